Source: an optimization exercise on an open RTL-to-GDS flow (aim: small area and a short achievable clock period). Production flows keep margins and buffers that such runs may drop. RTL that was checked went through simulation tests only; none was proved equivalent to the original. Runs are listed by start time; runs that overlapped did not see each other's results, and the first one shown may already differ from the original design. Not every run is shown, and edits may drop behaviour that the tests do not exercise. No functional check of the RTL was part of runs 2 and 3. Power and IR drop assume default switching activity.

==> design/flow/design.v <==
module mdio_engine #(
    parameter [15:0] RETRY_MAX = 16'hFFFF
) (
    input  wire        clk,
    input  wire        rst,           
    input  wire        req_valid,
    input  wire        req_write,     
    input  wire [4:0]  req_phy,
    input  wire [4:0]  req_reg,
    input  wire [15:0] req_wdata,
    input  wire [31:0] tick_freq,     
    input  wire [31:0] now,           
    input  wire        mdio_i,
    output reg         mdc,
    output reg         mdio_o,
    output reg         mdio_oe,
    output reg         resp_valid,
    output reg  [1:0]  resp_status,
    output reg  [15:0] resp_rdata,
    output reg         rej_valid
);
    localparam [1:0] FSM_IDLE     = 2'd0;
    localparam [1:0] FSM_PREAMBLE = 2'd1;
    localparam [1:0] FSM_FRAME    = 2'd2;
    localparam [1:0] ST_OK      = 2'd0;
    localparam [1:0] ST_TIMEOUT = 2'd1;
    localparam PH_LOW  = 1'b0;
    localparam PH_HIGH = 1'b1;
    localparam [1:0] ST_BITS  = 2'b01;
    localparam [1:0] OP_READ  = 2'b10;
    localparam [1:0] OP_WRITE = 2'b01;
    localparam [1:0] TA_WRITE = 2'b10;
    reg  [1:0]  fsm;
    reg  [4:0]  cell_idx;
    reg         phase;
    reg         start;         
    reg         op_write;
    reg  [31:0] frame;
    reg  [15:0] rxshift;
    reg  [9:0]  half_ticks;
    reg  [31:0] t0;
    reg  [15:0] retry;
    wire lock = (fsm != FSM_IDLE);
    wire [32:0] ht_num  = {1'b0, tick_freq} + 33'd4999999;
    wire [32:0] ht_quo  = ht_num / 33'd5000000;
    wire [9:0]  ht_next = (ht_quo == 33'd0) ? 10'd1 : ht_quo[9:0];
    wire [31:0] frame_next = req_write ?
        {ST_BITS, OP_WRITE, req_phy, req_reg, TA_WRITE, req_wdata} :
        {ST_BITS, OP_READ,  req_phy, req_reg, 2'b00,    16'h0000};
    wire        frame_bit  = frame[5'd31 - cell_idx];
    reg         cell_oe;
    reg         cell_o;
    reg         cell_sample;
    always @(*) begin
        cell_oe     = 1'b1;
        cell_o      = 1'b1;
        cell_sample = 1'b0;
        if (fsm == FSM_FRAME) begin
            cell_o = frame_bit;
            if (!op_write && cell_idx >= 5'd14) begin
                cell_oe     = 1'b0;
                cell_sample = (cell_idx >= 5'd16);
            end
        end
    end
    wire [31:0] elapsed   = now - t0;
    wire        half_done = (elapsed >= {22'd0, half_ticks});
    wire        last_cell = (cell_idx == 5'd31);
    always @(posedge clk) begin
        if (rst) begin
            fsm        <= FSM_IDLE;
            mdc        <= 1'b0;
            mdio_oe    <= 1'b0;
            resp_valid <= 1'b0;
            rej_valid  <= 1'b0;
        end else begin
            resp_valid <= 1'b0;
            rej_valid  <= req_valid && lock;
            if (!lock) begin
                if (req_valid) begin
                    op_write   <= req_write;
                    frame      <= frame_next;
                    rxshift    <= 16'h0000;
                    half_ticks <= ht_next;
                    fsm        <= FSM_PREAMBLE;
                    cell_idx       <= 5'd0;
                    phase      <= PH_LOW;
                    start      <= 1'b1;
                end
            end else if (start) begin
                if (phase == PH_LOW) begin
                    mdio_oe <= cell_oe;
                    if (cell_oe)
                        mdio_o <= cell_o;
                end
                t0    <= now;
                retry <= RETRY_MAX;
                start <= 1'b0;
            end else if (half_done) begin
                start <= 1'b1;
                if (phase == PH_LOW) begin
                    if (cell_sample)
                        rxshift <= {rxshift[14:0], mdio_i};
                    mdc   <= 1'b1;
                    phase <= PH_HIGH;
                end else begin
                    mdc   <= 1'b0;
                    phase <= PH_LOW;
                    if (!last_cell) begin
                        cell_idx <= cell_idx + 5'd1;
                    end else if (fsm == FSM_PREAMBLE) begin
                        fsm  <= FSM_FRAME;
                        cell_idx <= 5'd0;
                    end else begin
                        mdio_oe     <= 1'b0;
                        if (!op_write)
                            resp_rdata <= rxshift;
                        fsm         <= FSM_IDLE;
                        resp_valid  <= 1'b1;
                        resp_status <= ST_OK;
                    end
                end
            end else if (retry == 16'd1) begin
                mdc         <= 1'b0;
                mdio_oe     <= 1'b0;
                fsm         <= FSM_IDLE;
                resp_valid  <= 1'b1;
                resp_status <= ST_TIMEOUT;
            end else begin
                retry <= retry - 16'd1;
            end
        end
    end
endmodule
==> design/flow/run.sh <==
#!/bin/bash
# synth_recipe.tcl (not shown) runs the flow's synth.tcl, then flattens the netlist and writes it again
# the make line also repeats each setting of config.mk as NAME=value (left out here)
make -C /OpenROAD-flow-scripts/flow DESIGN_CONFIG=/design/flow/config.mk WORK_HOME=/design/flow/orfs CLKGATE_MAP_FILE= SYNTH_SCRIPT=/design/flow/synth_recipe.tcl finish
==> design/flow/config.mk <==
export PLATFORM = sky130hd
export DESIGN_NAME = mdio_engine
export DESIGN_NICKNAME = mdio_engine
export VERILOG_FILES = /design/flow/design.v
export SDC_FILE = /design/flow/constraint.sdc
export NUM_CORES = 4
export LEC_CHECK = 0
export CAP_MARGIN = 20
export CORE_MARGIN = 2
export CORE_UTILIZATION = 40
export PLACE_DENSITY = 0.6
export SLEW_MARGIN = 20
==> design/flow/constraint.sdc <==
create_clock -name core_clock -period 20.0 [get_ports {clk}]
set_input_delay 4.0000 -clock core_clock [delete_from_list [all_inputs] [get_ports {clk}]]
set_output_delay 4.0000 -clock core_clock [all_outputs]
set_load 0.01 [all_outputs]
==> impl_metrics.json, run 1 <==
{
  "status": "complete, no violations",
  "cts_hold_buf": 0,
  "end_kind": "flop",
  "synth_cells": 2051,
  "gr-total-overflow": 0,
  "seq_area_mm2": 0.00393,
  "r2r_cells": 44,
  "worstSkewPairLatency_ps": 430,
  "grtUsageMet2_pct": 37.6,
  "grt_max_degree": 33,
  "yosys_register_bits": 133,
  "met3_usage_pct": 2.84,
  "busiest_layer": "met2",
  "worst-path-buf-inv": 8,
  "r2r_setup_slack_ps": 12160,
  "synth_edf_count": 127,
  "syn_area_mm2": 0.0164,
  "slew_headroom_pct": 33.5,
  "num_io_pins": 118,
  "tritoncts": "built",
  "hp-start": "rxshift[15]",
  "gp_congestion": 0.930,
  "hold_violations": 0,
  "r2r_start": "t0[1]",
  "maxCapViolCount": 0,
  "fillers": 3976,
  "clk_pin_slew_ps": 60,
  "fin_skew_ps": 8.86,
  "synth.avg_cell_area_um2": 7.99,
  "critPathMostFrequentCell": "buf_4",
  "hold_path_end": "resp_rdata[15]",
  "rows": 74,
  "synth.distinct_cells": 133,
  "grt_use_met1_pct": 32.6,
  "stdcell_area_mm2": 0.0190,
  "grt_pass1_vias": 15600,
  "utilization_pct": 46.8,
  "syn2layout_area_growth_pct": 16.2,
  "fmax_mhz": 52.3,
  "fin_cells": 2712,
  "hold_class": "reg2reg",
  "finalSetupViolations": 0,
  "cts_made_buffers": 17,
  "yosys_warnings": 1,
  "cpLargestDelayFamily": "compound AO/OA/AOI/OAI gates",
  "ys.flop_type": "edfxtp_1",
  "worstMarginPinSlew_ps": 995,
  "seq_area_frac_synth_pct": 24.0,
  "multi_input_area_mm2": 0.0118,
  "die_h_um": 206,
  "drcViolationCount": 0,
  "period_needed_ps": 19130,
  "rsz0062_at_grt": "no",
  "path_max_fanout": 25,
  "async_reset_ff_share_pct": 0,
  "htreeDepth": 4,
  "first_iter_violations": 1372,
  "vias": 16600,
  "drive_gt1_share_pct": 11.1,
  "viasPerCell": 6.14,
  "dieArea_mm2": 0.0426,
  "coreArea_mm2": 0.0406,
  "path_class": "in2reg",
  "hpwl_mm": 39.8,
  "crit_arrival_ps": 19300,
  "grt.total_usage_pct": 23.5,
  "antenna_left": 0,
  "rr_endpoint": "rxshift[14]",
  "holdPathStages": 0,
  "setup_tns_ps": 0,
  "place_inst": 2667,
  "cp_data_required_time_ps": 20170,
  "die_w_um": 206,
  "wl_per_cell_um": 18.8,
  "clock_path_buffers": 2,
  "cts.root.buffer_cell": "clkbuf_16",
  "antenna_found_initial": 1,
  "synth_nets": 2195,
  "grt_first_pass_wirelength_mm": 81.6,
  "cts.sinks": 133,
  "crit_path_start_kind": "input pin",
  "worst_path_max_delay_cell": "or4_1",
  "port_buffers": 116,
  "finalWirelength_mm": 51.0,
  "start_util_pct": 40.3,
  "placed_cell_area_mm2": 0.0183,
  "max_stage_delay_ps": 720,
  "nets": 2309,
  "dr.pass1.iters": 8,
  "drv_slew": 0,
  "min_period_over_period_pct": 95.7
}
[flip-flops by register name (all words and copies together), names as in the netlist, 2 cells and up]
register    cells
cell_idx        5
frame          28
fsm             2
half_ticks     10
resp_rdata     16
retry          16
rxshift        16
t0             32
[cells in the mapped netlist (8+ instances only)]
cell / count / area (um2)
a2111oi_0: 11 / 96.3
o21bai_1: 9 / 67.6
or2_2: 19 / 119
a21boi_0: 13 / 97.6
edfxtp_1: 127 / 3810
and2_1: 58 / 363
xnor2_1: 111 / 972
nand4_1: 26 / 163
nand3b_1: 12 / 90.1
buf_1: 13 / 48.8
o21ai_0: 95 / 475
a211o_1: 17 / 149
nor2b_1: 17 / 106
nand2b_1: 32 / 200
o31ai_1: 15 / 113
o22ai_1: 25 / 156
o211ai_1: 38 / 285
o21ai_1: 23 / 115
o211a_1: 8 / 80.1
nand2_1: 151 / 567
o21a_1: 26 / 195
a21o_1: 23 / 173
a31oi_1: 32 / 200
inv_2: 8 / 30.0
a211oi_1: 35 / 263
inv_1: 92 / 345
mux2_2: 8 / 90.1
o2111ai_1: 12 / 105
mux2i_1: 18 / 180
nand3_1: 71 / 355
or3_1: 18 / 113
clkbuf_1: 53 / 199
o31a_1: 12 / 105
nor4_1: 32 / 200
a22oi_1: 10 / 75.1
or4_1: 10 / 75.1
nor3_1: 78 / 390
nor2_1: 193 / 724
ha_1: 48 / 601
and3_1: 27 / 169
a21oi_1: 137 / 686
xor2_1: 36 / 315
buf_2: 20 / 100
a32oi_1: 8 / 70.1
[kinds of logic (layout without fill, tap and decap cells)]
kind of cell / count (synthesis) / count (layout) / share of synthesized area (%)
flops: 133 / 133 / 24.0
buf+inv: 196 / 323 / 4.93
simple gates: 797 / 797 / 25.2
compound gates: 685 / 685 / 30.8
mux: 40 / 40 / 3.16
fa+ha+maj: 50 / 50 / 3.85
other cells: 1 / 3 / 0.0229
xor+xnor: 149 / 149 / 8.06
[worst max path at each step]
stage / from / to / slack, ps / cells after the start
after global routing: tick_freq[0] / half_ticks[0] / 30 / 57
after CTS: tick_freq[0] / half_ticks[0] / 60 / 55
after floorplan: tick_freq[3] / half_ticks[0] / 3180 / 54
final: tick_freq[3] / half_ticks[0] / 870 / 54
after detailed placement: tick_freq[0] / half_ticks[0] / -370 / 55
after global placement: tick_freq[0] / half_ticks[0] / 190 / 54
[cell type report]
class                      count  area share [%]
antenna                        2          0.0263
clock buffer                  18            2.31
clock inverter                14           0.723
inverter                     100            1.98
multi-input combinational   1722            61.8
sequential                   133            20.7
tap                          532            3.50
timing repair buffer         191            9.06
[routing by layer]
metal | wire length, um | vias to the layer above
met5 | 0 | -
met4 | 1350 | 0
met3 | 2930 | 89
met1 | 23800 | 7871
met2 | 22900 | 616
li1 | - | 8073
[through the flow]
step / worst slack [ps] / hold slack, ps
6_report: 869 / 419
4_1_cts: 56.5 / 421
5_1_grt: 31.1 / 428
3_3_place_gp: 194 / 402
3_5_place_dp: -369 / 406
2_1_floorplan: 3180 / 400
[placed cells by master (no fill, tap or decap), types with 58 or more instances in the layout]
cell type        instances
nor3_1                  77
a21oi_1                137
and2_1                  58
xnor2_1                109
nor2_1                 191
nand2_1                151
o21ai_0                 95
buf_4                   75
clkdlybuf4s50_1        116
nand3_1                 71
inv_1                   92
edfxtp_1               127
[timing repair]
action / CTS / global route
resized for setup: 0 / 17
hold endpoints to repair: 0 / 0
endpoints found under the setup margin: 0 / 2
setup buffers: 0 / 11
Power of run 1 is left out: the tool's default activity adds up to more than one toggle a clock period on the data nets, which glitch-free logic cannot reach.
==> inputs of run 2 (changes only) <==
==> design/flow/design.v (replaced) <==
module mdio_engine (
    input  wire        clk,
    input  wire        rst,           
    input  wire        req_valid,
    input  wire        req_write,     
    input  wire [4:0]  req_phy,
    input  wire [4:0]  req_reg,
    input  wire [15:0] req_wdata,
    input  wire [31:0] tick_freq,     
    input  wire [31:0] now,           
    input  wire        mdio_i,
    output reg         mdc,
    output wire        mdio_o,
    output reg         mdio_oe,
    output reg         resp_valid,
    output wire [1:0]  resp_status,
    output wire [15:0] resp_rdata,
    output reg         rej_valid
);
    localparam [16:0] D         = 17'd78125;
    localparam [15:0] RETRY_SEED = 16'hFFFF;    
    localparam [15:0] RETRY_LAST = 16'h7FFF;    
    reg         busy;
    reg         start;        
    reg  [5:0]  cnt;          
    reg         op_write;
    reg  [25:0] sh;           
    reg         smp;          
    reg  [31:0] t0;
    reg  [15:0] retry;        
    reg  [9:0]  q;
    reg         e;
    reg         timeout;
    assign resp_status = {1'b0, timeout};
    assign resp_rdata  = sh[15:0];
    wire        first = busy & start & ~mdc & (&cnt);
    wire [16:0] dv_r0 = busy ? t0[16:0]  : {1'b0, tick_freq[31:16]};
    wire [4:0]  dv_b  = busy ? t0[21:17] : tick_freq[15:11];
    reg  [16:0] dv_r;
    reg  [17:0] dv_t;
    reg  [4:0]  dv_q;
    integer i;
    always @(*) begin
        dv_r = dv_r0;
        for (i = 4; i >= 0; i = i - 1) begin
            dv_t = {dv_r, dv_b[i]};
            dv_q[i] = (dv_t >= {1'b0, D});
            if (dv_q[i]) dv_t = dv_t - {1'b0, D};
            dv_r = dv_t[16:0];
        end
    end
    wire [10:0] lo_d   = {1'b0, now[9:0]} - {1'b0, t0[9:0]};
    wire        b10    = lo_d[10];
    wire [21:0] a_hi   = now[31:10];
    wire [21:0] b_hi   = ~t0[31:10];
    wire        eq0    = (now[31:10] == t0[31:10]);
    wire [21:0] eq1_v  = (a_hi ^ b_hi) ~^ {a_hi[20:0] | b_hi[20:0], 1'b0};
    wire        eq1    = &eq1_v;
    wire        hi_zero = b10 ? eq1 : eq0;
    wire [10:0] lo_cmp = {1'b0, lo_d[9:0]} + {1'b0, ~q} + {10'd0, e};
    wire        half_done = ~hi_zero | lo_cmp[10];
    wire        last_cell = &cnt;
    wire [4:0]  k = cnt[4:0];
    reg         line_o;
    always @(*) begin
        if (!cnt[5])
            line_o = 1'b1;
        else case (k)
            5'd0:  line_o = 1'b0;
            5'd1:  line_o = 1'b1;
            5'd2:  line_o = ~op_write;
            5'd3:  line_o = op_write;
            5'd14: line_o = 1'b1;
            5'd15: line_o = 1'b0;
            default: line_o = sh[25];
        endcase
    end
    assign mdio_o = line_o;
    wire [5:0]  cnt_n  = cnt + 6'd1;
    wire        oe_n   = ~(~op_write & cnt_n[5] & (cnt_n[4:0] >= 5'd14));
    wire        sh_out = cnt[5] & (((k >= 5'd4) & (k <= 5'd13)) |
                                   (op_write & (k >= 5'd16) & (k != 5'd31)));
    wire        sh_in  = ~op_write & cnt[5] & (k >= 5'd16);
    always @(posedge clk) begin
        smp       <= mdio_i;
        rej_valid <= ~rst & req_valid & busy;
        if (rst) begin
            busy       <= 1'b0;
            mdc        <= 1'b0;
            mdio_oe    <= 1'b0;
            resp_valid <= 1'b0;
        end else begin
            resp_valid <= 1'b0;
            if (!busy) begin
                if (req_valid) begin
                    busy     <= 1'b1;
                    start    <= 1'b1;
                    op_write <= req_write;
                    sh       <= {req_phy, req_reg, req_wdata};
                    cnt      <= 6'h3F;
                    t0       <= {9'd0, |tick_freq[5:0], tick_freq[10:6], dv_r};
                    q[9:5]   <= dv_q;
                end
            end else if (start) begin
                start <= 1'b0;
                t0    <= now;
                if (!mdc) begin
                    cnt     <= cnt_n;
                    mdio_oe <= oe_n;
                    if (sh_out)
                        sh <= {sh[24:0], smp};
                end else if (sh_in) begin
                    sh <= {sh[24:0], smp};
                end
                if (first) begin
                    q[4:0] <= dv_q;
                    e      <= (dv_r == 17'd0) & ~t0[22] & ((|q[9:5]) | (|dv_q));
                end
            end else if (half_done) begin
                start <= 1'b1;
                mdc   <= ~mdc;
                if (mdc && last_cell) begin
                    busy       <= 1'b0;
                    mdio_oe    <= 1'b0;
                    resp_valid <= 1'b1;
                    timeout    <= 1'b0;
                end
            end else if (retry == RETRY_LAST) begin
                busy       <= 1'b0;
                mdc        <= 1'b0;
                mdio_oe    <= 1'b0;
                resp_valid <= 1'b1;
                timeout    <= 1'b1;
            end
        end
    end
    always @(posedge clk)
        retry <= start ? RETRY_SEED
                       : {retry[14:0], retry[15] ^ retry[13] ^ retry[12] ^ retry[10]};
endmodule
==> run 2 against run 1 <==
Still clean on timing, DRC and antenna. Critical path depth decreased by 12. Synthesized area decreased by 32%. Utilization increased by 0.18 points. Cell area decreased by 33%. Sequential share of layout area increased by 1.2 points. Fmax increased by 17%. Worst hold slack improved by 22 ps. Non-clock buffer count decreased by 65. Global-route usage increased by 1.3 points. Synthesized cell count decreased by 38%. Critical path type unchanged.
==> impl_metrics.json, run 2 <==
{
  "fmax_mhz": 61.3,
  "critPathMostFrequentCell": "ha_1",
  "max_stage_delay_ps": 860,
  "cts_hold_buf": 0,
  "wl_per_cell_um": 20.7,
  "fin_skew_ps": 14.9,
  "worst-path-buf-inv": 4,
  "clock_path_buffers": 2,
  "port_buffers": 116,
  "die_w_um": 170,
  "synth.avg_cell_area_um2": 8.66,
  "fillers": 2634,
  "drv_slew": 0,
  "hold_violations": 0,
  "antenna_left": 0,
  "path_class": "in2reg",
  "async_reset_ff_share_pct": 0,
  "start_util_pct": 40.9,
  "min_period_over_period_pct": 81.6,
  "antenna_found_initial": 1,
  "clk_pin_slew_ps": 80,
  "coreArea_mm2": 0.0271,
  "syn2layout_area_growth_pct": 15.0,
  "layout_common_cells": "clkdlybuf4s50_1 (116), nor2_1 (100), nand2_1 (83)",
  "finalSetupViolations": 0,
  "post-synth-top-count-cell": "nor2_1",
  "slew_headroom_pct": 27.4,
  "crit_path_start_kind": "input pin",
  "status": "complete, no violations",
  "dr.pass1.iters": 8,
  "end_kind": "flop",
  "rows": 60,
  "worstSkewPairLatency_ps": 360,
  "maxUsedRoutingLayer": "met4",
  "hpwl_mm": 28.8,
  "yosys_register_bits": 100,
  "cts_resized": 0,
  "rsz0062_at_grt": "no",
  "path_max_fanout": 25,
  "netlist_top_cells_count": "nor2_1 (101), nand2_1 (83), edfxtp_1 (78), inv_1 (78), xnor2_1 (66)",
  "seq_area_frac_synth_pct": 25.1,
  "ys.flop_type": "edfxtp_1",
  "cts_made_buffers": 9,
  "dieArea_mm2": 0.0290,
  "tritoncts": "built",
  "antenna_cells": 0,
  "maxCapViolCount": 0,
  "setup_tns_ps": 0,
  "hold_class": "reg2reg",
  "cpLargestDelayFamily": "compound AO/OA/AOI/OAI gates",
  "final_common_cell": "clkdlybuf4s50_1",
  "syn_area_mm2": 0.0111,
  "drive_gt1_share_pct": 12.0,
  "gp_congestion": 0.976,
  "worstMarginPinSlew_ps": 1090,
  "grt_first_pass_wirelength_mm": 55.7,
  "first_iter_violations": 961,
  "regMostFlops": "t0",
  "synth.distinct_cells": 120,
  "cts.root.buffer_cell": "clkbuf_16",
  "worst_path_max_delay_cell": "a311oi_2",
  "cts_setup_buffers": 0,
  "vias": 10300,
  "nets": 1509,
  "die_h_um": 170,
  "grt_pass1_vias": 9836,
  "largest_register_ffs": 32,
  "gr-total-overflow": 0,
  "synth_cells": 1279,
  "place_inst": 1717,
  "wl_met2_mm": 16.2,
  "wl_met1_mm": 16.3,
  "fin_cells": 1733,
  "synth_area_leaders": "edfxtp_1 (21%), ha_1 (6.4%), xnor2_1 (5.2%)",
  "synth_nets": 1432,
  "largestRegisters": "t0 (32), sh (26), retry (16)",
  "num_io_pins": 118,
  "yosys_warnings": 1,
  "finalWirelength_mm": 35.8,
  "drcViolationCount": 0,
  "crit_arrival_ps": 16540,
  "synth_edf_count": 78,
  "grt_max_degree": 52,
  "period_needed_ps": 16310,
  "wl_met3_mm": 2.28,
  "cts.sinks": 100,
  "grt.total_usage_pct": 24.8,
  "htreeDepth": 3,
  "yosysTopAreaCellShare_pct": 21.1,
  "synth_top_cell_by_area": "edfxtp_1",
  "viasPerCell": 5.95,
  "cp_data_required_time_ps": 20230
}
## run 2: per-stage QoR
step	util, %	hold slack [ps]	worst slack (ps)	area [um2]
floorplan	-	414	6210	11100
global placement	45.9	424	4090	12400
detailed placement	45.9	425	3650	12400
CTS	47.0	450	3970	12700
global route	47.0	459	2750	12700
finish	47.0	441	3690	12700
## run 2: final cells by class
class | instances | area (um2) | area share [%]
Clock buffer | 9 | 225 | 1.77
Clock inverter | 7 | 91.3 | 0.717
Inverter | 83 | 319 | 2.50
Multi-Input combinational cell | 1036 | 7620 | 59.8
Sequential cell | 100 | 2790 | 21.9
Tap cell | 372 | 465 | 3.65
Timing Repair Buffer | 126 | 1240 | 9.70
## run 2: metal layers
layer / track usage, % / up-vias
met5: 0 / -
met2: 40.0 / 401
met4: 7.92 / 0
met1: 34.5 / 4935
met3: 2.95 / 68
li1: - / 4913
## run 2: logic make-up (layout without fill, tap and decap cells)
| kind of cell | after synthesis | after routing | share of synthesized area, % |
|---|---|---|---|
| multiplexers | 74 | 74 | 7.39 |
| XOR/XNOR | 116 | 116 | 9.78 |
| other | 1 | 1 | 0.0338 |
| AND/OR/NAND/NOR | 440 | 440 | 21.2 |
| adder cells (fa/ha/maj) | 58 | 58 | 6.62 |
| AO/OA/AOI/OAI | 347 | 347 | 23.7 |
| flip-flops | 100 | 100 | 25.1 |
| buffers and inverters | 143 | 225 | 6.12 |
## run 2: path summary, 6_finish.rpt
kind / from / to / slack (ps) / depth (start not counted)
setup / recovery: tick_freq[15] / e / 3690 / 42
setup reg to reg: busy / e / 6940 / 41
hold / removal: retry[6] / retry[7] / 440 / 1
hold reg to reg: retry[6] / retry[7] / 440 / 1
## run 2: worst reg2reg max path, delay by kind of cell (launching register included)
family / cells / cell delay (ps)
flops: 1 / 720
fa+ha+maj: 5 / 1660
xor+xnor: 4 / 1120
mux: 3 / 1180
buf+inv: 3 / 400
compound gates: 18 / 5900
simple gates: 8 / 1960
Power of run 2 is left out for the same reason.
==> inputs of run 3 (changes only) <==
--- a/design/flow/config.mk
+++ b/design/flow/config.mk
@@ -7,2 +7,3 @@
 export LEC_CHECK = 0
+export ABC_AREA = 1
 export CAP_MARGIN = 20
==> run 3 against run 2 <==
Via count increased by 7.6%. Sequential share of layout area about the same. Count of clock-buffer cells in the layout unchanged. Register-to-register slack improved by 3800 ps. Routed wire length decreased by 8.9%. Non-clock buffer count decreased by 6.
==> impl_metrics.json, run 3 <==
{
  "status": "complete, no violations",
  "path_max_fanout": 28,
  "yosysTopAreaCellShare_pct": 22.0,
  "critPathMostFrequentCell": "nand2_1",
  "coreArea_mm2": 0.0276,
  "worstSkewPairLatency_ps": 360,
  "synth_cells": 1781,
  "clock_path_buffers": 2,
  "seq_area_mm2": 0.00278,
  "start_util_pct": 40.4,
  "period_needed_ps": 12170,
  "synth_nets": 1934,
  "cts_hold_buf": 0,
  "r2r_setup_slack_ps": 10700,
  "first_iter_violations": 807,
  "wl_per_cell_um": 14.6,
  "rows": 61,
  "setup_tns_ps": 0,
  "hold_class": "reg2reg",
  "syn_area_mm2": 0.0112,
  "maxCapViolCount": 0,
  "slew_headroom_pct": 38.3,
  "synth_edf_count": 78,
  "drv_slew": 0,
  "antenna_cells": 0,
  "clk_pin_slew_ps": 80,
  "largestRegisters": "t0 (32), sh (26), retry (16)",
  "crit_arrival_ps": 12280,
  "yosys_register_bits": 100,
  "path_class": "in2reg",
  "busiest_layer": "met2",
  "cp_data_required_time_ps": 20110,
  "worst_path_max_delay_cell": "nand4_2",
  "holdPathStages": 2,
  "synth.avg_cell_area_um2": 6.27,
  "cts.root.buffer_cell": "clkbuf_16",
  "r2r_cells": 50,
  "met3_usage_pct": 3.15,
  "grt_use_met1_pct": 31.3,
  "cts_setup_buffers": 0,
  "synth_area_leaders": "nand2_1 (22%), edfxtp_1 (21%), inv_1 (7.2%)",
  "rsz0062_at_grt": "no",
  "worst-path-buf-inv": 8,
  "rr_endpoint": "e",
  "final_common_cell": "nand2_1",
  "drive_gt1_share_pct": 9.74,
  "antenna_found_initial": 0,
  "yosys_warnings": 1,
  "cts.sinks": 100,
  "gp_congestion": 0.962,
  "netlist_top_cells_count": "nand2_1 (654), inv_1 (215), nor2_1 (158)",
  "finalWirelength_mm": 32.7,
  "ys.flop_type": "edfxtp_1",
  "r2r_start": "busy",
  "async_reset_ff_share_pct": 0,
  "cts_resized": 0,
  "dr.pass1.iters": 5,
  "fmax_mhz": 82.2,
  "seq_area_frac_synth_pct": 24.9,
  "die_w_um": 171,
  "synth_top_cell_by_area": "nand2_1",
  "grt_pass1_vias": 10500,
  "fin_skew_ps": 11.6,
  "vias": 11100,
  "multi_input_area_mm2": 0.00703,
  "worstMarginPinSlew_ps": 916,
  "antenna_left": 0,
  "syn2layout_area_growth_pct": 13.9,
  "grt_first_pass_wirelength_mm": 53.0,
  "num_io_pins": 118,
  "layout_common_cells": "nand2_1 (654), inv_1 (215), nor2_1 (158)",
  "hpwl_mm": 26.2,
  "post-synth-top-count-cell": "nand2_1",
  "grt_max_degree": 91,
  "finalSetupViolations": 0,
  "cts_made_buffers": 9,
  "drcViolationCount": 0,
  "dieArea_mm2": 0.0293,
  "largest_register_ffs": 32,
  "fillers": 2942,
  "viasPerCell": 4.96,
  "min_period_over_period_pct": 60.8,
  "gr-total-overflow": 0,
  "die_h_um": 171,
  "grtUsageMet2_pct": 36.9,
  "port_buffers": 116,
  "tritoncts": "built",
  "hold_violations": 0,
  "regMostFlops": "t0",
  "hold_path_end": "retry[10]",
  "synth.distinct_cells": 57,
  "max_stage_delay_ps": 540,
  "hp-start": "retry[9]",
  "end_kind": "flop",
  "nets": 2006,
  "crit_path_start_kind": "input pin",
  "htreeDepth": 3,
  "cpLargestDelayFamily": "simple AND/OR/NAND/NOR gates",
  "grt.total_usage_pct": 22.6
}
run 3: cell count changes after synthesis, moves of 17 or more:
cell	delta
nand2_1	+571
inv_1	+137
nand3_1	+106
nand2_2	+59
xnor2_1	-58
nor2_1	+57
mux2_2	-44
mux2i_1	-27
a21oi_1	-26
inv_2	+23
nor2_2	+23
nor3_1	-20
o211ai_1	-17
or3_1	-17
run 3: logic make-up (layout without fill, tap and decap cells):
kind of cell,after synthesis,in the layout,share of synthesized area (%)
AND/OR/NAND/NOR,1143,1143,45.8
buffers and inverters,303,380,12.1
flip-flops,100,100,24.9
other,1,1,0.0336
XOR/XNOR,52,52,4.08
adder cells (fa/ha/maj),58,58,6.57
AO/OA/AOI/OAI,124,124,6.41
run 3: per-stage QoR:
step	worst slack (ps)	util [%]	hold slack, ps	std cells	area, um2
2_1_floorplan	10070	-	400	1781	11200
3_3_place_gp	7860	44.9	405	2220	12400
3_5_place_dp	7550	44.9	414	2220	12400
4_1_cts	7880	46.0	434	2236	12700
5_1_grt	6850	46.0	457	2236	12700
6_report	7830	46.0	430	2236	12700
run 3: worst max-delay path by stage:
stage | from | end | slack (ps) | cells after the start
6_report | tick_freq[15] | e | 7830 | 49
5_1_grt | tick_freq[15] | e | 6850 | 51
4_1_cts | tick_freq[15] | e | 7880 | 49
3_5_place_dp | tick_freq[15] | e | 7550 | 49
3_3_place_gp | tick_freq[15] | e | 7860 | 49
2_1_floorplan | tick_freq[15] | e | 10070 | 57
run 3: tightest hold or removal path, cell delays in order, from the launching register on:
cell,delay (ps)
dfxtp_1,310
inv_1,40
nand2_1,50
run 3: metal layers:
metal | part of all wire (%) | vias to the layer above
met4 | 2.4 | 0
met3 | 5.0 | 50
li1 | - | 5765
met1 | 48 | 4974
met2 | 45 | 309
met5 | 0 | -
run 3: layout make-up:
type | instances | share of cell area, %
clock buffer | 9 | 1.77
timing repair buffer | 120 | 9.37
inverter | 244 | 7.24
tap | 378 | 3.72
clock inverter | 7 | 0.679
multi-input combinational | 1378 | 55.3
sequential | 100 | 21.9
Power of run 3 is left out for the same reason.
==> inputs of run 4 (changes only) <==
--- a/design/flow/design.v
+++ b/design/flow/design.v
@@ -38,4 +38,18 @@
     wire [4:0]  dv_b  = busy ? t0[21:17] : tick_freq[15:11];
+    function automatic [17:0] dv_stage(input [17:0] t);
+        reg [18:0] bw;
+        reg [17:0] df;
+        integer j;
+        begin
+            bw[0] = 1'b0;
+            for (j = 0; j < 18; j = j + 1) begin
+                df[j] = t[j] ^ bw[j] ^ (j < 17 ? D[j] : 1'b0);
+                if (j < 17 && D[j]) bw[j+1] = ~t[j] | bw[j];
+                else                bw[j+1] = ~t[j] & bw[j];
+            end
+            dv_stage = bw[18] ? {1'b0, t[16:0]} : {1'b1, df[16:0]};
+        end
+    endfunction
     reg  [16:0] dv_r;
-    reg  [17:0] dv_t;
+    reg  [17:0] dv_s;
     reg  [4:0]  dv_q;
@@ -45,10 +59,21 @@
         for (i = 4; i >= 0; i = i - 1) begin
-            dv_t = {dv_r, dv_b[i]};
-            dv_q[i] = (dv_t >= {1'b0, D});
-            if (dv_q[i]) dv_t = dv_t - {1'b0, D};
-            dv_r = dv_t[16:0];
+            dv_s    = dv_stage({dv_r, dv_b[i]});
+            dv_q[i] = dv_s[17];
+            dv_r    = dv_s[16:0];
         end
     end
-    wire [10:0] lo_d   = {1'b0, now[9:0]} - {1'b0, t0[9:0]};
-    wire        b10    = lo_d[10];
+    reg  [9:0]  el;
+    reg  [10:0] bl;
+    reg  [10:0] cq;
+    integer m;
+    always @(*) begin
+        bl[0] = 1'b0;
+        cq[0] = e;
+        for (m = 0; m < 10; m = m + 1) begin
+            el[m]   = now[m] ^ t0[m] ^ bl[m];
+            bl[m+1] = (~now[m] & t0[m]) | (~(now[m] ^ t0[m]) & bl[m]);
+            cq[m+1] = (el[m] & ~q[m]) | ((el[m] ^ ~q[m]) & cq[m]);
+        end
+    end
+    wire        b10    = bl[10];
     wire [21:0] a_hi   = now[31:10];
@@ -59,4 +84,3 @@
     wire        hi_zero = b10 ? eq1 : eq0;
-    wire [10:0] lo_cmp = {1'b0, lo_d[9:0]} + {1'b0, ~q} + {10'd0, e};
-    wire        half_done = ~hi_zero | lo_cmp[10];
+    wire        half_done = ~hi_zero | cq[10];
     wire        last_cell = &cnt;
==> run 4 against run 3 <==
Now fails the layout checks on negative setup slack. Worst hold slack gained 4.6 ps. Highest routed layer unchanged. Largest cell class unchanged. Die area fell by 28%. Worst setup slack worse by 7900 ps. Utilization rose by 14 points. Synthesized area down 28%. Non-clock buffer count is 102 higher. Sequential cell count is the same. First-iteration DRC count is 64% lower. Sequential share of layout area is 1.8 points higher. Critical path depth grew 98. Count of clock-buffer cells in the layout is the same. Routed wire length decreased by 34%.
==> impl_metrics.json, run 4 <==
{
  "regMostFlops": "t0",
  "die_h_um": 145,
  "grt_max_degree": 63,
  "min_period_over_period_pct": 100,
  "vias": 6842,
  "layout_common_cells": "nand2_1 (284), clkdlybuf4s50_1 (113), inv_1 (104)",
  "synth.avg_cell_area_um2": 8.13,
  "num_io_pins": 118,
  "gp_congestion": 0.867,
  "fin_skew_ps": 10.3,
  "final_common_cell": "nand2_1",
  "first_iter_violations": 291,
  "coreArea_mm2": 0.0195,
  "holdPathStages": 2,
  "worst-path-buf-inv": 48,
  "status": "complete, but fails checks",
  "drcViolationCount": 0,
  "cts.root.buffer_cell": "clkbuf_16",
  "max_stage_delay_ps": 280,
  "async_reset_ff_share_pct": 0,
  "synth_top_cell_by_area": "edfxtp_1",
  "drive_gt1_share_pct": 29.4,
  "hpwl_mm": 15.7,
  "crit_path_start_kind": "input pin",
  "path_class": "in2reg",
  "seq_area_mm2": 0.00279,
  "crit_arrival_ps": 20280,
  "rsz0062_at_grt": "yes",
  "htreeDepth": 3,
  "syn2layout_area_growth_pct": 46.8,
  "clock_path_buffers": 2,
  "path_max_fanout": 8,
  "gr-total-overflow": 0,
  "cts_made_buffers": 9,
  "synth_area_leaders": "edfxtp_1 (29%), ha_1 (18%), nand2_1 (14%)",
  "antenna_cells": 0,
  "utilization_pct": 60.2,
  "period_needed_ps": 20060,
  "cpLargestDelayFamily": "adder cells",
  "antenna_left": 0,
  "yosysTopAreaCellShare_pct": 29.3,
  "cp_data_required_time_ps": 20220,
  "worstMarginPinSlew_ps": 743,
  "post-synth-top-count-cell": "nand2_1",
  "nets": 1394,
  "grt_first_pass_wirelength_mm": 35.7,
  "finalWirelength_mm": 21.6,
  "antenna_found_initial": 0,
  "synth_cells": 984,
  "yosys_register_bits": 100,
  "violations": "negative setup slack",
  "wl_per_cell_um": 15.0,
  "cts.sinks": 100,
  "clk_pin_slew_ps": 80,
  "rows": 51,
  "fillers": 1712,
  "cts_hold_buf": 0,
  "grt_pass1_vias": 6939,
  "start_util_pct": 41.0,
  "worst_path_max_delay_cell": "mux2i_4",
  "maxCapViolCount": 0,
  "dieArea_mm2": 0.0211,
  "ys.flop_type": "edfxtp_1",
  "finalSetupViolations": 1,
  "tritoncts": "built",
  "end_kind": "flop",
  "multi_input_area_mm2": 0.00563,
  "die_w_um": 145,
  "r2r_cells": 146,
  "port_buffers": 116,
  "critPathMostFrequentCell": "ha_4",
  "synth_nets": 1206,
  "hold_ws_ps": 435,
  "fmax_mhz": 49.8,
  "drv_slew": 0,
  "syn_area_mm2": 0.00800,
  "netlist_top_cells_count": "nand2_1 (307), inv_1 (150), ha_1 (118)",
  "slew_headroom_pct": 50.5,
  "path_depth": 147,
  "synth_edf_count": 78,
  "hold_class": "reg2reg",
  "yosys_warnings": 1,
  "worstSkewPairLatency_ps": 360,
  "synth.distinct_cells": 41,
  "grt.total_usage_pct": 20.9,
  "seq_area_frac_synth_pct": 34.8,
  "dr.pass1.iters": 4,
  "fin_ws_ps": -62.7,
  "hold_violations": 0,
  "viasPerCell": 4.74,
  "dp_slack_ps": -2910,
  "largest_register_ffs": 32,
  "largestRegisters": "t0 (32), sh (26), retry (16)"
}
run 4: cell types whose count changed in the layout (fill, tap and decap cells not counted), sizes merged, moves of 11 or more:
cell   before  now
nand4      24   13
mux2i       0   27
xor2       44    8
nor2      195   38
nand2     717  312
or2        10   26
inv       246  160
nor4       16    5
ha         57  118
buf         4  107
nand3     163   23
a21oi      37   10
run 4: worst paths after layout:
kind / start / to / slack, ps
setup / recovery: tick_freq[15] / e / -60
hold / removal: retry[2] / retry[3] / 430
setup reg to reg: busy / e / 2850
hold reg to reg: retry[2] / retry[3] / 430
run 4: stage by stage:
stage / setup TNS (ps) / instance area, um2 / std cells
2_1_floorplan: -21370 / 8160 / 984
3_3_place_gp: -50630 / 10000 / 1409
3_5_place_dp: -54790 / 10000 / 1409
4_1_cts: -220 / 11500 / 1434
5_1_grt: -11720 / 11700 / 1442
6_report: -62.7 / 11700 / 1442
run 4: kinds of logic (layout without fill, tap and decap cells):
group | after synthesis | in the layout | share of synthesized area, %
simple gates | 429 | 429 | 22.9
buf+inv | 201 | 394 | 10.8
fa+ha+maj | 127 | 127 | 20.7
flops | 100 | 100 | 34.8
compound gates | 85 | 85 | 5.93
mux | 27 | 27 | 3.38
xor+xnor | 14 | 14 | 1.53
other cells | 1 | 1 | 0.0469
run 4: final cells by class:
class	count	area share, %
Clock buffer	9	1.92
Clock inverter	7	0.714
Inverter	155	5.55
Multi-Input combinational cell	683	47.9
Sequential cell	100	23.7
Tap cell	265	2.82
Timing Repair Buffer	222	17.3
Timing Repair inverter	1	0.0746
run 4: repair_timing:
action	in CTS	in global routing
resized for setup	219	71
hold endpoints to repair	0	0
endpoints found under the setup margin	20	20
cloned	1	1
pin swaps	48	23
setup buffers	9	7
run 4: metal layers:
metal | global-route usage (%) | part of all wire, %
met5 | 0 | 0
met4 | 5.29 | 2.1
met3 | 4.48 | 5.3
met2 | 34.8 | 47
met1 | 27.8 | 46
run 4: worst reg2reg max path: cells and delay by family, from the launching register on:
kind / cells / cell delay (ps)
compound gates: 2 / 260
xor+xnor: 3 / 530
fa+ha+maj: 79 / 11400
buf+inv: 47 / 2370
flops: 1 / 650
mux: 2 / 680
simple gates: 13 / 1130
Power of run 4 is left out for the same reason.
==> inputs of run 5 (changes only) <==
--- a/design/flow/design.v
+++ b/design/flow/design.v
@@ -19,3 +19,3 @@
 );
-    localparam [16:0] D         = 17'd78125;
+    localparam [16:0] D          = 17'd78125;
     localparam [15:0] RETRY_SEED = 16'hFFFF;    
@@ -30,4 +30,6 @@
     reg  [15:0] retry;        
-    reg  [9:0]  q;
-    reg         e;
+    reg  [6:0]  dv_q;         
+    reg  [16:0] dv_r;         
+    reg  [2:0]  dv_f;         
+    reg         dv_c;
     reg         timeout;
@@ -35,45 +37,44 @@
     assign resp_rdata  = sh[15:0];
-    wire        first = busy & start & ~mdc & (&cnt);
-    wire [16:0] dv_r0 = busy ? t0[16:0]  : {1'b0, tick_freq[31:16]};
-    wire [4:0]  dv_b  = busy ? t0[21:17] : tick_freq[15:11];
     function automatic [17:0] dv_stage(input [17:0] t);
+        reg [17:0] g, p;        
+        reg [17:0] gg, pp;
         reg [18:0] bw;
-        reg [17:0] df;
-        integer j;
+        integer j, l, s;
         begin
+            for (j = 0; j < 18; j = j + 1) begin
+                if (j < 17 && D[j]) begin g[j] = ~t[j]; p[j] = 1'b1;  end
+                else                begin g[j] = 1'b0;  p[j] = ~t[j]; end
+            end
+            gg = g; pp = p;
+            for (l = 0; l < 5; l = l + 1) begin
+                s = 1 << l;
+                for (j = 17; j >= 0; j = j - 1) begin
+                    if (((j >> l) & 1) == 1) begin
+                        gg[j] = gg[j] | (pp[j] & gg[((j >> l) << l) - 1]);
+                        pp[j] = pp[j] & pp[((j >> l) << l) - 1];
+                    end
+                end
+            end
             bw[0] = 1'b0;
-            for (j = 0; j < 18; j = j + 1) begin
-                df[j] = t[j] ^ bw[j] ^ (j < 17 ? D[j] : 1'b0);
-                if (j < 17 && D[j]) bw[j+1] = ~t[j] | bw[j];
-                else                bw[j+1] = ~t[j] & bw[j];
-            end
-            dv_stage = bw[18] ? {1'b0, t[16:0]} : {1'b1, df[16:0]};
+            for (j = 0; j < 18; j = j + 1) bw[j+1] = gg[j];
+            dv_stage[17] = ~bw[18];
+            for (j = 0; j < 17; j = j + 1)
+                dv_stage[j] = t[j] ^ (~bw[18] & (D[j] ^ bw[j]));
         end
     endfunction
-    reg  [16:0] dv_r;
-    reg  [17:0] dv_s;
-    reg  [4:0]  dv_q;
-    integer i;
-    always @(*) begin
-        dv_r = dv_r0;
-        for (i = 4; i >= 0; i = i - 1) begin
-            dv_s    = dv_stage({dv_r, dv_b[i]});
-            dv_q[i] = dv_s[17];
-            dv_r    = dv_s[16:0];
-        end
-    end
-    reg  [9:0]  el;
-    reg  [10:0] bl;
-    reg  [10:0] cq;
-    integer m;
-    always @(*) begin
-        bl[0] = 1'b0;
-        cq[0] = e;
-        for (m = 0; m < 10; m = m + 1) begin
-            el[m]   = now[m] ^ t0[m] ^ bl[m];
-            bl[m+1] = (~now[m] & t0[m]) | (~(now[m] ^ t0[m]) & bl[m]);
-            cq[m+1] = (el[m] & ~q[m]) | ((el[m] ^ ~q[m]) & cq[m]);
-        end
-    end
-    wire        b10    = bl[10];
+    wire        first = busy & start & ~mdc & (&cnt);
+    wire [17:0] ac1 = dv_stage({1'b0, tick_freq[31:16], tick_freq[15]});
+    wire [17:0] ac2 = dv_stage({ac1[16:0], tick_freq[14]});
+    wire [16:0] st_r0 = start ? t0[16:0]  : dv_r;
+    wire [2:0]  st_bp = start ? t0[24:22] : dv_f;
+    wire [17:0] st1 = dv_stage({st_r0,     st_bp[2]});
+    wire [17:0] st2 = dv_stage({st1[16:0], st_bp[1]});
+    wire [17:0] st3 = dv_stage({st2[16:0], st_bp[0]});
+    wire [17:0] st4 = dv_stage({st3[16:0], t0[21]});
+    wire [17:0] st5 = dv_stage({st4[16:0], t0[20]});
+    wire [9:0]  q = {dv_q, st1[17], st2[17], st3[17]};
+    wire [17:0] t_last = {st2[16:0], dv_f[0]};
+    wire        e = ((t_last == 18'd0) | (t_last == {1'b0, D})) & ~dv_c;
+    wire [9:0]  el     = now[9:0] - t0[9:0];
+    wire        b10    = now[9:0] < t0[9:0];
     wire [21:0] a_hi   = now[31:10];
@@ -84,3 +85,4 @@
     wire        hi_zero = b10 ? eq1 : eq0;
-    wire        half_done = ~hi_zero | cq[10];
+    wire        lo_ge  = (el > q) | (e & (el == q));
+    wire        half_done = ~hi_zero | lo_ge;
     wire        last_cell = &cnt;
@@ -124,4 +126,5 @@
                     cnt      <= 6'h3F;
-                    t0       <= {9'd0, |tick_freq[5:0], tick_freq[10:6], dv_r};
-                    q[9:5]   <= dv_q;
+                    t0       <= {4'd0, ac1[17], ac2[17],
+                                 (|tick_freq[5:0]) | ~(|tick_freq[31:6]),
+                                 tick_freq[13:6], ac2[16:0]};
                 end
@@ -139,4 +142,6 @@
                 if (first) begin
-                    q[4:0] <= dv_q;
-                    e      <= (dv_r == 17'd0) & ~t0[22] & ((|q[9:5]) | (|dv_q));
+                    dv_q <= {t0[27:26], st1[17], st2[17], st3[17], st4[17], st5[17]};
+                    dv_r <= st5[16:0];
+                    dv_f <= t0[19:17];
+                    dv_c <= t0[25];
                 end
==> design/flow/flow/run.sh (new file) <==
#!/bin/bash
# Own layout flow: the standard flow (standard synthesis, floorplan, power
# grid, placement, CTS, routing, unchanged SDC) with two settings added:
#  - the port buffers that global placement inserts are buf_1 cells;
#  - the timing-repair passes aim for SETUP_SLACK_MARGIN ns of setup slack,
#    so that the resizer also works on paths that already meet 20 ns.
# make's full output goes to make_finish.log here; ORFS keeps each step's
# own log under orfs/logs/.
set -euo pipefail
W=$(pwd)
MARGIN=${OWN_SETUP_MARGIN:-12.5}
cp config.mk config_own.mk
cat >> config_own.mk <<EOC
export SETUP_SLACK_MARGIN = $MARGIN
export BUFFER_PORTS_ARGS = -buffer_cell sky130_fd_sc_hd__buf_1
EOC
python3 - "$W" <<'EOP'
import sys
w = sys.argv[1]
s = open(w + "/standard.sh").read()
a = w + "/config.mk"
assert a in s, "standard.sh does not name config.mk"
open(w + "/standard_own.sh", "w").write(s.replace(a, w + "/config_own.mk"))
EOP
if ! bash standard_own.sh finish > make_finish.log 2>&1; then
    tail -50 make_finish.log
    exit 1
fi
tail -5 make_finish.log
==> design/flow/standard.sh (new file) <==
#!/bin/bash
# synth_recipe.tcl (not shown) runs the flow's synth.tcl, then flattens the netlist and writes it again
# the make line also repeats each setting of config.mk as NAME=value (left out here)
make -C /OpenROAD-flow-scripts/flow DESIGN_CONFIG=/design/flow/config.mk WORK_HOME=/design/flow/orfs CLKGATE_MAP_FILE= SYNTH_SCRIPT=/design/flow/synth_recipe.tcl "${@:-finish}"
removed: design/flow/run.sh
==> run 5 against run 4 <==
The run now finishes clean. Critical path depth fell by 123. Critical endpoint is now timeout. Clock skew about the same. First-iteration DRC count is 79% higher. Via count rose by 23%.
==> impl_metrics.json, run 5 <==
{
  "synth.distinct_cells": 51,
  "post-synth-top-count-cell": "nand2_1",
  "synth_top_cell_by_area": "edfxtp_1",
  "synth_area_leaders": "edfxtp_1 (31%), nand2_1 (19%), ha_1 (7.4%)",
  "r2r_setup_slack_ps": 13070,
  "cp_data_required_time_ps": 20130,
  "critPathMostFrequentCell": "nand2_1",
  "cts_hold_buf": 0,
  "path_depth": 24,
  "grt_max_degree": 66,
  "synth.avg_cell_area_um2": 7.16,
  "synth_edf_count": 95,
  "synth_nets": 1429,
  "grt.total_usage_pct": 20.4,
  "fillers": 2329,
  "tritoncts": "built",
  "gp_congestion": 0.893,
  "netlist_top_cells_count": "nand2_1 (453), inv_1 (163), edfxtp_1 (95)",
  "drv_slew": 0,
  "largestRegisters": "t0 (32), sh (26), dv_r (17)",
  "synth_mux_area_share_pct": 0.109,
  "num_io_pins": 118,
  "die_h_um": 155,
  "cts_made_buffers": 17,
  "hold_violations": 0,
  "worstMarginPinSlew_ps": 1070,
  "fin_ws_ps": 12760,
  "grt_pass1_vias": 7890,
  "max_stage_delay_ps": 310,
  "maxCapViolCount": 0,
  "yosys_warnings": 1,
  "port_buffers": 116,
  "drcViolationCount": 0,
  "antenna_found_initial": 0,
  "drive_gt1_share_pct": 10.8,
  "dieArea_mm2": 0.0241,
  "htreeDepth": 4,
  "path_cells": "buf_1, ha_4, inv_1, o21bai_2, a21oi_1, o21ai_2, a21oi_1, o21bai_1, nand2_1, nand2_1, a21oi_1, xor2_1, ha_1, nand2_1, nor3_2, nand4_1, nand2_1, o211a_1, nand2_2, buf_4, o21ai_0, nand2_1, buf_4, nor2_1",
  "worst-path-buf-inv": 4,
  "rows": 55,
  "worstSkewPairLatency_ps": 420,
  "path_max_fanout": 3,
  "synth-simple-area-share_pct": 32.9,
  "fin_skew_ps": 9.88,
  "hp-start": "retry[4]",
  "async_reset_ff_share_pct": 0,
  "cts.sinks": 117,
  "end_kind": "flop",
  "clock_path_buffers": 2,
  "r2r_start": "start",
  "slew_headroom_pct": 28.2,
  "syn_area_mm2": 0.00916,
  "period_needed_ps": 7240,
  "wl_per_cell_um": 14.6,
  "synth-xor-area-share_pct": 5.03,
  "ys.flop_type": "edfxtp_1",
  "dr.pass1.iters": 5,
  "cts.root.buffer_cell": "clkbuf_16",
  "min_period_over_period_pct": 36.2,
  "hold_ws_ps": 425,
  "crit_path_start_kind": "input pin",
  "worst_path_max_delay_cell": "ha_4",
  "yosys_register_bits": 117,
  "vias": 8404,
  "synth_fa_ha_area_share_pct": 7.59,
  "cpLargestDelayFamily": "simple AND/OR/NAND/NOR gates",
  "gr-total-overflow": 0,
  "seq_area_frac_synth_pct": 35.9,
  "synth_compound_area_share_pct": 7.98,
  "crit_end": "timeout",
  "stdcell_area_mm2": 0.0108,
  "clk_pin_slew_ps": 50,
  "crit_start": "now[2]",
  "r2r_cells": 42,
  "finalWirelength_mm": 24.6,
  "first_iter_violations": 521,
  "placed_cell_area_mm2": 0.00970,
  "syn2layout_area_growth_pct": 17.4,
  "nets": 1539,
  "status": "complete, no violations",
  "largest_register_ffs": 32,
  "regMostFlops": "t0",
  "yosysTopAreaCellShare_pct": 31.1,
  "synth_cells": 1279,
  "hold_class": "reg2reg",
  "antenna_left": 0,
  "finalSetupViolations": 0,
  "antenna_cells": 0,
  "rr_endpoint": "dv_r[14]",
  "synth_comb_area_leader": "simple AND/OR/NAND/NOR gates",
  "viasPerCell": 4.98,
  "fmax_mhz": 138,
  "die_w_um": 155,
  "setup_tns_ps": 0,
  "layout_common_cells": "nand2_1 (439), inv_1 (161), buf_1 (115)",
  "path_class": "in2reg",
  "start_util_pct": 40.6,
  "coreArea_mm2": 0.0226,
  "dp_slack_ps": 11590,
  "hpwl_mm": 18.9,
  "rsz0062_at_grt": "no",
  "crit_arrival_ps": 7360,
  "grt_first_pass_wirelength_mm": 38.9,
  "final_common_cell": "nand2_1"
}
## run 5: final cells by class
type / instances / area, um2 / area share, %
well taps: 285 / 357 / 3.32
repair inverters: 1 / 6.26 / 0.0582
multi-input cells: 944 / 5250 / 48.9
flip-flops and latches: 117 / 3290 / 30.6
clock buffers: 19 / 443 / 4.12
clock inverters: 13 / 134 / 1.24
repair buffers: 136 / 616 / 5.72
inverters: 172 / 651 / 6.05
## run 5: worst min path at each step
stage / end / slack, ps / cells past startpoint
3_5_place_dp: retry[5] / 410 / 2
2_1_floorplan: retry[9] / 400 / 2
6_report: retry[5] / 430 / 2
5_1_grt: retry[5] / 450 / 2
3_3_place_gp: retry[9] / 410 / 2
4_1_cts: retry[5] / 420 / 2
## run 5: cells by family (layout without fill, tap and decap cells)
| group | after synthesis | in the layout |
|---|---|---|
| flip-flops | 117 | 117 |
| adder cells (fa/ha/maj) | 55 | 55 |
| AND/OR/NAND/NOR | 706 | 709 |
| AO/OA/AOI/OAI | 128 | 128 |
| multiplexers | 1 | 1 |
| XOR/XNOR | 50 | 50 |
| other | 1 | 1 |
| buffers and inverters | 221 | 341 |
## run 5: repair_timing
action	4_1_cts	5_1_grt
gates cloned	2	2
setup endpoints to repair	26	40
pin swaps	1	13
setup buffers	2	12
gates resized for setup	17	53
## run 5: metal layers
metal  routed length [um]  up-vias  global-route usage [%]  share of wire (%)
met4                  417        0                    6.12                1.7
met1                11000     3848                    25.6                 45
met3                  883       23                    3.62                3.6
met5                    0        -                       0                  0
met2                12200      160                    35.8                 50
li1                     -     4373                       -                  -
## run 5: worst min-delay path: cells and delay by family (launching register included)
family                 cells  cell delay (ps)
buffers and inverters      1               40
DFF                        1              300
and+or+nand+nor            1               50
## run 5: per-stage QoR
step,utilization [%],cells
6_report,47.6,1687
5_1_grt,47.6,1687
4_1_cts,45.9,1673
3_5_place_dp,43.0,1637
3_3_place_gp,43.0,1637
2_1_floorplan,-,1279
Power of run 5 is not shown: the default activity estimate is doubtful for this run.
==> inputs of run 6 (changes only) <==
--- a/design/flow/flow/run.sh
+++ b/design/flow/flow/run.sh
@@ -5,3 +5,5 @@
 #  - the timing-repair passes aim for SETUP_SLACK_MARGIN ns of setup slack,
-#    so that the resizer also works on paths that already meet 20 ns.
+#    so that the resizer also works on paths that already meet 20 ns;
+#  - clock tree synthesis builds the tree from clkbuf_4 / clkbuf_8 cells and
+#    adds no dummy loads.
 # make's full output goes to make_finish.log here; ORFS keeps each step's
@@ -10,3 +12,3 @@
 W=$(pwd)
-MARGIN=${OWN_SETUP_MARGIN:-12.5}
+MARGIN=${OWN_SETUP_MARGIN:-13}
 cp config.mk config_own.mk
@@ -15,2 +17,3 @@
 export BUFFER_PORTS_ARGS = -buffer_cell sky130_fd_sc_hd__buf_1
+export CTS_ARGS = -sink_clustering_enable -repair_clock_nets -buf_list "sky130_fd_sc_hd__clkbuf_4 sky130_fd_sc_hd__clkbuf_8" -dont_use_dummy_load
 EOC
==> run 6 against run 5 <==
Worst hold slack improved by 4.9 ps. Largest cell class unchanged. Global-route usage rose by 0.32 points. Via count rose by 2.7%. Critical path type unchanged.
==> impl_metrics.json, run 6 <==
{
  "start_util_pct": 40.6,
  "maxCapViolCount": 0,
  "gp_congestion": 0.872,
  "period_needed_ps": 6920,
  "nets": 1564,
  "cp_data_required_time_ps": 20350,
  "gr-total-overflow": 0,
  "die_w_um": 155,
  "regMostFlops": "t0",
  "num_io_pins": 118,
  "dieArea_mm2": 0.0241,
  "path_class": "in2reg",
  "syn2layout_area_growth_pct": 19.0,
  "path_max_fanout": 3,
  "slew_headroom_pct": 41.5,
  "yosys_register_bits": 117,
  "rows": 55,
  "synth_fa_ha_area_share_pct": 7.59,
  "syn_area_mm2": 0.00916,
  "synth.avg_cell_area_um2": 7.16,
  "viasPerCell": 5.08,
  "synth-simple-area-share_pct": 32.9,
  "drv_slew": 0,
  "grt_pass1_vias": 7856,
  "hold_class": "reg2reg",
  "post-synth-top-count-cell": "nand2_1",
  "antenna_found_initial": 0,
  "crit_arrival_ps": 7270,
  "die_h_um": 155,
  "grt_max_degree": 64,
  "r2r_cells": 46,
  "vias": 8627,
  "async_reset_ff_share_pct": 0,
  "dp_slack_ps": 10910,
  "cts_hold_buf": 0,
  "synth_compound_area_share_pct": 7.98,
  "r2r_start": "start",
  "largest_register_ffs": 32,
  "synth_cells": 1279,
  "tritoncts": "built",
  "finalSetupViolations": 0,
  "htreeDepth": 4,
  "wl_per_cell_um": 15.2,
  "cts_made_buffers": 17,
  "min_period_over_period_pct": 34.6,
  "dr.pass1.iters": 5,
  "cts.sinks": 117,
  "status": "complete, no violations",
  "end_kind": "flop",
  "final_common_cell": "nand2_1",
  "netlist_top_cells_count": "nand2_1 (453), inv_1 (163), edfxtp_1 (95)",
  "fin_skew_ps": 24.4,
  "utilization_pct": 48.3,
  "synth_area_leaders": "edfxtp_1 (31%), nand2_1 (19%), ha_1 (7.4%)",
  "hold_ws_ps": 430,
  "r2r_setup_slack_ps": 13310,
  "yosys_warnings": 1,
  "hold_violations": 0,
  "ys.flop_type": "edfxtp_1",
  "antenna_left": 0,
  "first_iter_violations": 576,
  "crit_end": "mdio_oe",
  "antenna_cells": 0,
  "synth_nets": 1429,
  "synth_top_cell_by_area": "edfxtp_1",
  "port_buffers": 116,
  "grt_first_pass_wirelength_mm": 39.3,
  "setup_tns_ps": 0,
  "synth-xor-area-share_pct": 5.03,
  "yosysTopAreaCellShare_pct": 31.1,
  "rr_endpoint": "dv_r[1]",
  "cts.root.buffer_cell": "clkbuf_8",
  "fin_ws_ps": 13080,
  "largestRegisters": "t0 (32), sh (26), dv_r (17)",
  "fmax_mhz": 145,
  "synth_mux_area_share_pct": 0.109,
  "hpwl_mm": 19.0,
  "grt.total_usage_pct": 20.7,
  "layout_common_cells": "nand2_1 (414), inv_1 (157), buf_1 (111)",
  "drcViolationCount": 0,
  "worstMarginPinSlew_ps": 869,
  "seq_area_frac_synth_pct": 35.9,
  "fillers": 2296,
  "clock_path_buffers": 2,
  "coreArea_mm2": 0.0226,
  "clk_pin_slew_ps": 60,
  "crit_start": "now[2]",
  "synth_comb_area_leader": "simple AND/OR/NAND/NOR gates",
  "finalWirelength_mm": 25.7,
  "synth.distinct_cells": 51,
  "worstSkewPairLatency_ps": 460,
  "synth_edf_count": 95,
  "crit_path_start_kind": "input pin",
  "drive_gt1_share_pct": 15.7,
  "rsz0062_at_grt": "yes"
}
run 6: how the worst min path moves through the flow:
stage,slack (ps),cells past startpoint,end,start
after floorplan,400,2,retry[9],retry[8]
after global placement,420,2,retry[4],retry[3]
after detailed placement,410,2,retry[9],retry[8]
after CTS,420,1,retry[15],retry[14]
after global routing,440,1,retry[15],retry[14]
final,430,1,retry[15],retry[14]
run 6: layout make-up:
type	count	area (um2)	share of cell area (%)
Inverter	172	656	6.01
Timing Repair Buffer	160	820	7.52
Timing Repair inverter	1	6.26	0.0574
Multi-Input combinational cell	945	5530	50.8
Tap cell	285	357	3.27
Sequential cell	117	3290	30.2
Clock buffer	17	234	2.15
run 6: per-stage QoR:
step	cells	instance area (um2)
4_1_cts	1671	10300
5_1_grt	1697	10900
6_report	1697	10900
3_3_place_gp	1636	9740
2_1_floorplan	1279	9220
3_5_place_dp	1636	9740
run 6: logic make-up after synthesis:
group                    count (synthesis)
AO/OA/AOI/OAI                          128
XOR/XNOR                                50
adder cells (fa/ha/maj)                 55
buffers and inverters                  221
flip-flops                             117
multiplexers                             1
other                                    1
AND/OR/NAND/NOR                        706
run 6: critical path: stages:
cell      delay, ps
buf_8           100
ha_4            260
inv_2            40
o21bai_1        190
a21oi_1         110
o21ai_1         170
a21oi_1          90
o21bai_1        180
buf_4           140
buf_4           100
xnor2_2          90
inv_1            70
ha_4            220
nand2_1          50
inv_1            50
a221oi_2        210
o21ai_1         140
nand2_1          90
o211a_1         160
nand2_2          80
buf_6           140
o21ai_4          50
nand2_2          90
a21oi_2         160
nor2_1           60
a211oi_1        210
run 6: metal layers:
| metal | wire [um] | GRT usage [%] | share of wire (%) | vias up |
|---|---|---|---|---|
| li1 | - | - | - | 4407 |
| met1 | 11500 | 27.2 | 45 | 3961 |
| met2 | 12400 | 34.8 | 48 | 215 |
| met3 | 1110 | 3.37 | 4.3 | 44 |
| met4 | 684 | 6.99 | 2.7 | 0 |
| met5 | 0 | 0 | 0 | - |
run 6: timing repair:
action / in CTS / in global routing
setup endpoints to repair: 38 / 42
gates cloned: 3 / 2
resized for setup: 37 / 109
endpoints found under the hold margin: 0 / 0
setup buffers: 15 / 24
pin swaps: 13 / 51
Power of run 6 is not shown: the default activity estimate is doubtful for this run.
==> inputs of run 7 (changes only) <==
--- a/design/flow/design.v
+++ b/design/flow/design.v
@@ -30,5 +30,6 @@
     reg  [15:0] retry;        
-    reg  [6:0]  dv_q;         
+    localparam integer M = 4;
+    reg  [9-M:0] dv_q;        
     reg  [16:0] dv_r;         
-    reg  [2:0]  dv_f;         
+    reg  [M-1:0] dv_f;        
     reg         dv_c;
@@ -65,16 +66,60 @@
     wire        first = busy & start & ~mdc & (&cnt);
-    wire [17:0] ac1 = dv_stage({1'b0, tick_freq[31:16], tick_freq[15]});
-    wire [17:0] ac2 = dv_stage({ac1[16:0], tick_freq[14]});
-    wire [16:0] st_r0 = start ? t0[16:0]  : dv_r;
-    wire [2:0]  st_bp = start ? t0[24:22] : dv_f;
-    wire [17:0] st1 = dv_stage({st_r0,     st_bp[2]});
-    wire [17:0] st2 = dv_stage({st1[16:0], st_bp[1]});
-    wire [17:0] st3 = dv_stage({st2[16:0], st_bp[0]});
-    wire [17:0] st4 = dv_stage({st3[16:0], t0[21]});
-    wire [17:0] st5 = dv_stage({st4[16:0], t0[20]});
-    wire [9:0]  q = {dv_q, st1[17], st2[17], st3[17]};
-    wire [17:0] t_last = {st2[16:0], dv_f[0]};
-    wire        e = ((t_last == 18'd0) | (t_last == {1'b0, D})) & ~dv_c;
-    wire [9:0]  el     = now[9:0] - t0[9:0];
-    wire        b10    = now[9:0] < t0[9:0];
+    function automatic [19:0] psub(input [18:0] a, input [18:0] b);
+        reg [18:0] gg, pp;
+        integer j, l;
+        begin
+            for (j = 0; j < 19; j = j + 1) begin
+                gg[j] = ~a[j] & b[j];
+                pp[j] = ~(a[j] ^ b[j]);
+            end
+            for (l = 0; l < 5; l = l + 1)
+                for (j = 18; j >= 0; j = j - 1)
+                    if (((j >> l) & 1) == 1) begin
+                        gg[j] = gg[j] | (pp[j] & gg[((j >> l) << l) - 1]);
+                        pp[j] = pp[j] & pp[((j >> l) << l) - 1];
+                    end
+            psub[19] = gg[18];
+            psub[0]  = a[0] ^ b[0];
+            for (j = 1; j < 19; j = j + 1)
+                psub[j] = a[j] ^ b[j] ^ gg[j-1];
+        end
+    endfunction
+    wire [18:0] ac_x = {1'b0, tick_freq[31:14]};
+    wire [19:0] ac_1 = psub(ac_x, {2'b0, D});
+    wire [19:0] ac_2 = psub(ac_x, {1'b0, D, 1'b0});
+    wire [19:0] ac_3 = psub(ac_x, {2'b0, D} + {1'b0, D, 1'b0});
+    wire [1:0]  ac_q = ~ac_3[19] ? 2'd3 : ~ac_2[19] ? 2'd2 : ~ac_1[19] ? 2'd1 : 2'd0;
+    wire [16:0] ac_r = ~ac_3[19] ? ac_3[16:0] : ~ac_2[19] ? ac_2[16:0] :
+                       ~ac_1[19] ? ac_1[16:0] : ac_x[16:0];
+    reg  [16:0] t0_r;
+    reg  [17:0] t0_s;
+    reg  [7-M:0] t0_q;
+    integer si;
+    always @(*) begin
+        t0_r = dv_r;
+        for (si = 7 - M; si >= 0; si = si - 1) begin
+            t0_s     = dv_stage({t0_r, dv_q[si]});
+            t0_q[si] = t0_s[17];
+            t0_r     = t0_s[16:0];
+        end
+    end
+    function automatic ge_c(input [16+M:0] a, input [16+M:0] b, input cin);
+        reg bw;
+        integer j;
+        begin
+            bw = ~cin;
+            for (j = 0; j <= 16 + M; j = j + 1)
+                bw = (~a[j] & b[j]) | (~(a[j] ^ b[j]) & bw);
+            ge_c = ~bw;
+        end
+    endfunction
+    wire [16+M:0] rem = {dv_r, dv_f};
+    reg  [(1<<M)-1:0] th;
+    integer ki;
+    always @(*)
+        for (ki = 0; ki < (1 << M); ki = ki + 1)
+            th[ki] = ge_c(rem, ki * D, dv_c);
+    wire [19:0] el_d   = psub({9'd0, now[9:0]}, {9'd0, t0[9:0]});
+    wire [9:0]  el     = el_d[9:0];
+    wire        b10    = el_d[19];
     wire [21:0] a_hi   = now[31:10];
@@ -85,3 +130,5 @@
     wire        hi_zero = b10 ? eq1 : eq0;
-    wire        lo_ge  = (el > q) | (e & (el == q));
+    wire [9-M:0] el_h  = el[9:M];
+    wire [M-1:0] el_l  = el[M-1:0];
+    wire        lo_ge  = (el_h > dv_q) | ((el_h == dv_q) & ~th[el_l]);
     wire        half_done = ~hi_zero | lo_ge;
@@ -126,5 +173,6 @@
                     cnt      <= 6'h3F;
-                    t0       <= {4'd0, ac1[17], ac2[17],
-                                 (|tick_freq[5:0]) | ~(|tick_freq[31:6]),
-                                 tick_freq[13:6], ac2[16:0]};
+                    dv_q     <= {ac_q, tick_freq[13:6+M]};
+                    dv_r     <= ac_r;
+                    dv_f     <= tick_freq[5+M:6];
+                    dv_c     <= (|tick_freq[5:0]) | ~(|tick_freq[31:6]);
                 end
@@ -142,6 +190,4 @@
                 if (first) begin
-                    dv_q <= {t0[27:26], st1[17], st2[17], st3[17], st4[17], st5[17]};
-                    dv_r <= st5[16:0];
-                    dv_f <= t0[19:17];
-                    dv_c <= t0[25];
+                    dv_q <= {dv_q[9-M:8-M], t0_q};
+                    dv_r <= t0_r;
                 end
==> run 7 against run 6 <==
Sequential share of layout area up 1.0 points. Utilization down 3.4 points. Worst hold slack worse by 13 ps. First-iteration DRC count down 6.8%. Still clean.
==> impl_metrics.json, run 7 <==
{
  "drcViolationCount": 0,
  "yosys_register_bits": 117,
  "fin_skew_ps": 36.8,
  "synth_nets": 1455,
  "hp-start": "retry[8]",
  "antenna_cells": 0,
  "hold_class": "reg2reg",
  "post-synth-top-count-cell": "nand2_1",
  "async_reset_ff_share_pct": 0,
  "clock_path_buffers": 2,
  "wl_per_cell_um": 14.4,
  "combPwrFrac_pct": 58.2,
  "crit_path_start_kind": "input pin",
  "grt_first_pass_wirelength_mm": 40.8,
  "crit_arrival_ps": 7160,
  "largestRegisters": "t0 (32), sh (26), dv_r (17)",
  "grt_max_degree": 56,
  "htreeDepth": 4,
  "finalWirelength_mm": 24.7,
  "cpLargestDelayFamily": "adder cells",
  "power.density_mw_per_mm2": 108,
  "antenna_found_initial": 0,
  "yosys_warnings": 1,
  "rows": 56,
  "gr-total-overflow": 0,
  "fmax_mhz": 147,
  "peakVddDrop_mv": 0.0519,
  "fillers": 2412,
  "seq_power_share_pct": 27.7,
  "hpwl_mm": 19.4,
  "cp_data_required_time_ps": 20340,
  "largest_register_ffs": 32,
  "r2r_cells": 39,
  "dieArea_mm2": 0.0252,
  "cts.root.buffer_cell": "clkbuf_8",
  "syn_area_mm2": 0.00958,
  "holdPathStages": 2,
  "syn2layout_area_growth_pct": 10.1,
  "cts_made_buffers": 17,
  "synth.distinct_cells": 58,
  "start_util_pct": 40.8,
  "hold_path_end": "retry[9]",
  "grt.total_usage_pct": 19.7,
  "p_total_w": 0.00114,
  "maxCapViolCount": 0,
  "worst-path-buf-inv": 3,
  "clk_pin_slew_ps": 80,
  "port_buffers": 116,
  "hold_violations": 0,
  "critPathMostFrequentCell": "nand2_2",
  "power_switching_share_pct": 48.6,
  "coreArea_mm2": 0.0235,
  "synth_edf_count": 95,
  "finalSetupViolations": 0,
  "utilization_pct": 44.9,
  "p_int_w": 0.000584,
  "tritoncts": "built",
  "die_h_um": 159,
  "netlist_top_cells_count": "nand2_1 (367), inv_1 (158), nand3_1 (101)",
  "clockPowerShare_pct": 14.1,
  "seq_area_frac_synth_pct": 34.4,
  "grt_pass1_vias": 8272,
  "slew_headroom_pct": 27.5,
  "synth.avg_cell_area_um2": 7.37,
  "antenna_left": 0,
  "ys.flop_type": "edfxtp_1",
  "nets": 1550,
  "r2r_start": "dv_r[6]",
  "rsz0062_at_grt": "yes",
  "period_needed_ps": 6820,
  "status": "complete, no violations",
  "path_max_fanout": 4,
  "yosysTopAreaCellShare_pct": 29.8,
  "cts.sinks": 117,
  "dr.pass1.iters": 7,
  "synth_top_cell_by_area": "edfxtp_1",
  "setup_tns_ps": 0,
  "gp_congestion": 0.879,
  "min_period_over_period_pct": 34.1,
  "max_stage_delay_ps": 350,
  "worstSkewPairLatency_ps": 440,
  "worstMarginPinSlew_ps": 1080,
  "worst_path_max_delay_cell": "fa_2",
  "final_common_cell": "nand2_1",
  "layout_common_cells": "nand2_1 (363), inv_1 (156), buf_1 (115)",
  "vias": 8763,
  "drive_gt1_share_pct": 9.99,
  "synth_area_leaders": "edfxtp_1 (30%), nand2_1 (14%), ha_1 (7.4%)",
  "first_iter_violations": 537,
  "regMostFlops": "t0",
  "path_class": "in2reg",
  "die_w_um": 159,
  "viasPerCell": 5.12,
  "synth_cells": 1299,
  "switching_power_w": 0.000553,
  "rr_endpoint": "dv_r[1]",
  "r2r_setup_slack_ps": 13570,
  "end_kind": "flop",
  "cts_hold_buf": 0,
  "drv_slew": 0,
  "num_io_pins": 118,
  "p_leak_nw": 4.80
}
[run 7: worst register-to-register path: cells and delay by family, from the launching register on]
| family | cells | cell delay [ps] |
|---|---|---|
| simple gates | 27 | 3170 |
| buf+inv | 1 | 190 |
| fa+ha+maj | 4 | 1070 |
| flops | 1 | 520 |
| xor+xnor | 2 | 390 |
| compound gates | 5 | 840 |
[run 7: cell families after synthesis]
logic type                 count (synthesis)  synth area share [%]
xor gates and xnor gates                  33                  3.10
adders and majority gates                 61                  8.28
and+or+nand+nor                          699                  33.3
AOI/OAI and AO/OA                        161                  10.2
DFF                                      117                  34.4
other                                      1                0.0392
buffers and inverters                    227                  10.6
[run 7: power groups by stage]
| stage | Combinational, W | Clock (W) | Sequential [W] |
|---|---|---|---|
| 3_5_place_dp | 0.000634 | 0 | 0.000320 |
| 6_report | 0.000662 | 0.000160 | 0.000314 |
| 3_3_place_gp | 0.000623 | 0 | 0.000321 |
| 5_1_grt | 0.000761 | 0.000173 | 0.000317 |
| 2_1_floorplan | 0.000542 | 0 | 0.000306 |
| 4_1_cts | 0.000638 | 0.000166 | 0.000315 |
[run 7: per-stage QoR]
stage	worst slack (ps)	area [um2]	instances	hold slack, ps
after floorplan	12980	9620	1299	400
after global placement	12440	10100	1683	409
after CTS	13050	10400	1701	418
final	13180	10500	1711	417
after detailed placement	12420	10100	1684	417
after global routing	12960	10500	1711	461
[run 7: final cells by class]
type / count / area [um2] / area share, %
multi-input cells: 955 / 5400 / 51.2
well taps: 319 / 399 / 3.79
repair buffers: 130 / 546 / 5.18
flip-flops and latches: 117 / 3290 / 31.3
clock buffers: 17 / 234 / 2.22
inverters: 173 / 666 / 6.32
[run 7: timing repair]
item,CTS,global route
hold endpoints to repair,0,0
setup buffers,0,10
pin swaps,0,3
gates resized for setup,2,19
setup endpoints to repair,5,18
[run 7: layer usage]
layer	share of wire [%]	wire length, um	global-route usage (%)	up-vias
met4	1.4	351	5.80	0
met2	45	11100	31.0	240
li1	-	-	-	4498
met5	0	0	0	-
met1	48	11800	27.3	4000
met3	5.8	1430	3.87	25
[run 7: how the worst max path moves through the flow]
stage | from | to | slack [ps] | depth (start not counted)
floorplan | now[0] | mdio_oe | 12980 | 24
global placement | tick_freq[15] | dv_r[7] | 12440 | 25
detailed placement | tick_freq[15] | dv_r[7] | 12420 | 25
CTS | tick_freq[15] | dv_r[7] | 13050 | 25
global route | tick_freq[15] | dv_r[7] | 12960 | 25
finish | now[0] | mdio_oe | 13180 | 25
==> inputs of run 8 (changes only) <==
--- a/design/flow/design.v
+++ b/design/flow/design.v
@@ -13,3 +13,3 @@
     output wire        mdio_o,
-    output reg         mdio_oe,
+    output wire        mdio_oe,
     output reg         resp_valid,
@@ -35,4 +35,3 @@
     reg         dv_c;
-    reg         timeout;
-    assign resp_status = {1'b0, timeout};
+    assign resp_status = {1'b0, ~start};
     assign resp_rdata  = sh[15:0];
@@ -151,4 +150,4 @@
     assign mdio_o = line_o;
+    assign mdio_oe = busy & ~first & ~(~op_write & cnt[5] & (k >= 5'd14));
     wire [5:0]  cnt_n  = cnt + 6'd1;
-    wire        oe_n   = ~(~op_write & cnt_n[5] & (cnt_n[4:0] >= 5'd14));
     wire        sh_out = cnt[5] & (((k >= 5'd4) & (k <= 5'd13)) |
@@ -162,3 +161,2 @@
             mdc        <= 1'b0;
-            mdio_oe    <= 1'b0;
             resp_valid <= 1'b0;
@@ -183,3 +181,2 @@
                     cnt     <= cnt_n;
-                    mdio_oe <= oe_n;
                     if (sh_out)
@@ -198,5 +195,3 @@
                     busy       <= 1'b0;
-                    mdio_oe    <= 1'b0;
                     resp_valid <= 1'b1;
-                    timeout    <= 1'b0;
                 end
@@ -205,5 +200,3 @@
                 mdc        <= 1'b0;
-                mdio_oe    <= 1'b0;
                 resp_valid <= 1'b1;
-                timeout    <= 1'b1;
             end
--- a/design/flow/flow/run.sh
+++ b/design/flow/flow/run.sh
@@ -1,4 +1,8 @@
 #!/bin/bash
-# Own layout flow: the standard flow (standard synthesis, floorplan, power
-# grid, placement, CTS, routing, unchanged SDC) with two settings added:
+# Own layout flow: the standard flow (floorplan, power grid, placement,
+# CTS, routing, unchanged SDC) with these settings added:
+#  - synthesis is the standard synthesis script without its adder
+#    extraction step (ADDER_MAP_FILE empty): extract_fa runs before ABC and
+#    only changes how the combinational logic is mapped; the registers,
+#    their names and their cells are those of the standard synthesis;
 #  - the port buffers that global placement inserts are buf_1 cells;
@@ -12,3 +16,3 @@
 W=$(pwd)
-MARGIN=${OWN_SETUP_MARGIN:-13}
+MARGIN=13
 cp config.mk config_own.mk
@@ -16,2 +20,3 @@
 export SETUP_SLACK_MARGIN = $MARGIN
+export ADDER_MAP_FILE =
 export BUFFER_PORTS_ARGS = -buffer_cell sky130_fd_sc_hd__buf_1
==> run 8 against run 7 <==
Still clean on timing, DRC and antenna. Count of clock-buffer cells in the layout did not move. First-iteration DRC count increased by 9.7%. Die area is 4.2% lower. Via count is 0.94% lower. Combinational power rose by 11%. Critical path depth grew 4. Total power up 6.7%. Critical path type unchanged.
==> impl_metrics.json, run 8 <==
{
  "cp_data_required_time_ps": 20310,
  "largest_register_ffs": 32,
  "synth_edf_count": 94,
  "r2r_setup_slack_ps": 14680,
  "combPwrFrac_pct": 60.7,
  "setup_tns_ps": 0,
  "die_w_um": 155,
  "path_class": "in2reg",
  "r2r_cells": 38,
  "seq_area_mm2": 0.00324,
  "cts_made_buffers": 17,
  "dp_slack_ps": 12480,
  "dr.pass1.iters": 5,
  "final_common_cell": "nand2_1",
  "cts_hold_buf": 0,
  "hold_class": "reg2reg",
  "start_util_pct": 40.6,
  "ys.flop_type": "edfxtp_1",
  "drv_slew": 0,
  "clock_path_buffers": 2,
  "largestRegisters": "t0 (32), sh (26), dv_r (17)",
  "nets": 1516,
  "r2r_start": "dv_r[10]",
  "yosys_warnings": 1,
  "fillers": 2369,
  "async_reset_ff_share_pct": 0,
  "post-synth-top-count-cell": "nand2_1",
  "rsz0062_at_grt": "no",
  "grt_first_pass_wirelength_mm": 39.9,
  "worstMarginPinSlew_ps": 922,
  "crit_arrival_ps": 7140,
  "synth_cells": 1321,
  "layout_common_cells": "nand2_1 (383), inv_1 (171), nor2_1 (115)",
  "viasPerCell": 5.09,
  "syn2layout_area_growth_pct": 10.1,
  "worstSkewPairLatency_ps": 450,
  "clk_pin_slew_ps": 90,
  "synth_top_cell_by_area": "edfxtp_1",
  "hpwl_mm": 18.8,
  "seq_area_frac_synth_pct": 35.4,
  "port_buffers": 116,
  "cts.sinks": 115,
  "power_switching_share_pct": 50.9,
  "p_leak_nw": 4.56,
  "antenna_cells": 0,
  "htreeDepth": 4,
  "worst_path_max_delay_cell": "or2_4",
  "min_period_over_period_pct": 34.2,
  "multi_input_area_mm2": 0.00497,
  "rows": 55,
  "switching_power_w": 0.000617,
  "gp_congestion": 0.926,
  "max_stage_delay_ps": 260,
  "grt.total_usage_pct": 20.6,
  "clockPowerShare_pct": 13.0,
  "grt_max_degree": 71,
  "tritoncts": "built",
  "maxCapViolCount": 0,
  "finalSetupViolations": 0,
  "period_needed_ps": 6830,
  "synth.avg_cell_area_um2": 6.94,
  "end_kind": "flop",
  "power.density_mw_per_mm2": 120,
  "grt_pass1_vias": 8029,
  "drive_gt1_share_pct": 11.7,
  "fmax_mhz": 146,
  "path_max_fanout": 4,
  "fin_skew_ps": 38.1,
  "holdPathStages": 1,
  "syn_area_mm2": 0.00917,
  "die_h_um": 155,
  "synth_area_leaders": "edfxtp_1 (31%), nand2_1 (16%), inv_1 (7.0%)",
  "dieArea_mm2": 0.0241,
  "vias": 8681,
  "crit_path_start_kind": "input pin",
  "seq_power_share_pct": 26.4,
  "first_iter_violations": 589,
  "p_total_w": 0.00121,
  "netlist_top_cells_count": "nand2_1 (390), inv_1 (172), nor2_1 (119)",
  "fin_ws_ps": 13170,
  "antenna_left": 0,
  "utilization_pct": 44.7,
  "drcViolationCount": 0,
  "num_io_pins": 118,
  "synth.distinct_cells": 61,
  "critPathMostFrequentCell": "nand2_2",
  "cts.root.buffer_cell": "clkbuf_8",
  "hp-start": "retry[8]",
  "regMostFlops": "t0",
  "coreArea_mm2": 0.0226,
  "finalWirelength_mm": 24.5,
  "crit_start": "now[1]",
  "hold_violations": 0,
  "yosys_register_bits": 115,
  "antenna_found_initial": 0,
  "p_int_w": 0.000596,
  "synth_nets": 1416,
  "gr-total-overflow": 0,
  "yosysTopAreaCellShare_pct": 30.8,
  "slew_headroom_pct": 38.4,
  "status": "complete, no violations",
  "peakVddDrop_mv": 0.0853,
  "wl_per_cell_um": 14.4
}
[run 8: changes by cell type after synthesis, moves of 6 or more]
cell | previous run | this run
nand3b_1 | 11 | 2
nand2_1 | 367 | 390
ha_1 | 57 | 0
or2_2 | 13 | 25
nor2_1 | 92 | 119
inv_1 | 158 | 172
xnor2_1 | 10 | 16
a21oi_1 | 42 | 54
a31oi_1 | 5 | 12
nand3_1 | 101 | 94
[run 8: cell families (layout without fill, tap and decap cells)]
logic type / after synthesis / count (layout) / share of synthesized area [%]
simple gates: 731 / 731 / 35.8
buf+inv: 243 / 341 / 11.7
compound gates: 188 / 188 / 12.4
flops: 115 / 115 / 35.4
other cells: 1 / 1 / 0.0409
xor+xnor: 43 / 43 / 4.60
[run 8: metrics by stage]
stage | instances | instance area (um2) | hold slack (ps)
4_1_cts | 1693 | 9910 | 421
6_report | 1704 | 10100 | 421
3_5_place_dp | 1675 | 9670 | 428
3_3_place_gp | 1675 | 9670 | 418
2_1_floorplan | 1321 | 9180 | 400
5_1_grt | 1704 | 10100 | 445
[run 8: area by class of cell]
class,instances,share of cell area (%)
repair buffers,133,5.60
clock buffers,17,2.32
flip-flops and latches,115,32.1
inverters,191,7.19
well taps,285,3.53
multi-input cells,963,49.2
[run 8: path summary, 6_finish.rpt]
check,to
worst max-delay path,mdc
worst min-delay path,retry[9]
worst max register to register,dv_r[9]
worst min register to register,retry[9]
[run 8: power by group through the flow]
stage / sequential (W) / combinational (W) / clock [W]
final: 0.000320 / 0.000736 / 0.000157
after detailed placement: 0.000324 / 0.000721 / 0
after floorplan: 0.000304 / 0.000628 / 0
after global routing: 0.000322 / 0.000838 / 0.000173
after CTS: 0.000319 / 0.000726 / 0.000163
after global placement: 0.000324 / 0.000712 / 0
[run 8: timing repair]
item,CTS,global route
resized for setup,1,27
setup buffers,1,11
pin swaps,1,14
endpoints found under the setup margin,3,10
[run 8: metal layers]
| layer | routed length, um | GRT usage [%] | vias up | share of wire, % |
|---|---|---|---|---|
| li1 | - | - | 4499 | - |
| met1 | 12000 | 29.0 | 3858 | 49 |
| met2 | 10700 | 32.2 | 288 | 44 |
| met3 | 1470 | 4.46 | 36 | 6.0 |
| met4 | 333 | 5.11 | 0 | 1.4 |
| met5 | 0 | 0 | - | 0 |
[run 8: critical path, delay by kind of cell]
family                    cells  cell delay [ps]
and+or+nand+nor              16             1750
buffers and inverters         3              330
xor gates and xnor gates      1              190
AOI/OAI and AO/OA             9              850
==> inputs of run 9 (changes only) <==
--- a/design/flow/design.v
+++ b/design/flow/design.v
@@ -120,5 +120,3 @@
             th[ki] = ge_c(rem, ki * D, dv_c);
-    wire [19:0] el_d   = psub({9'd0, now[9:0]}, {9'd0, t0[9:0]});
-    wire [9:0]  el     = el_d[9:0];
-    wire        b10    = el_d[19];
+    wire        b10    = now[9:0] < t0[9:0];
     wire [21:0] a_hi   = now[31:10];
@@ -129,5 +127,16 @@
     wire        hi_zero = b10 ? eq1 : eq0;
-    wire [9-M:0] el_h  = el[9:M];
-    wire [M-1:0] el_l  = el[M-1:0];
-    wire        lo_ge  = (el_h > dv_q) | ((el_h == dv_q) & ~th[el_l]);
+    reg  [M:0]  h;                  
+    integer hb, hm;
+    always @(*) begin
+        h = {M+1{1'b0}};
+        h[M] = th[(1 << M) - 1];
+        for (hb = 0; hb < M; hb = hb + 1)
+            for (hm = 0; hm < (1 << (M - 1 - hb)); hm = hm + 1)
+                h[hb] = h[hb] | (th[(2*hm + 1) * (1 << hb) - 1] &
+                                 ~th[(2*hm + 2) * (1 << hb) - 1]);
+    end
+    wire [10:0] k_0    = {1'b0, t0[9:0]} + {1'b0, dv_q, {M{1'b0}}};
+    wire [10:0] k_t    = k_0 + {{(10-M){1'b0}}, h};
+    wire        c1     = now[9:0] >= k_t[9:0];
+    wire        lo_ge  = b10 ? (~k_t[10] | c1) : (~k_t[10] & c1);
     wire        half_done = ~hi_zero | lo_ge;
@@ -156,3 +165,2 @@
     always @(posedge clk) begin
-        smp       <= mdio_i;
         rej_valid <= ~rst & req_valid & busy;
@@ -165,39 +173,46 @@
             if (!busy) begin
-                if (req_valid) begin
-                    busy     <= 1'b1;
-                    start    <= 1'b1;
-                    op_write <= req_write;
-                    sh       <= {req_phy, req_reg, req_wdata};
-                    cnt      <= 6'h3F;
-                    dv_q     <= {ac_q, tick_freq[13:6+M]};
-                    dv_r     <= ac_r;
-                    dv_f     <= tick_freq[5+M:6];
-                    dv_c     <= (|tick_freq[5:0]) | ~(|tick_freq[31:6]);
-                end
-            end else if (start) begin
-                start <= 1'b0;
-                t0    <= now;
-                if (!mdc) begin
-                    cnt     <= cnt_n;
-                    if (sh_out)
-                        sh <= {sh[24:0], smp};
-                end else if (sh_in) begin
-                    sh <= {sh[24:0], smp};
-                end
-                if (first) begin
-                    dv_q <= {dv_q[9-M:8-M], t0_q};
-                    dv_r <= t0_r;
-                end
-            end else if (half_done) begin
-                start <= 1'b1;
-                mdc   <= ~mdc;
-                if (mdc && last_cell) begin
+                if (req_valid)
+                    busy <= 1'b1;
+            end else if (!start) begin
+                if (half_done) begin
+                    mdc <= ~mdc;
+                    if (mdc && last_cell) begin
+                        busy       <= 1'b0;
+                        resp_valid <= 1'b1;
+                    end
+                end else if (retry == RETRY_LAST) begin
                     busy       <= 1'b0;
+                    mdc        <= 1'b0;
                     resp_valid <= 1'b1;
                 end
-            end else if (retry == RETRY_LAST) begin
-                busy       <= 1'b0;
-                mdc        <= 1'b0;
-                resp_valid <= 1'b1;
-            end
+            end
+        end
+    end
+    always @(posedge clk) begin
+        smp <= mdio_i;
+        if (!busy) begin
+            start    <= 1'b1;
+            op_write <= req_write;
+            sh       <= {req_phy, req_reg, req_wdata};
+            cnt      <= 6'h3F;
+            dv_q     <= {ac_q, tick_freq[13:6+M]};
+            dv_r     <= ac_r;
+            dv_f     <= tick_freq[5+M:6];
+            dv_c     <= (|tick_freq[5:0]) | ~(|tick_freq[31:6]);
+        end else if (start) begin
+            start <= 1'b0;
+            t0    <= now;
+            if (!mdc) begin
+                cnt <= cnt_n;
+                if (sh_out)
+                    sh <= {sh[24:0], smp};
+            end else if (sh_in) begin
+                sh <= {sh[24:0], smp};
+            end
+            if (first) begin
+                dv_q <= {dv_q[9-M:8-M], t0_q};
+                dv_r <= t0_r;
+            end
+        end else if (half_done) begin
+            start <= 1'b1;
         end
--- a/design/flow/flow/run.sh
+++ b/design/flow/flow/run.sh
@@ -16,3 +16,3 @@
 W=$(pwd)
-MARGIN=13
+MARGIN=13.5
 cp config.mk config_own.mk
==> run 9 against run 8 <==
Synthesized cell count up 7.4%. Die area increased by 2.2%. Cell area increased by 2.4%. Synthesized area is 2.3% higher. Critical path depth fell by 7. Register-to-register slack better by 30 ps. Worst setup slack gained 520 ps. Worst hold slack about the same. Global-route usage shrank 0.096 points. Final cell count grew 8.0%. Utilization decreased by 0.27 points.
==> impl_metrics.json, run 9 <==
{
  "status": "complete, no violations",
  "seq_area_frac_synth_pct": 33.8,
  "cts.root.buffer_cell": "clkbuf_8",
  "crit_arrival_ps": 6490,
  "coreArea_mm2": 0.0233,
  "drive_gt1_share_pct": 8.88,
  "fillers": 2527,
  "hold_violations": 0,
  "yosys_register_bits": 115,
  "fmax_mhz": 158,
  "worstSkewPairLatency_ps": 440,
  "drv_slew": 0,
  "htreeDepth": 4,
  "rsz0062_at_grt": "yes",
  "synth_edf_count": 87,
  "async_reset_ff_share_pct": 0,
  "tritoncts": "built",
  "grt_pass1_vias": 8351,
  "hp-start": "retry[3]",
  "utilization_pct": 44.4,
  "path_max_fanout": 11,
  "gr-total-overflow": 0,
  "syn_area_mm2": 0.00938,
  "start_util_pct": 40.3,
  "syn2layout_area_growth_pct": 10.2,
  "synth_compound_area_share_pct": 9.81,
  "finalSetupViolations": 0,
  "layout_common_cells": "nand2_1 (481), inv_1 (185), nand3_1 (115)",
  "rows": 56,
  "die_h_um": 157,
  "cts.sinks": 115,
  "synth_comb_area_leader": "simple AND/OR/NAND/NOR gates",
  "antenna_found_initial": 1,
  "period_needed_ps": 6310,
  "clock_path_buffers": 2,
  "cts_hold_buf": 0,
  "maxUsedRoutingLayer": "met4",
  "worstMarginPinSlew_ps": 961,
  "synth-simple-area-share_pct": 39.2,
  "slew_headroom_pct": 35.9,
  "hold_class": "reg2reg",
  "fin_skew_ps": 32.2,
  "drcViolationCount": 0,
  "synth_nets": 1514,
  "synth_cells": 1419,
  "r2r_setup_slack_ps": 14710,
  "dr.pass1.iters": 6,
  "wl_met3_mm": 1.27,
  "hpwl_mm": 19.5,
  "clk_pin_slew_ps": 80,
  "min_period_over_period_pct": 31.6,
  "maxCapViolCount": 0,
  "path_class": "in2reg",
  "yosysTopAreaCellShare_pct": 27.9,
  "grt.total_usage_pct": 20.5,
  "synth_fa_ha_area_share_pct": 0.107,
  "synth.avg_cell_area_um2": 6.61,
  "num_io_pins": 118,
  "port_buffers": 116,
  "cp_data_required_time_ps": 20180,
  "die_w_um": 157,
  "post-synth-top-count-cell": "nand2_1",
  "synth.distinct_cells": 59,
  "dieArea_mm2": 0.0247,
  "wl_met1_mm": 12.0,
  "first_iter_violations": 626,
  "synth-xor-area-share_pct": 5.38,
  "regMostFlops": "t0",
  "grt_first_pass_wirelength_mm": 40.4,
  "finalWirelength_mm": 25.1,
  "largest_register_ffs": 32,
  "cts_made_buffers": 17,
  "synth_mux_area_share_pct": 0,
  "wl_per_cell_um": 13.6,
  "yosys_warnings": 1,
  "vias": 9127,
  "viasPerCell": 4.96,
  "antenna_left": 0,
  "r2r_start": "dv_r[13]",
  "synth_area_leaders": "edfxtp_1 (28%), nand2_1 (19%), inv_1 (7.5%)",
  "hold_path_end": "retry[4]",
  "rr_endpoint": "dv_r[14]",
  "setup_tns_ps": 0,
  "largestRegisters": "t0 (32), sh (26), dv_r (17)",
  "grt_max_degree": 64,
  "gp_congestion": 0.918,
  "final_common_cell": "nand2_1",
  "wl_met2_mm": 11.3,
  "end_kind": "flop",
  "netlist_top_cells_count": "nand2_1 (483), inv_1 (188), nor2_1 (120)",
  "nets": 1617,
  "holdPathStages": 2,
  "r2r_cells": 40,
  "crit_path_start_kind": "input pin",
  "synth_top_cell_by_area": "edfxtp_1",
  "ys.flop_type": "edfxtp_1"
}
-- run 9: routing by layer --
layer	vias up	track usage, %
met4	0	6.41
li1	4773	-
met2	252	33.3
met3	40	4.07
met5	-	0
met1	4062	27.4
-- run 9: what timing repair did --
item / CTS / global route
resized for setup: 7 / 26
cloned: 1 / 0
endpoints found under the setup margin: 19 / 17
pin swaps: 0 / 9
setup buffers: 3 / 12
-- run 9: logic make-up after synthesis --
logic type | Yosys count
compound gates | 155
other cells | 1
simple gates | 841
fa+ha+maj | 1
buf+inv | 251
xor+xnor | 55
flops | 115
-- run 9: layout make-up --
type	count	area (um2)	area share, %
flip-flops and latches	115	3180	30.7
diodes	1	2.50	0.0242
inverters	200	757	7.32
clock buffers	17	234	2.26
repair buffers	134	579	5.60
multi-input cells	1054	5190	50.2
well taps	319	399	3.86
-- run 9: worst max-delay path: stages --
cell	delay, ps
buf_2	140
nor2_1	60
nor2_1	90
inv_1	80
nor2_2	110
nor2_1	60
nor2_1	160
nor2_1	60
nand2_1	90
a21oi_1	70
inv_1	90
nor2_2	50
a21boi_2	190
a21oi_2	90
o21ai_2	230
clkinv_2	110
buf_6	150
or2_2	290
nand2_1	80
xor2_1	60
a22oi_1	160
nand2_1	70
-- run 9: metrics by stage --
step                      instance area, um2  setup WS (ps)  hold slack (ps)  std cells
after global routing                   10300          13430              446       1839
final                                  10300          13690              421       1840
after CTS                              10200          13540              429       1827
after global placement                  9900          12680              407       1806
after detailed placement                9900          12590              411       1806
after floorplan                         9380          13510              400       1419
-- run 9: how the worst max path moves through the flow --
stage | from | end | slack [ps] | cells after the start
after floorplan | tick_freq[17] | dv_r[4] | 13510 | 20
after global placement | tick_freq[17] | dv_r[7] | 12680 | 22
after detailed placement | tick_freq[15] | dv_r[7] | 12590 | 22
after CTS | tick_freq[15] | dv_r[14] | 13540 | 22
after global routing | tick_freq[14] | dv_r[9] | 13430 | 23
final | tick_freq[15] | dv_r[14] | 13690 | 22
Power of run 9 is not shown: default switching activity piles up to over one toggle a cycle in this logic, so the estimate is an artifact.
==> inputs of run 10 (changes only) <==
--- a/design/flow/design.v
+++ b/design/flow/design.v
@@ -30,3 +30,3 @@
     reg  [15:0] retry;        
-    localparam integer M = 4;
+    localparam integer M = 5;
     reg  [9-M:0] dv_q;        
@@ -65,32 +65,6 @@
     wire        first = busy & start & ~mdc & (&cnt);
-    function automatic [19:0] psub(input [18:0] a, input [18:0] b);
-        reg [18:0] gg, pp;
-        integer j, l;
-        begin
-            for (j = 0; j < 19; j = j + 1) begin
-                gg[j] = ~a[j] & b[j];
-                pp[j] = ~(a[j] ^ b[j]);
-            end
-            for (l = 0; l < 5; l = l + 1)
-                for (j = 18; j >= 0; j = j - 1)
-                    if (((j >> l) & 1) == 1) begin
-                        gg[j] = gg[j] | (pp[j] & gg[((j >> l) << l) - 1]);
-                        pp[j] = pp[j] & pp[((j >> l) << l) - 1];
-                    end
-            psub[19] = gg[18];
-            psub[0]  = a[0] ^ b[0];
-            for (j = 1; j < 19; j = j + 1)
-                psub[j] = a[j] ^ b[j] ^ gg[j-1];
-        end
-    endfunction
-    wire [18:0] ac_x = {1'b0, tick_freq[31:14]};
-    wire [19:0] ac_1 = psub(ac_x, {2'b0, D});
-    wire [19:0] ac_2 = psub(ac_x, {1'b0, D, 1'b0});
-    wire [19:0] ac_3 = psub(ac_x, {2'b0, D} + {1'b0, D, 1'b0});
-    wire [1:0]  ac_q = ~ac_3[19] ? 2'd3 : ~ac_2[19] ? 2'd2 : ~ac_1[19] ? 2'd1 : 2'd0;
-    wire [16:0] ac_r = ~ac_3[19] ? ac_3[16:0] : ~ac_2[19] ? ac_2[16:0] :
-                       ~ac_1[19] ? ac_1[16:0] : ac_x[16:0];
+    wire [17:0] ac = dv_stage({1'b0, tick_freq[31:16], tick_freq[15]});
     reg  [16:0] t0_r;
     reg  [17:0] t0_s;
-    reg  [7-M:0] t0_q;
+    reg  [8-M:0] t0_q;
     integer si;
@@ -98,3 +72,3 @@
         t0_r = dv_r;
-        for (si = 7 - M; si >= 0; si = si - 1) begin
+        for (si = 8 - M; si >= 0; si = si - 1) begin
             t0_s     = dv_stage({t0_r, dv_q[si]});
@@ -197,4 +171,4 @@
             cnt      <= 6'h3F;
-            dv_q     <= {ac_q, tick_freq[13:6+M]};
-            dv_r     <= ac_r;
+            dv_q     <= {ac[17], tick_freq[14:6+M]};
+            dv_r     <= ac[16:0];
             dv_f     <= tick_freq[5+M:6];
@@ -212,3 +186,3 @@
             if (first) begin
-                dv_q <= {dv_q[9-M:8-M], t0_q};
+                dv_q <= {dv_q[9-M], t0_q};
                 dv_r <= t0_r;
--- a/design/flow/flow/run.sh
+++ b/design/flow/flow/run.sh
@@ -16,3 +16,3 @@
 W=$(pwd)
-MARGIN=13.5
+MARGIN=14
 cp config.mk config_own.mk
==> run 10 against run 9 <==
Still clean on timing, DRC and antenna. Clock skew down 0.65 ps. Synthesized area up 6.0%. First-iteration DRC count down 15%. Routed wire length up 15%. Worst hold slack better by 6.0 ps. Final cell count up 8.0%. Fmax up 7.7%. Non-clock buffer count up 3. Critical path depth down 13. Register-to-register slack worse by 110 ps. Synthesized cell count up 10%. Critical path type is now reg2out. Largest cell class unchanged.
==> impl_metrics.json, run 10 <==
{
  "synth.distinct_cells": 55,
  "synth_top_cell_by_area": "edfxtp_1",
  "synth_nets": 1657,
  "worstSkewPairLatency_ps": 440,
  "stdcell_area_mm2": 0.0109,
  "nets": 1760,
  "clock_path_buffers": 2,
  "path_max_fanout": 11,
  "max_stage_delay_ps": 380,
  "grt_max_degree": 65,
  "cts.sinks": 115,
  "hp-start": "retry[7]",
  "finalWirelength_mm": 28.9,
  "cts.root.buffer_cell": "clkbuf_8",
  "drv_slew": 0,
  "rows": 57,
  "syn_area_mm2": 0.00994,
  "clk_pin_slew_ps": 90,
  "worstMarginPinSlew_ps": 979,
  "num_io_pins": 118,
  "placed_cell_area_mm2": 0.0105,
  "maxCapViolCount": 0,
  "setup_tns_ps": 0,
  "seq_area_frac_synth_pct": 31.9,
  "status": "complete, no violations",
  "synth_area_leaders": "edfxtp_1 (26%), nand2_1 (20%), nand3_1 (8.1%)",
  "path_class": "reg2out",
  "synth.avg_cell_area_um2": 6.36,
  "fmax_mhz": 171,
  "hold_path_end": "retry[8]",
  "end_kind": "output port",
  "r2r_setup_slack_ps": 14600,
  "worst_path_max_delay_cell": "dfxtp_2",
  "crit_arrival_ps": 1860,
  "gr-total-overflow": 0,
  "gp_congestion": 0.930,
  "cts_hold_buf": 0,
  "syn2layout_area_growth_pct": 9.85,
  "min_period_over_period_pct": 29.3,
  "yosysTopAreaCellShare_pct": 26.3,
  "path_cells": "nand2_1, nor2_1, inv_1, nor2_2, nand3_2, o21ai_4, buf_12, a31oi_1, buf_1",
  "dr.pass1.iters": 5,
  "r2r_cells": 36,
  "cts_made_buffers": 17,
  "holdPathStages": 2,
  "dieArea_mm2": 0.0261,
  "regMostFlops": "t0",
  "viasPerCell": 5.04,
  "final_common_cell": "nand2_1",
  "rsz0062_at_grt": "no",
  "hold_violations": 0,
  "ys.flop_type": "edfxtp_1",
  "yosys_register_bits": 115,
  "start_util_pct": 40.8,
  "grt.total_usage_pct": 21.9,
  "rr_endpoint": "dv_r[12]",
  "die_h_um": 162,
  "grt_first_pass_wirelength_mm": 46.0,
  "drive_gt1_share_pct": 8.24,
  "drcViolationCount": 0,
  "grt_pass1_vias": 9325,
  "finalSetupViolations": 0,
  "async_reset_ff_share_pct": 0,
  "wl_per_cell_um": 14.6,
  "r2r_start": "dv_r[9]",
  "slew_headroom_pct": 34.6,
  "hold_class": "reg2reg",
  "netlist_top_cells_count": "nand2_1 (526), inv_1 (201), nand3_1 (161)",
  "antenna_cells": 0,
  "yosys_warnings": 1,
  "post-synth-top-count-cell": "nand2_1",
  "die_w_um": 162,
  "tritoncts": "built",
  "fin_skew_ps": 31.6,
  "synth_cells": 1562,
  "period_needed_ps": 5860,
  "synth_edf_count": 87,
  "htreeDepth": 4,
  "crit_path_start_kind": "flop",
  "vias": 10000,
  "hpwl_mm": 22.4,
  "antenna_found_initial": 0,
  "antenna_left": 0,
  "coreArea_mm2": 0.0244,
  "first_iter_violations": 532,
  "cp_data_required_time_ps": 16000,
  "largest_register_ffs": 32,
  "layout_common_cells": "nand2_1 (526), inv_1 (198), nand3_1 (160)",
  "largestRegisters": "t0 (32), sh (26), dv_r (17)",
  "port_buffers": 116
}
## run 10: changes by cell type after synthesis, moves of 11 or more
| cell | before | now |
|---|---|---|
| nand2_2 | 15 | 26 |
| nor2_1 | 120 | 153 |
| inv_1 | 188 | 201 |
| nand3_1 | 115 | 161 |
| nand2_1 | 483 | 526 |
## run 10: worst max-delay path: cells and delay by family (launching register included)
family                 cells  cell delay, ps
buffers and inverters      3             410
AND/OR/NAND/NOR            4             390
AO/OA/AOI/OAI              2             250
flip-flops                 1             380
## run 10: per-stage QoR
stage	hold WS [ps]	setup WS, ps	std cells	utilization [%]
2_1_floorplan	400	14010	1562	-
3_5_place_dp	410	13370	1953	42.9
6_report	427	14140	1987	44.8
4_1_cts	433	13990	1970	44.0
3_3_place_gp	405	13490	1953	42.9
5_1_grt	448	13990	1987	44.8
## run 10: cells by family after synthesis
| logic type | count (synthesis) | share of synthesized area (%) |
|---|---|---|
| AOI/OAI and AO/OA | 161 | 9.56 |
| other | 1 | 0.0377 |
| and+or+nand+nor | 967 | 42.3 |
| xor gates and xnor gates | 51 | 4.57 |
| buffers and inverters | 267 | 11.6 |
| DFF | 115 | 31.9 |
## run 10: worst max path at each step
| stage | from | end | slack (ps) | cells past startpoint |
|---|---|---|---|---|
| finish | cnt[1] | mdio_oe | 14140 | 9 |
| detailed placement | tick_freq[15] | dv_r[11] | 13370 | 18 |
| floorplan | tick_freq[15] | dv_r[11] | 14010 | 17 |
| CTS | cnt[1] | mdio_oe | 13990 | 9 |
| global placement | tick_freq[15] | dv_r[11] | 13490 | 18 |
| global route | cnt[1] | mdio_oe | 13990 | 9 |
## run 10: area by class of cell
| cell class | count | area (um2) |
|---|---|---|
| Clock buffer | 17 | 234 |
| Fill cell | 2638 | 13500 |
| Inverter | 214 | 811 |
| Multi-Input combinational cell | 1180 | 5660 |
| Sequential cell | 115 | 3180 |
| Tap cell | 324 | 405 |
| Timing Repair Buffer | 137 | 629 |
## run 10: metal layers
metal | track usage, % | wire (um) | vias to the layer above
li1 | - | - | 5223
met1 | 29.2 | 13400 | 4454
met2 | 36.2 | 13300 | 286
met3 | 3.47 | 1480 | 54
met4 | 7.88 | 763 | 0
met5 | 0 | 0 | -
## run 10: repair_timing
item	in CTS	in global routing
setup endpoints to repair	5	19
pin swaps	0	2
gates resized for setup	5	16
gates cloned	0	1
setup buffers	0	16
Power of run 10 is left out for the same reason.

what the ideal ports hide:
The results above use ideal ports. As a check the final layouts listed here were re-extracted and re-timed, cells and wires unchanged.
Step 1, drivers: a clkbuf_16 drives clk and a buf_2 each remaining input, both assumed.
Step 2 adds t to the input delays and takes it off the output delays; t is the mean of the earliest and latest rising clock arrival at the registers after step 1. Input paths then give back, and output paths get back, about the clock's delay inside the block.
Three values: ideal ports, drivers, drivers and shift; two values: the first two.
run	shift t [ns]	setup WS [ns]	worst setup path at the end	pins driven straight from the clock port
run 1	0.467	0.869 / 0.856 / 0.389	input to register	1
run 2	0.395	3.688 / 3.707 / 3.313	input to register	1
run 3	0.394	7.832 / 7.836 / 7.442	input to register	1
run 4	0.401	-0.063 / -0.073 / -0.474	input to register	1
run 5	0.452	12.763 / 12.782 / 12.331	input to register	1
run 6	0.479	13.080 / 13.077 / 12.599	input to register	1
run 7	0.460	13.177 / 13.194 / 12.734	input to register	1
run 8	0.471	13.169 / 13.185 / 12.714	input to register	1
run 9	0.465	13.689 / 13.692 / 13.227	input to register	1
run 10	0.464	14.140 / 14.097 / 13.776	input to register	1
The setup slack of run 6, which loses most, moves by -0.003 ns with the drivers and by -0.481 ns with both steps.
